Source: an optimization exercise on an open RTL-to-GDS flow (aim: small area, a short achievable clock period and few clock cycles). Production flows keep margins and buffers that such runs may drop. The RTL was checked by simulation tests, not by an equivalence proof against the original design. The runs stand in the order in which they began. Some may have run side by side, so a run need not build on the results above it, and the first need not be the original design. Some runs may be left out. An edit can pass the tests and still lose a function that they never use. Power figures rest on the tool's default switching activity, not on a simulated workload.

## flow/config.mk

```make
export PLATFORM = sky130hd
export DESIGN_NAME = shk_lzw_dec
export DESIGN_NICKNAME = shk_lzw_dec
export VERILOG_FILES = /design/flow/design.v
export SDC_FILE = /design/flow/constraint.sdc
export NUM_CORES = 4
export LEC_CHECK = 0
export CAP_MARGIN = 20
export CORE_MARGIN = 2
export CORE_UTILIZATION = 40
export SLEW_MARGIN = 20
```

## flow/constraint.sdc

```tcl
create_clock -name core_clock -period 10.0 [get_ports {clk}]
set_input_delay 2.0000 -clock core_clock [delete_from_list [all_inputs] [get_ports {clk}]]
set_output_delay 2.0000 -clock core_clock [all_outputs]
set_load 0.01 [all_outputs]
```

## flow/design.v

```verilog
module shk_lzw_dec (
    input  wire       clk,
    input  wire       rst,
    input  wire [7:0] in_data,
    input  wire       in_valid,
    output wire       in_ready,
    input  wire       in_eof,
    output wire [7:0] out_data,
    output wire       out_valid,
    input  wire       out_ready,
    output wire       done,
    output wire [2:0] fault
);
    localparam [2:0] F_NONE    = 3'd0;
    localparam [2:0] F_CORRUPT = 3'd3;
    localparam [2:0] F_DICTOVF = 3'd6;
    localparam [2:0] S_FETCH  = 3'd0;
    localparam [2:0] S_DECODE = 3'd1;
    localparam [2:0] S_WALK   = 3'd2;
    localparam [2:0] S_ADD    = 3'd3;
    localparam [2:0] S_EMIT   = 3'd4;
    localparam [2:0] S_DONE   = 3'd5;
    localparam [2:0] S_FAULT  = 3'd6;
    reg  [2:0]  state;
    reg  [23:0] acc;
    reg  [4:0]  cnt;
    reg  [3:0]  width;
    reg  [9:0]  size;        
    reg         fresh;
    reg  [8:0]  w_code;      
    reg  [7:0]  w_first;     
    reg  [9:0]  code;        
    reg  [8:0]  cur;         
    reg  [7:0]  first;       
    reg  [2:0]  fault_r;
    reg  [8:0]  dict_prefix [0:255];
    reg  [7:0]  dict_char   [0:255];
    reg  [7:0]  stack [0:255];
    reg  [8:0]  sp;
    wire [9:0]  mask = (10'd1 << width) - 10'd1;
    wire        have_code = ({1'b0, cnt} >= {2'b00, width});
    wire [9:0]  acc_code = acc[9:0] & mask;
    assign in_ready  = (state == S_FETCH) && !have_code;
    assign out_valid = (state == S_EMIT) && (sp != 9'd0);
    assign out_data  = stack[sp[7:0] - 8'd1];
    assign done      = (state == S_DONE);
    assign fault     = fault_r;
    always @(posedge clk) begin
        if (rst) begin
            state   <= S_FETCH;
            acc     <= 24'd0;
            cnt     <= 5'd0;
            width   <= 4'd9;
            size    <= 10'd257;
            fresh   <= 1'b1;
            w_code  <= 9'd0;
            w_first <= 8'd0;
            code    <= 10'd0;
            cur     <= 9'd0;
            first   <= 8'd0;
            fault_r <= F_NONE;
            sp      <= 9'd0;
        end else begin
            case (state)
                S_FETCH: begin
                    if (have_code) begin
                        code  <= acc_code;
                        acc   <= acc >> width;
                        cnt   <= cnt - {1'b0, width};
                        state <= S_DECODE;
                    end else if (in_valid) begin
                        acc <= acc | ({16'd0, in_data} << cnt);
                        cnt <= cnt + 5'd8;
                    end else if (in_eof) begin
                        state <= S_DONE;
                    end
                end
                S_DECODE: begin
                    if (code == 10'h100) begin
                        size  <= 10'd257;
                        fresh <= 1'b1;
                        w_code <= 9'd0;
                        width <= 4'd9;
                        state <= S_FETCH;
                    end else if (fresh) begin
                        if (code < 10'h100) begin
                            stack[0] <= code[7:0];
                            sp       <= 9'd1;
                            w_code   <= code[8:0];
                            w_first  <= code[7:0];
                            fresh    <= 1'b0;
                            state    <= S_EMIT;
                        end else begin
                            fault_r <= F_CORRUPT;
                            state   <= S_FAULT;
                        end
                    end else if (code > size) begin
                        fault_r <= F_CORRUPT;
                        state   <= S_FAULT;
                    end else if (size == 10'd512) begin
                        fault_r <= F_DICTOVF;
                        state   <= S_FAULT;
                    end else if (code == size) begin
                        stack[0] <= w_first;
                        sp       <= 9'd1;
                        cur      <= w_code;
                        state    <= S_WALK;
                    end else begin
                        sp    <= 9'd0;
                        cur   <= code[8:0];
                        state <= S_WALK;
                    end
                end
                S_WALK: begin
                    if (cur < 9'h100) begin
                        stack[sp[7:0]] <= cur[7:0];
                        sp    <= sp + 9'd1;
                        first <= cur[7:0];
                        state <= S_ADD;
                    end else begin
                        stack[sp[7:0]] <= dict_char[cur[7:0]];
                        sp  <= sp + 9'd1;
                        cur <= dict_prefix[cur[7:0]];
                    end
                end
                S_ADD: begin
                    dict_prefix[size[7:0]] <= w_code;
                    dict_char[size[7:0]]   <= first;
                    size    <= size + 10'd1;
                    if ((size + 10'd1) == mask)
                        width <= width + 4'd1;
                    w_code  <= code[8:0];
                    w_first <= first;
                    state   <= S_EMIT;
                end
                S_EMIT: begin
                    if (sp == 9'd0)
                        state <= S_FETCH;
                    else if (out_ready)
                        sp <= sp - 9'd1;
                end
                default: ;
            endcase
        end
    end
endmodule
```

## flow/run.sh

```bash
#!/bin/bash
# synth_recipe.tcl (not shown) runs the flow's synth.tcl, then flattens the netlist and writes it again
# the make line also repeats each setting of config.mk as NAME=value (left out here)
make -C /OpenROAD-flow-scripts/flow DESIGN_CONFIG=/design/flow/config.mk WORK_HOME=/design/flow/orfs CLKGATE_MAP_FILE= SYNTH_SCRIPT=/design/flow/synth_recipe.tcl finish
```

==> results of run 1 <==
report_power, final:
| group | total [mW] | internal (mW) | switching [mW] |
|---|---|---|---|
| logic | 8.57 | 3.86 | 4.71 |
| clock network | 23.5 | 13.2 | 10.3 |
| registers | 30.0 | 29.8 | 0.168 |
state kept, by name, indices dropped and copies added (netlist names), 9 cells and up, named ones only:
name	cells
dict_char	2048
dict_prefix	2304
w_code	9
stack	2048
cur	9
code	10
acc	24
size	10
sp	9
final timing paths:
check                                                to  cells past startpoint
worst min register to register    first[7]$_SDFFE_PP0P_                      2
worst max register to register  stack[155][0]$_DFFE_PP_                     11
worst min-delay path              first[7]$_SDFFE_PP0P_                      2
worst max-delay path                        out_data[6]                      9
critical path: stages, from the launching register on:
cell             delay [ns]
dfxtp_4                0.68
inv_1                  0.22
ha_4                   1.03
buf_12                 0.51
mux4_2                 0.41
mux4_2                 0.53
mux4_2                 0.63
a22oi_1                0.29
nand2_1                0.26
clkdlybuf4s50_1        0.57
cell type report:
type,instances,area share
Tap cell,8379,0.0366
Clock buffer,797,0.0590
Clock inverter,353,0.0119
Sequential cell,6511,0.680
Inverter,42,0.000555
Timing Repair Buffer,444,0.0140
Antenna cell,11,0.0000962
Multi-Input combinational cell,3815,0.198
cell families after synthesis:
group | synth area share
flops | 0.769
mux | 0.187
simple gates | 0.0181
buf+inv | 0.0121
compound gates | 0.0112
fa+ha+maj | 0.00184
xor+xnor | 0.00111
cell usage after synthesis (all sizes together), types with 18 or more instances:
cell    number
a211oi      21
a21oi      142
a22oi       29
a311oi      20
buf        287
clkbuf     351
dfxtp      111
edfxtp    6400
ha          34
inv         41
mux2        33
mux2i      169
mux4      2009
nand2      209
nand2b      18
nand3       65
nor2       640
nor3        80
o21ai       71
o22ai       59
per-stage QoR:
step / worst slack, ns / cells
3_3_place_gp: 2.66 / 19177
5_1_grt: 1.27 / 20342
3_5_place_dp: 2.63 / 19177
6_report: 1.60 / 20352
4_1_cts: 1.45 / 20327
2_1_floorplan: 2.52 / 11006
routing by layer:
layer,part of all wire,vias up,track usage
li1,-,47810,-
met1,0.40,64835,0.276
met2,0.48,5718,0.317
met3,0.091,980,0.0416
met4,0.031,6,0.0564
met5,0.00035,-,0
==> results by group, run 1 <==
Outcome
  – Status: no timing/DRC/antenna violations

Detailed routing
  – Drt first pass iters: 6
  – Routed WL per cell: 31.7 um
  – Detailed Route WL: 645,000 um
  – Vias per cell: 5.86
  – Final antenna-violating net count: 0
  – Vias post-DR: 119,349
  – DRC: 0
  – DR iter-0 viols: 16,122

Floorplan
  – Io pins: 27
  – Initial Util: 0.401
  – Die extent in x: between 700 and 800 um
  – Die area: ~640,000 sq um
  – Chip height: 799 um
  – # rows: 292
  – Core outline area: 631,000 sq um

Yosys
  – Netlist cell types: 73
  – Mean Syn Cell Area: about 23 sq um
  – Dominant cells by area after synthesis: edfxtp_1 (76%), mux4_2 (18%), nor2_1 (0.95%), dfxtp_1 (0.88%), mux2i_1 (0.67%)
  – Post-Syn Instances: 11,006
  – Post-synth EDFFs: between 6,000 and 7,000
  – Fraction of registers with async set/reset: 0
  – Synthesized Nets: approximately 11,000
  – Synth Register Bits: roughly 6,500
  – Largest area contributor in the netlist: edfxtp_1
  – Post-synthesis sequential area ratio: 0.769
  – Syn. warnings: 1
  – Synth top area share: 0.760
  – Dominant synthesized flop cell: edfxtp_1
  – Synthesized cell area: about 250,000 sq um

Timing
  – WHS: around 0.48 ns
  – Max Slew Vio Count: 0
  – Normalized max-slew margin: 0.143
  – Maximum clock rate: between 0.1 and 0.15 GHz
  – Setup TNS: 0 ns
  – Final setup viols: 0
  – Hold Fails Final Rpt: 0
  – Period utilization: 0.840
  – Clock Skews: about 0.12 ns
  – RSZ-0062 raised after global routing: no
  – Final min period: 8.40 ns
  – Worst Tran Pin Value: 1.28 ns

Placement
  – Detailed placement HPWL: 371,000 um
  – Buffers on Ports: 26
  – Post-DP Area: 265,000 sq um
  – Final GP Congestion: around 0.85

Critical path
  – Worst path required time: 8.00 ns
  – Crit. End Element: output pin
  – WS Path Type: reg -> out
  – Max FO, Critical Path: 94
  – Type of origin of the critical path: flop
  – CP arrival: between 6 and 7 ns
  – Crit. Startpoint: sp[0]$_SDFFE_PP0P_
  – Worst R2R Setup Slack: 3.13 ns

CTS
  – Clock latency (worst-skew pair): 1.11 ns
  – Num CTS Buffers: 646
  – Clk buf depth: 4
  – CTS clock-pin slew for the worst setup and hold paths: 0.07 ns
  – Post-CTS Setup Inserts: 0
  – Hold Buf Count CTS: 0
  – H-tree depth: 6
  – # resized after CTS: 0
  – Root Buffer: clkbuf_16
  – CTS tree: done
  – Clk sinks: 6,511

Layout
  – Filler cells: 51,576
  – Footprint of the multi-input gates: about 57,000 sq um
  – Layout overhead on the synthesized area: 13.1%
  – Reg area: 194,000 sq um
  – Final Util: 0.453
  – Most common cell after layout, fill and taps aside: edfxtp_1
  – Design Area, Final: approximately 290,000 sq um
  – Fin nets: 11,509
  – Fraction of layout cells with a size suffix above 1: 0.303
  – Most frequent cells in the layout: edfxtp_1 (6,400), mux4_2 (2,009), clkbuf_16 (653)

Power
  – Max VDD drop: 0.277 mV
  – Leakage power: approximately 86 nW
  – P per Cell Area: 217 nW/um^2
  – Total power: 62.1 mW

Global route
  – Global-route wire length before repair: just over 900,000 um
  – Largest net degree at the start of global routing: roughly 230
  – Initial antenna violation count: 33
  – Grt ovf: 0
  – Vias in the first global route: 120,518
  – All-Layer GR Usage: 0.198

Min path
  – Hold/Removal Path Class: reg -> reg
  – HP Start: cur[7]$_SDFFE_PP0P_

Run
  – Max Cap Violations: 0
Testbench counts, summed over its fixed seeds: cycles 312,349.
==> inputs of run 2 (changes only) <==
==> flow/design.v (replaced) <==
module shk_lzw_dec (
    input  wire       clk,
    input  wire       rst,
    input  wire [7:0] in_data,
    input  wire       in_valid,
    output wire       in_ready,
    input  wire       in_eof,
    output wire [7:0] out_data,
    output wire       out_valid,
    input  wire       out_ready,
    output wire       done,
    output wire [2:0] fault
);
    localparam [2:0] F_NONE    = 3'd0;
    localparam [2:0] F_CORRUPT = 3'd3;
    localparam [2:0] F_DICTOVF = 3'd6;
    localparam integer RB = 4;           
    localparam integer R  = 1 << RB;     
    localparam integer JD = 4;           
    localparam integer QD = 8;           
    reg  [7:0]  ib;          
    reg         ibv;
    reg         in_rdy;
    reg  [23:0] acc;
    reg  [4:0]  cnt;
    reg         w10;         
    reg  [9:0]  size;        
    reg         fresh;
    reg         stop;        
    reg  [2:0]  fpend;       
    reg  [2:0]  fault_r;
    reg         done_r;
    reg  [10:0] jq [0:JD-1];
    reg  [3:0]  jcnt;
    wire [10:0] jq0 = jq[0];
    reg         wact;        
    reg  [8:0]  cur;         
    reg         wk;          
    reg         wkwk;        
    reg         wadd;        
    reg  [8:0]  wprev;       
    reg  [8:0]  wpfx;        
    reg  [7:0]  wsz;         
    reg  [7:0]  first_last;  
    reg  [8:0]  d;           
    reg         lm;          
    reg         lre;         
    reg         lwait;       
    reg  [8:0]  left;        
    reg  [RB:0] wp;          
    reg  [RB+1:0] cq [0:QD-1];
    reg  [3:0]  qcnt;
    wire [RB+1:0] cq0 = cq[0];
    reg         ract;        
    reg  [RB-1:0] rp;
    reg  [RB-1:0] rtop;
    reg  [RB:0] rs;          
    reg  [RB:0] htop;        
    reg  [7:0]  od;
    reg         ov;
    reg  [7:0]  ring [0:R-1];
    reg  [8:0]  dpfx [1:255];
    reg  [7:0]  dchr [1:255];
    assign in_ready  = in_rdy;
    assign out_valid = ov;
    assign out_data  = od;
    assign done      = done_r;
    assign fault     = fault_r;
    integer k;
    wire [9:0]  code   = w10 ? acc[9:0] : {1'b0, acc[8:0]};
    wire        have   = w10 ? (cnt >= 5'd10) : (cnt >= 5'd9);
    wire        dgo    = have && !stop && (jcnt != JD);
    wire        is_clr = (code == 10'h100);
    wire        c_lit  = !code[9] && !code[8];
    wire        c_big  = (code > size);
    wire        c_full = size[9];
    wire        c_kwk  = (code == size);
    wire        push   = dgo && !is_clr && (fresh ? c_lit : (!c_big && !c_full));
    wire [10:0] jnew   = {fresh, !fresh && c_kwk, code[8:0]};
    wire [4:0]  cnt_c  = dgo ? (cnt - (w10 ? 5'd10 : 5'd9)) : cnt;
    wire [23:0] acc_c  = dgo ? (w10 ? {10'd0, acc[23:10]} : {9'd0, acc[23:9]}) : acc;
    wire        absorb = ibv && (cnt <= 5'd16);
    wire [4:0]  cnt_n  = cnt_c + (absorb ? 5'd8 : 5'd0);
    wire [23:0] acc_n  = acc_c | (absorb ? ({16'd0, ib} << cnt_c) : 24'd0);
    wire        ibv_n  = (in_valid && in_rdy) || (ibv && !absorb);
    wire [8:0]  e_pfx  = dpfx[cur[7:0]];
    wire [7:0]  e_chr  = dchr[cur[7:0]];
    wire [7:0]  wbyte  = wk ? first_last : (cur[8] ? e_chr : cur[7:0]);
    wire        lit    = !wk && !cur[8];
    wire        stopn  = lre ? ((d + 9'd1) == left) : lit;
    wire [RB:0] used   = htop - wp;
    wire        full   = used[RB];
    wire        rd_idle = !ract && (qcnt == 4'd0);
    wire        wgo    = wact && !lwait && (lm || !full || rd_idle) &&
                         (!stopn || (qcnt != QD));
    wire        lfinal = (left <= R);
    wire        wfin   = wgo && stopn && (!(lm || full) || (lre && lfinal));
    wire        wend   = wgo && lit && !lre;       
    wire        jpop   = (!wact || wfin) && (jcnt != 4'd0);
    wire        cpush  = wgo && stopn;
    wire        ol     = !ov || out_ready;
    wire        rlast  = (rp == rtop);
    wire        rtake  = ol && !ract && (qcnt != 4'd0);
    wire [RB-1:0] q_top = cq0[RB+1] ? (cq0[RB-1:0] - 1'b1) : htop[RB-1:0];
    wire        all_idle = !wact && (jcnt == 4'd0) && (qcnt == 4'd0) && !ract && !ov;
    always @(posedge clk) begin
        if (rst) begin
            ibv     <= 1'b0;
            in_rdy  <= 1'b1;
            acc     <= 24'd0;
            cnt     <= 5'd0;
            w10     <= 1'b0;
            size    <= 10'd257;
            fresh   <= 1'b1;
            stop    <= 1'b0;
            fpend   <= F_NONE;
            fault_r <= F_NONE;
            done_r  <= 1'b0;
            jcnt    <= 4'd0;
            wact    <= 1'b0;
            wk      <= 1'b0;
            lm      <= 1'b0;
            lre     <= 1'b0;
            lwait   <= 1'b0;
            wp      <= {(RB+1){1'b0}};
            qcnt    <= 4'd0;
            ract    <= 1'b0;
            htop    <= {(RB+1){1'b0}};
            ov      <= 1'b0;
        end else begin
            if (in_rdy) ib <= in_data;
            ibv    <= ibv_n;
            in_rdy <= !ibv_n || (cnt_n <= 5'd16);
            acc    <= acc_n;
            cnt    <= cnt_n;
            if (dgo) begin
                if (is_clr) begin
                    size  <= 10'd257;
                    fresh <= 1'b1;
                    w10   <= 1'b0;
                end else if (fresh) begin
                    if (c_lit) fresh <= 1'b0;
                    else begin stop <= 1'b1; fpend <= F_CORRUPT; end
                end else if (c_big) begin
                    stop <= 1'b1; fpend <= F_CORRUPT;
                end else if (c_full) begin
                    stop <= 1'b1; fpend <= F_DICTOVF;
                end else begin
                    size <= size + 10'd1;
                    if (size == 10'd510) w10 <= 1'b1;
                end
            end
            for (k = 0; k < JD; k = k + 1) begin
                if (jpop && k < JD - 1) jq[k] <= jq[k + 1];
                if (push && (jcnt - {3'd0, jpop}) == k) jq[k] <= jnew;
            end
            jcnt <= jcnt + {3'd0, push} - {3'd0, jpop};
            if (wgo) begin
                ring[wp[RB-1:0]] <= wbyte;
                wp <= wp - 1'b1;
                d  <= d + 9'd1;
                if (wk) wk <= 1'b0;
                else if (cur[8]) cur <= e_pfx;
                if (!lm && full) lm <= 1'b1;    
            end
            dpfx[wsz] <= wpfx;
            dchr[wsz] <= cur[7:0];
            if (wend) begin
                first_last <= cur[7:0];
                if (wadd) wsz <= wsz + 8'd1;
            end
            if (cpush && !wfin) begin
                lwait <= 1'b1;
                lre   <= 1'b1;
                left  <= lre ? (left - R) : (d + 9'd1 - R);
            end
            if (lwait && rd_idle) begin
                lwait <= 1'b0;
                cur   <= wkwk ? wpfx : wprev;
                wk    <= wkwk;
                d     <= 9'd0;
            end
            if (wfin) begin
                lm  <= 1'b0;
                lre <= 1'b0;
            end
            if (wfin || !wact) begin
                wact <= (jcnt != 4'd0);
                if (jcnt != 4'd0) begin
                    wkwk  <= jq0[9];
                    wadd  <= !jq0[10];
                    wk    <= jq0[9];
                    cur   <= jq0[9] ? wprev : jq0[8:0];
                    wpfx  <= wprev;
                    wprev <= jq0[8:0];
                    d     <= 9'd0;
                    if (jq0[10]) wsz <= 8'd1;
                end
            end
            for (k = 0; k < QD; k = k + 1) begin
                if (rtake && k < QD - 1) cq[k] <= cq[k + 1];
                if (cpush && (qcnt - {3'd0, rtake}) == k) cq[k] <= {!wfin, wp};
            end
            qcnt <= qcnt + {3'd0, cpush} - {3'd0, rtake};
            if (ol) begin
                if (ract) begin
                    od <= ring[rp];
                    ov <= 1'b1;
                    if (rlast) begin
                        ract <= 1'b0;
                        htop <= rs - 1'b1;
                    end
                    rp <= rp + 1'b1;
                end else if (qcnt != 4'd0) begin
                    od <= ring[cq0[RB-1:0]];
                    ov <= 1'b1;
                    if (cq0[RB-1:0] == q_top) begin
                        htop <= cq0[RB:0] - 1'b1;
                    end else begin
                        ract <= 1'b1;
                        rp   <= cq0[RB-1:0] + 1'b1;
                        rs   <= cq0[RB:0];
                        rtop <= q_top;
                    end
                end else begin
                    ov <= 1'b0;
                end
            end
            if (stop && all_idle && fault_r == F_NONE)
                fault_r <= fpend;
            if (!have && !ibv && in_eof && !stop && all_idle)
                done_r <= 1'b1;
        end
    end
endmodule
--- a/flow/config.mk
+++ b/flow/config.mk
@@ -5,7 +5,10 @@
 export SDC_FILE = /design/flow/constraint.sdc
 export NUM_CORES = 4
 export LEC_CHECK = 0
+export ABC_CLOCK_PERIOD_IN_PS = 4000
 export CAP_MARGIN = 20
 export CORE_MARGIN = 2
-export CORE_UTILIZATION = 40
+export CORE_UTILIZATION = 55
+export PLACE_DENSITY = 0.65
+export SETUP_SLACK_MARGIN = 5
 export SLEW_MARGIN = 20
==> run 2 against run 1 <==
  * Synthesized area is 26% lower
  * Sequential power is 16% lower
  * Cell area is 27% lower
  * Final cell count is 32% lower
  * Via count is 23% lower
  * Clock power is 26% lower
  * Still clean
  * Largest power group unchanged
  * Wire length is 27% lower
==> results by group, run 2 <==
Outcome
  – Status: no timing/DRC/antenna violations (unchanged)

Layout
  – Most frequent cells in the layout: edfxtp_1 (4,647), mux4_2 (1,287), clkbuf_16 (470) (was edfxtp_1 (6,400), mux4_2 (2,009), clkbuf_16 (653))
  – Max reg flops: 2,295 (was 2,304)
  – Layout overhead on the synthesized area: 12.5% (was 13.1%)
  – Fin nets: 9,032 (was 11,509)
  – Fraction of layout cells with a size suffix above 1: 0.288 (was 0.303)
  – Post-Layout Cell Count: 13,882 (was 20,352)
  – Filler cells: 22,748 (was 51,576)
  – Most common cell after layout, fill and taps aside: edfxtp_1 (unchanged)

Yosys
  – Post-synthesis sequential area ratio: 0.760 (was 0.769)
  – Dominant synthesized flop cell: edfxtp_1 (unchanged)
  – Post-Syn Instances: 8,515 (was 11,006)
  – Netlist cell types: 89 (was 73)
  – Leading cell type by number of instances after synthesis: edfxtp_1 (unchanged)
  – Synthesized Nets: 8,583 (was 11,055)
  – Synth Register Bits: 4,738 (was 6,511)
  – Synthesized cell area: 186,000 sq um (was 253,000 sq um)
  – Largest area contributor in the netlist: edfxtp_1 (unchanged)
  – Mean Syn Cell Area: 21.8 sq um (was 23.0 sq um)
  – Dominant cells by area after synthesis: edfxtp_1 (75%), mux4_2 (16%), dfxtp_1 (0.98%), nor2_1 (0.80%), mux2i_1 (0.79%) (was edfxtp_1 (76%), mux4_2 (18%), nor2_1 (0.95%), dfxtp_1 (0.88%), mux2i_1 (0.67%))
  – Synth top area share: 0.750 (was 0.760)
  – Fraction of registers with async set/reset: 0 (unchanged)
  – Syn. warnings: 3 (was 1)
  – Post-synth EDFFs: 4,647 (was 6,400)
  – Synth top cells by count: edfxtp_1 (4,647), mux4_2 (1,287), nor2_1 (397), clkbuf_1 (229), nand2_1 (148) (was edfxtp_1 (6,400), mux4_2 (2,009), nor2_1 (640), clkbuf_1 (350), nand2_1 (209))

Detailed routing
  – Drt first pass iters: 6 (unchanged)
  – Final antenna-violating net count: 0 (unchanged)
  – Detailed Route WL: 473,000 um (was 645,000 um)
  – Routed WL per cell: 34.1 um (was 31.7 um)
  – DRC: 0 (unchanged)
  – Vias post-DR: 91,608 (was 119,349)
  – Vias per cell: 6.60 (was 5.86)
  – DR iter-0 viols: 12,581 (was 16,122)

CTS
  – Hold Buf Count CTS: 0 (unchanged)
  – Root Buffer: clkbuf_16 (unchanged)
  – Clk buf depth: 4 (unchanged)
  – Clk sinks: 4,738 (was 6,511)
  – H-tree depth: 5 (was 6)
  – Num CTS Buffers: 463 (was 646)
  – CTS tree: done (unchanged)
  – CTS clock-pin slew for the worst setup and hold paths: 0.06 ns (was 0.07 ns)
  – Clock latency (worst-skew pair): 1.00 ns (was 1.11 ns)

Global route
  – Grt ovf: 0 (unchanged)
  – Vias in the first global route: 90,978 (was 120,518)
  – Initial antenna violation count: 26 (was 33)
  – Largest net degree at the start of global routing: 241 (was 227)
  – Global-route wire length before repair: 674,000 um (was 911,000 um)
  – All-Layer GR Usage: 0.277 (was 0.198)

Floorplan
  – Initial Util: 0.552 (was 0.401)
  – Chip height: 585 um (was 799 um)
  – Die area: 343,000 sq um (was 639,000 sq um)
  – # rows: 213 (was 292)
  – Core outline area: 337,000 sq um (was 631,000 sq um)
  – Io pins: 27 (unchanged)
  – Die extent in x: 585 um (was 799 um)

Power
  – P per Cell Area: 294 nW/um^2 (was 217 nW/um^2)
  – Max VDD drop: 0.301 mV (was 0.277 mV)
  – Leakage power: 65.3 nW (was 86.3 nW)

Critical path
  – CP Cell Sequence: buf_4 -> buf_12 -> nor2b_4 -> buf_4 -> a221oi_1 -> o22ai_1 -> o21ai_0 -> or4_1 -> and3_1 -> o21ai_0 (was inv_1 -> ha_4 -> buf_12 -> mux4_2 -> mux4_2 -> mux4_2 -> a22oi_1 -> nand2_1 -> clkdlybuf4s50_1)
  – Type of origin of the critical path: flop (unchanged)
  – Crit. End Element: flop (was output pin)
  – Worst Path Buf+Inv: 3 (unchanged)
  – Max FO, Critical Path: 123 (was 94)
  – CP arrival: 5.81 ns (was 6.40 ns)
  – Critical Path Slowest Stage Cell: o22ai_1 (was ha_4)
  – WS Path Type: reg -> reg (was reg -> out)
  – Crit-path max cell delay: 0.72 ns (was 1.03 ns)
  – Worst path required time: 10.81 ns (was 8.00 ns)
  – Worst reg2reg path depth: 10 (was 11)
  – Crit path max-delay family: compound AO/OA/AOI/OAI gates (was multiplexers)
  – Critical path depth: 10 (was 9)

Run
  – Max Cap Violations: 0 (unchanged)

Placement
  – Pre-CTS setup slack: 3.55 ns (was 2.63 ns)
  – Detailed placement HPWL: 274,000 um (was 371,000 um)
  – Buffers on Ports: 26 (unchanged)
  – Inst Count DP: 12,984 (was 19,177)
  – Final GP Congestion: 0.858 (was 0.849)

Timing
  – Max Slew Vio Count: 0 (unchanged)
  – Hold Fails Final Rpt: 0 (unchanged)
  – Normalized max-slew margin: 0.190 (was 0.143)
  – Setup ws final: 5.00 ns (was 1.60 ns)
  – Maximum clock rate: 0.200 GHz (was 0.119 GHz)
  – Final setup viols: 0 (unchanged)
  – RSZ-0062 raised after global routing: no (unchanged)
  – Setup TNS: 0 ns (unchanged)
  – Clock Skews: 0.0704 ns (was 0.116 ns)
  – Final min period: 5.00 ns (was 8.40 ns)
  – Period utilization: 0.500 (was 0.840)
  – Worst Tran Pin Value: 1.21 ns (was 1.28 ns)

Min path
  – Hold path cells: 2 (unchanged)
  – Hold/Removal Path Class: reg -> reg (unchanged)
[run 2: area by class of cell]
cell class              count  area, sq um  area share
multi-input cells        3217        42400       0.203
flip-flops and latches   4738       141000       0.676
inverters                  63          240     0.00115
repair inverters            1         5.00   0.0000239
clock inverters           277         2930      0.0140
clock buffers             580        12200      0.0582
repair buffers            480         4340      0.0208
well taps                4515         5650      0.0270
diodes                     11         27.5    0.000132
[run 2: through the flow]
step	instance area, sq um	utilization	hold slack (ns)	power (mW)
after floorplan	186000	-	0.406	37.8
after global placement	193000	0.574	0.452	43.7
after detailed placement	193000	0.574	0.458	44.1
after CTS	209000	0.620	0.467	61.6
after global routing	209000	0.621	0.486	63.5
final	209000	0.621	0.469	61.6
[run 2: final timing paths]
kind | start | end | slack (ns)
max | flop | flop | 5.00
min | fpend[0]$_SDFFE_PP0P_ | fpend[0]$_SDFFE_PP0P_ | 0.47
max reg2reg | flop | flop | 5.00
min reg2reg | fpend[0]$_SDFFE_PP0P_ | fpend[0]$_SDFFE_PP0P_ | 0.47
[run 2: report_power, final]
group	total, mW	internal, mW	switching, mW
clock network	17.4	10.0	7.38
logic	19.0	7.34	11.7
registers	25.1	24.6	0.573
total	61.6	41.9	19.7
[run 2: worst register-to-register path, cell delays in order, from the launching register on]
cell and delay [ns]:
dfxtp_4 0.43, buf_4 0.29, buf_12 0.24, nor2b_4 0.85, buf_4 0.55, a221oi_1 0.35
o22ai_1 0.72, o21ai_0 0.23, or4_1 0.59, and3_1 0.24, o21ai_0 0.36
[run 2: routing by layer]
layer	vias up	GRT usage	part of all wire	wire (um)
met4	14	0.0820	0.032	15000
met1	49130	0.406	0.39	186000
met2	4837	0.428	0.47	222000
met3	743	0.0557	0.10	49300
li1	36884	-	-	-
met5	-	0	0.00019	91
[run 2: cell families after synthesis]
logic type / Yosys count / share of synthesized area
compound gates: 658 / 0.0242
buf+inv: 562 / 0.0157
mux: 1522 / 0.169
fa+ha+maj: 55 / 0.00382
flops: 4738 / 0.760
simple gates: 913 / 0.0237
xor+xnor: 67 / 0.00323
[run 2: timing repair]
action	4_1_cts	5_1_grt
resized for setup	42	24
setup endpoints to repair	230	174
setup buffers	15	2
gates cloned	6	1
pin swaps	4	2
Testbench counts for the RTL of run 2, summed over its fixed seeds: cycles 65,886.
==> inputs of run 3 (changes only) <==
--- a/flow/design.v
+++ b/flow/design.v
@@ -18,6 +18,7 @@
     localparam integer R  = 1 << RB;     
     localparam integer JD = 4;           
     localparam integer QD = 8;           
+    localparam [8:0]   R9 = R[8:0];
     reg  [7:0]  ib;          
     reg         ibv;
     reg         in_rdy;
@@ -31,7 +32,7 @@
     reg  [2:0]  fault_r;
     reg         done_r;
     reg  [10:0] jq [0:JD-1];
-    reg  [3:0]  jcnt;
+    reg  [JD-1:0] jv;
     wire [10:0] jq0 = jq[0];
     reg         wact;        
     reg  [8:0]  cur;         
@@ -47,9 +48,12 @@
     reg         lre;         
     reg         lwait;       
     reg  [8:0]  left;        
+    reg         lfinal;      
+    reg  [8:0]  rem;         
+    reg         rz;          
     reg  [RB:0] wp;          
     reg  [RB+1:0] cq [0:QD-1];
-    reg  [3:0]  qcnt;
+    reg  [QD-1:0] qv;
     wire [RB+1:0] cq0 = cq[0];
     reg         ract;        
     reg  [RB-1:0] rp;
@@ -66,10 +70,10 @@
     assign out_data  = od;
     assign done      = done_r;
     assign fault     = fault_r;
-    integer k;
+    integer j;
     wire [9:0]  code   = w10 ? acc[9:0] : {1'b0, acc[8:0]};
     wire        have   = w10 ? (cnt >= 5'd10) : (cnt >= 5'd9);
-    wire        dgo    = have && !stop && (jcnt != JD);
+    wire        dgo    = have && !stop && !jv[JD-1];
     wire        is_clr = (code == 10'h100);
     wire        c_lit  = !code[9] && !code[8];
     wire        c_big  = (code > size);
@@ -77,32 +81,34 @@
     wire        c_kwk  = (code == size);
     wire        push   = dgo && !is_clr && (fresh ? c_lit : (!c_big && !c_full));
     wire [10:0] jnew   = {fresh, !fresh && c_kwk, code[8:0]};
-    wire [4:0]  cnt_c  = dgo ? (cnt - (w10 ? 5'd10 : 5'd9)) : cnt;
-    wire [23:0] acc_c  = dgo ? (w10 ? {10'd0, acc[23:10]} : {9'd0, acc[23:9]}) : acc;
     wire        absorb = ibv && (cnt <= 5'd16);
-    wire [4:0]  cnt_n  = cnt_c + (absorb ? 5'd8 : 5'd0);
-    wire [23:0] acc_n  = acc_c | (absorb ? ({16'd0, ib} << cnt_c) : 24'd0);
+    wire [23:0] acc_a  = acc | (absorb ? ({16'd0, ib} << cnt) : 24'd0);
+    wire [23:0] acc_n  = !dgo ? acc_a :
+                         w10  ? {10'd0, acc_a[23:10]} : {9'd0, acc_a[23:9]};
+    wire [4:0]  cnt_n  = cnt + (absorb ? 5'd8 : 5'd0) -
+                         (!dgo ? 5'd0 : w10 ? 5'd10 : 5'd9);
     wire        ibv_n  = (in_valid && in_rdy) || (ibv && !absorb);
     wire [8:0]  e_pfx  = dpfx[cur[7:0]];
     wire [7:0]  e_chr  = dchr[cur[7:0]];
     wire [7:0]  wbyte  = wk ? first_last : (cur[8] ? e_chr : cur[7:0]);
     wire        lit    = !wk && !cur[8];
-    wire        stopn  = lre ? ((d + 9'd1) == left) : lit;
-    wire [RB:0] used   = htop - wp;
-    wire        full   = used[RB];
-    wire        rd_idle = !ract && (qcnt == 4'd0);
+    wire        stopn  = lre ? rz : lit;
+    wire        full   = (htop[RB-1:0] == wp[RB-1:0]) && (htop[RB] != wp[RB]);
+    wire        rd_idle = !ract && !qv[0];
     wire        wgo    = wact && !lwait && (lm || !full || rd_idle) &&
-                         (!stopn || (qcnt != QD));
-    wire        lfinal = (left <= R);
-    wire        wfin   = wgo && stopn && (!(lm || full) || (lre && lfinal));
+                         (!stopn || !qv[QD-1]);
+    wire        lmnow  = lm || full;
+    wire        wfin   = wgo && stopn && (lre ? lfinal : !lmnow);
     wire        wend   = wgo && lit && !lre;       
-    wire        jpop   = (!wact || wfin) && (jcnt != 4'd0);
+    wire        jpop   = (!wact || wfin) && jv[0];
     wire        cpush  = wgo && stopn;
+    wire        restart = lwait && rd_idle;
     wire        ol     = !ov || out_ready;
     wire        rlast  = (rp == rtop);
-    wire        rtake  = ol && !ract && (qcnt != 4'd0);
+    wire        rtake  = ol && !ract && qv[0];
     wire [RB-1:0] q_top = cq0[RB+1] ? (cq0[RB-1:0] - 1'b1) : htop[RB-1:0];
-    wire        all_idle = !wact && (jcnt == 4'd0) && (qcnt == 4'd0) && !ract && !ov;
+    wire        all_idle = !wact && !jv[0] && !qv[0] && !ract && !ov;
+    wire [8:0]  left_n = lre ? (left - R9) : (d + 9'd1 - R9);
     always @(posedge clk) begin
         if (rst) begin
             ibv     <= 1'b0;
@@ -116,19 +122,18 @@
             fpend   <= F_NONE;
             fault_r <= F_NONE;
             done_r  <= 1'b0;
-            jcnt    <= 4'd0;
+            jv      <= {JD{1'b0}};
             wact    <= 1'b0;
             wk      <= 1'b0;
             lm      <= 1'b0;
             lre     <= 1'b0;
             lwait   <= 1'b0;
             wp      <= {(RB+1){1'b0}};
-            qcnt    <= 4'd0;
+            qv      <= {QD{1'b0}};
             ract    <= 1'b0;
             htop    <= {(RB+1){1'b0}};
             ov      <= 1'b0;
         end else begin
-            if (in_rdy) ib <= in_data;
             ibv    <= ibv_n;
             in_rdy <= !ibv_n || (cnt_n <= 5'd16);
             acc    <= acc_n;
@@ -150,43 +155,43 @@
                     if (size == 10'd510) w10 <= 1'b1;
                 end
             end
-            for (k = 0; k < JD; k = k + 1) begin
-                if (jpop && k < JD - 1) jq[k] <= jq[k + 1];
-                if (push && (jcnt - {3'd0, jpop}) == k) jq[k] <= jnew;
-            end
-            jcnt <= jcnt + {3'd0, push} - {3'd0, jpop};
+            if (push && !jpop)
+                jv <= {jv[JD-2:0], 1'b1};
+            else if (!push && jpop)
+                jv <= {1'b0, jv[JD-1:1]};
             if (wgo) begin
-                ring[wp[RB-1:0]] <= wbyte;
-                wp <= wp - 1'b1;
-                d  <= d + 9'd1;
+                wp  <= wp - 1'b1;
+                d   <= d + 9'd1;
+                rem <= rem - 9'd1;
+                rz  <= (rem == 9'd1);
                 if (wk) wk <= 1'b0;
                 else if (cur[8]) cur <= e_pfx;
-                if (!lm && full) lm <= 1'b1;    
-            end
-            dpfx[wsz] <= wpfx;
-            dchr[wsz] <= cur[7:0];
+                if (full) lm <= 1'b1;    
+            end
             if (wend) begin
                 first_last <= cur[7:0];
                 if (wadd) wsz <= wsz + 8'd1;
             end
             if (cpush && !wfin) begin
-                lwait <= 1'b1;
-                lre   <= 1'b1;
-                left  <= lre ? (left - R) : (d + 9'd1 - R);
-            end
-            if (lwait && rd_idle) begin
+                lwait  <= 1'b1;
+                lre    <= 1'b1;
+                left   <= left_n;
+                lfinal <= (left_n <= R9);
+            end
+            if (restart) begin
                 lwait <= 1'b0;
                 cur   <= wkwk ? wpfx : wprev;
                 wk    <= wkwk;
-                d     <= 9'd0;
+                rem   <= left - 9'd1;
+                rz    <= (left == 9'd1);
             end
             if (wfin) begin
                 lm  <= 1'b0;
                 lre <= 1'b0;
             end
             if (wfin || !wact) begin
-                wact <= (jcnt != 4'd0);
-                if (jcnt != 4'd0) begin
+                wact <= jv[0];
+                if (jv[0]) begin
                     wkwk  <= jq0[9];
                     wadd  <= !jq0[10];
                     wk    <= jq0[9];
@@ -197,22 +202,19 @@
                     if (jq0[10]) wsz <= 8'd1;
                 end
             end
-            for (k = 0; k < QD; k = k + 1) begin
-                if (rtake && k < QD - 1) cq[k] <= cq[k + 1];
-                if (cpush && (qcnt - {3'd0, rtake}) == k) cq[k] <= {!wfin, wp};
-            end
-            qcnt <= qcnt + {3'd0, cpush} - {3'd0, rtake};
+            if (cpush && !rtake)
+                qv <= {qv[QD-2:0], 1'b1};
+            else if (!cpush && rtake)
+                qv <= {1'b0, qv[QD-1:1]};
             if (ol) begin
                 if (ract) begin
-                    od <= ring[rp];
                     ov <= 1'b1;
                     if (rlast) begin
                         ract <= 1'b0;
                         htop <= rs - 1'b1;
                     end
                     rp <= rp + 1'b1;
-                end else if (qcnt != 4'd0) begin
-                    od <= ring[cq0[RB-1:0]];
+                end else if (qv[0]) begin
                     ov <= 1'b1;
                     if (cq0[RB-1:0] == q_top) begin
                         htop <= cq0[RB:0] - 1'b1;
@@ -232,4 +234,36 @@
                 done_r <= 1'b1;
         end
     end
+    always @(posedge clk) begin
+        if (in_rdy) ib <= in_data;
+        for (j = 0; j < JD; j = j + 1) begin
+            if (jpop) begin
+                if (push && jv[j] && (j == JD - 1 || !jv[j + 1]))
+                    jq[j] <= jnew;
+                else if (j < JD - 1)
+                    jq[j] <= jq[j + 1];
+            end else begin
+                if (push && !jv[j] && (j == 0 || jv[j - 1]))
+                    jq[j] <= jnew;
+            end
+        end
+        for (j = 0; j < QD; j = j + 1) begin
+            if (rtake) begin
+                if (cpush && qv[j] && (j == QD - 1 || !qv[j + 1]))
+                    cq[j] <= {!wfin, wp};
+                else if (j < QD - 1)
+                    cq[j] <= cq[j + 1];
+            end else begin
+                if (cpush && !qv[j] && (j == 0 || qv[j - 1]))
+                    cq[j] <= {!wfin, wp};
+            end
+        end
+        if (wgo) ring[wp[RB-1:0]] <= wbyte;
+        dpfx[wsz] <= wpfx;
+        dchr[wsz] <= cur[7:0];
+        if (ol) begin
+        if (ract) od <= ring[rp];
+        else if (qv[0]) od <= ring[cq0[RB-1:0]];
+        end
+    end
 endmodule
==> flow/flow/run.sh (new file) <==
#!/bin/bash
set -euo pipefail
export SETUP_SLACK_MARGIN=6.4
bash standard.sh finish > standard.log 2>&1
==> flow/standard.sh (new file) <==
#!/bin/bash
# synth_recipe.tcl (not shown) runs the flow's synth.tcl, then flattens the netlist and writes it again
# the make line also repeats each setting of config.mk as NAME=value (left out here)
make -C /OpenROAD-flow-scripts/flow DESIGN_CONFIG=/design/flow/config.mk WORK_HOME=/design/flow/orfs CLKGATE_MAP_FILE= SYNTH_SCRIPT=/design/flow/synth_recipe.tcl "${@:-finish}"
--- a/flow/config.mk
+++ b/flow/config.mk
@@ -10,5 +10,4 @@
 export CORE_MARGIN = 2
 export CORE_UTILIZATION = 55
 export PLACE_DENSITY = 0.65
-export SETUP_SLACK_MARGIN = 5
 export SLEW_MARGIN = 20
removed: flow/run.sh
==> run 3 against run 2 <==
  * Still clean
  * Clock power is essentially flat
  * Core utilization up 2.2 points
  * Non-clock buffer count increased by 285
  * Final cell count up 4.5%
  * Maximum frequency is 15% higher
  * Worst hold slack worse by 0.017 ns
  * Register-to-register slack improved by 0.66 ns
  * Combinational power up 14%
  * Total power rose by 2.9%
  * Critical path type unchanged
==> results by group, run 3 <==
Outcome
  – Status: no timing/DRC/antenna violations (unchanged)

Detailed routing
  – DR iter-0 viols: 15,620 (was 12,581)
  – Vias per cell: 6.85 (was 6.60)
  – Drt first pass iters: 6 (unchanged)
  – Vias post-DR: 99,374 (was 91,608)
  – DRC: 0 (unchanged)
  – Detailed Route WL: 553,000 um (was 473,000 um)
  – Routed WL per cell: 38.1 um (was 34.1 um)
  – Final antenna-violating net count: 0 (unchanged)

Yosys
  – Synthesized Nets: 8,904 (was 8,583)
  – Syn. warnings: 7 (was 3)
  – Post-Syn Instances: 8,851 (was 8,515)
  – Synth top cells by count: edfxtp_1 (4,658), mux4_2 (1,120), nor2_1 (457), clkbuf_1 (228), mux2i_1 (213) (was edfxtp_1 (4,647), mux4_2 (1,287), nor2_1 (397), clkbuf_1 (229), nand2_1 (148))
  – Post-synth EDFFs: 4,658 (was 4,647)
  – Dominant cells by area after synthesis: edfxtp_1 (75%), mux4_2 (14%), mux2i_1 (1.1%), dfxtp_1 (1.0%), nor2_1 (0.92%) (was edfxtp_1 (75%), mux4_2 (16%), dfxtp_1 (0.98%), nor2_1 (0.80%), mux2i_1 (0.79%))
  – Dominant synthesized flop cell: edfxtp_1 (unchanged)
  – Mean Syn Cell Area: 21.0 sq um (was 21.8 sq um)
  – Synth Register Bits: 4,753 (was 4,738)
  – Synthesized cell area: 186,000 sq um (about the same)
  – Netlist cell types: 81 (was 89)
  – Largest area contributor in the netlist: edfxtp_1 (unchanged)
  – Fraction of registers with async set/reset: 0 (unchanged)
  – Leading cell type by number of instances after synthesis: edfxtp_1 (unchanged)
  – Post-synthesis sequential area ratio: 0.762 (was 0.760)
  – Synth top area share: 0.752 (was 0.750)

CTS
  – Clk buf depth: 4 (unchanged)
  – Root Buffer: clkbuf_16 (unchanged)
  – CTS clock-pin slew for the worst setup and hold paths: 0.06 ns (about the same)
  – Num CTS Buffers: 468 (was 463)
  – Clock latency (worst-skew pair): 1.02 ns (was 1.00 ns)
  – H-tree depth: 5 (unchanged)
  – CTS tree: done (unchanged)
  – Clk sinks: 4,753 (was 4,738)
  – Hold Buf Count CTS: 0 (unchanged)

Floorplan
  – Initial Util: 0.552 (about the same)
  – Die extent in x: 585 um (about the same)
  – Io pins: 27 (unchanged)
  – Die area: 343,000 sq um (about the same)
  – Core outline area: 337,000 sq um (unchanged)
  – Chip height: 585 um (about the same)
  – # rows: 213 (unchanged)

Layout
  – Filler cells: 22,005 (was 22,748)
  – Post-Layout Cell Count: 14,500 (was 13,882)
  – Max reg flops: 2,295 (unchanged)
  – Footprint of the multi-input gates: 44,600 sq um (was 42,400 sq um)
  – Reg area: 142,000 sq um (was 141,000 sq um)
  – Fraction of layout cells with a size suffix above 1: 0.322 (was 0.288)
  – Fin nets: 9,630 (was 9,032)
  – Most common cell after layout, fill and taps aside: edfxtp_1 (unchanged)
  – Design Area, Final: 217,000 sq um (was 209,000 sq um)
  – Final Util: 0.644 (was 0.621)
  – Most frequent cells in the layout: edfxtp_1 (4,658), mux4_2 (1,120), buf_4 (493) (was edfxtp_1 (4,647), mux4_2 (1,287), clkbuf_16 (470))
  – Layout overhead on the synthesized area: 16.5% (was 12.5%)

Min path
  – Hold/Removal Path Class: reg -> reg (unchanged)

Global route
  – All-Layer GR Usage: 0.317 (was 0.277)
  – Largest net degree at the start of global routing: 226 (was 241)
  – Grt ovf: 0 (unchanged)
  – Vias in the first global route: 95,967 (was 90,978)
  – Initial antenna violation count: 22 (was 26)
  – Global-route wire length before repair: 752,000 um (was 674,000 um)

Run
  – Max Cap Violations: 0 (unchanged)

Timing
  – Normalized max-slew margin: 0.162 (was 0.190)
  – Worst Tran Pin Value: 1.25 ns (was 1.21 ns)
  – Final min period: 4.34 ns (was 5.00 ns)
  – Clock Skews: 0.0528 ns (was 0.0704 ns)
  – Hold Fails Final Rpt: 0 (unchanged)
  – RSZ-0062 raised after global routing: yes (was no)
  – Maximum clock rate: 0.231 GHz (was 0.200 GHz)
  – Period utilization: 0.434 (was 0.500)
  – Setup TNS: 0 ns (unchanged)
  – Final setup viols: 0 (unchanged)
  – Max Slew Vio Count: 0 (unchanged)

Placement
  – Post-DP Area: 193,000 sq um (about the same)
  – Final GP Congestion: 0.871 (was 0.858)
  – Inst Count DP: 13,294 (was 12,984)
  – Buffers on Ports: 26 (unchanged)
  – Detailed placement HPWL: 305,000 um (was 274,000 um)

Critical path
  – Max FO, Critical Path: 16 (was 123)
  – Worst path required time: 10.68 ns (was 10.81 ns)
  – Crit. End Element: flop (unchanged)
  – Type of origin of the critical path: flop (unchanged)
  – CP arrival: 5.02 ns (was 5.81 ns)
  – WS Path Type: reg -> reg (unchanged)

Power
  – Leakage power: 68.2 nW (was 65.3 nW)
  – Max VDD drop: 0.199 mV (was 0.301 mV)
  – P per Cell Area: 292 nW/um^2 (was 294 nW/um^2)
run 3: changes by cell type in the layout (fill, tap and decap cells not counted), moves of 28 or more:
cell,change
nor2_1,-28
buf_16,+62
a22o_1,+43
nand2_1,+38
buf_12,+60
mux4_2,-167
mux2i_1,+57
nor2_4,+55
nor2_2,+33
buf_4,+95
a211oi_1,+36
a22oi_1,+28
a21oi_1,-30
run 3: final timing paths:
kind / end / start / slack [ns] / depth (start not counted)
setup reg to reg: ring[11][6]$_DFFE_PP_ / flop / 5.66 / 8
hold reg to reg: rs[4]$_DFFE_PP_ / cq[0][4]$_DFFE_PN_ / 0.45 / 0
hold / removal: rs[4]$_DFFE_PP_ / cq[0][4]$_DFFE_PN_ / 0.45 / 0
setup / recovery: ring[11][6]$_DFFE_PP_ / flop / 5.66 / 8
run 3: logic make-up after synthesis:
family	share of synthesized area
AO/OA/AOI/OAI	0.0354
adder cells (fa/ha/maj)	0.00277
flip-flops	0.762
buffers and inverters	0.0170
XOR/XNOR	0.00306
multiplexers	0.154
AND/OR/NAND/NOR	0.0256
run 3: per-layer routing:
| metal | track usage | share of wire | up-vias |
|---|---|---|---|
| met5 | 0 | 0.00015 | - |
| met4 | 0.133 | 0.050 | 8 |
| met3 | 0.0694 | 0.12 | 1162 |
| met2 | 0.491 | 0.47 | 6937 |
| met1 | 0.441 | 0.36 | 52495 |
| li1 | - | - | 38772 |
run 3: stage by stage:
step | total power [mW] | hold slack, ns | setup WS, ns
floorplan | 35.4 | 0.403 | 5.66
global route | 64.8 | 0.463 | 5.94
finish | 63.3 | 0.452 | 5.66
detailed placement | 41.4 | 0.442 | 3.48
global placement | 41.2 | 0.442 | 2.99
CTS | 61.4 | 0.455 | 5.87
run 3: power breakdown:
part,switching (mW),internal [mW],total (mW),leakage (nW)
Sequential,0.458,23.7,24.1,42.7
Clock,7.55,9.92,17.5,7.32
Combinational,13.0,8.74,21.7,18.2
Total,21.0,42.3,63.3,68.2
run 3: repair_timing:
item,in CTS,in global routing
cloned,53,26
setup buffers,92,155
endpoints found under the setup margin,383,409
resized for setup,509,245
pin swaps,49,89
run 3: area by class of cell:
cell class                      count  area share
Inverter                           66     0.00122
Multi-Input combinational cell   3523       0.206
Timing Repair Buffer              765      0.0426
Tap cell                         4515      0.0261
Antenna cell                       14    0.000162
Clock buffer                      558      0.0558
Sequential cell                  4753       0.655
Clock inverter                    306      0.0136
run 3: critical path, cell delays in order, from the launching register on:
cell      delay (ns)
dfxtp_4         0.66
buf_4           0.44
buf_6           0.37
mux4_2          0.36
o211ai_1        1.00
nand4_1         0.51
nor3_4          0.26
buf_6           0.17
a21oi_4         0.13
Testbench counts for the RTL of run 3, summed over its fixed seeds: cycles 65,886.
==> inputs of run 4 (changes only) <==
--- a/flow/design.v
+++ b/flow/design.v
@@ -62,9 +62,12 @@
     reg  [RB:0] htop;        
     reg  [7:0]  od;
     reg         ov;
+    reg         pwv;
+    reg  [RB-1:0] pwa;
+    reg  [7:0]  pwd;
     reg  [7:0]  ring [0:R-1];
-    reg  [8:0]  dpfx [1:255];
-    reg  [7:0]  dchr [1:255];
+    wire [16:0] ent [0:255];
+    reg  [5:0]  ca0, ca1, ca2, ca3;
     assign in_ready  = in_rdy;
     assign out_valid = ov;
     assign out_data  = od;
@@ -88,8 +91,10 @@
     wire [4:0]  cnt_n  = cnt + (absorb ? 5'd8 : 5'd0) -
                          (!dgo ? 5'd0 : w10 ? 5'd10 : 5'd9);
     wire        ibv_n  = (in_valid && in_rdy) || (ibv && !absorb);
-    wire [8:0]  e_pfx  = dpfx[cur[7:0]];
-    wire [7:0]  e_chr  = dchr[cur[7:0]];
+    wire [16:0] eq [0:3];
+    wire [16:0] e_sel  = cur[7] ? (cur[6] ? eq[3] : eq[2]) : (cur[6] ? eq[1] : eq[0]);
+    wire [8:0]  e_pfx  = e_sel[16:8];
+    wire [7:0]  e_chr  = e_sel[7:0];
     wire [7:0]  wbyte  = wk ? first_last : (cur[8] ? e_chr : cur[7:0]);
     wire        lit    = !wk && !cur[8];
     wire        stopn  = lre ? rz : lit;
@@ -103,10 +108,17 @@
     wire        jpop   = (!wact || wfin) && jv[0];
     wire        cpush  = wgo && stopn;
     wire        restart = lwait && rd_idle;
+    wire        wload  = (wfin || !wact) && jv[0];
+    wire        cmove  = wload || restart || (wgo && !wk && cur[8]);
+    wire [8:0]  cur_n  = wload   ? (jq0[9] ? wprev : jq0[8:0]) :
+                         restart ? (wkwk ? wpfx : wprev) :
+                         (wgo && !wk && cur[8]) ? e_pfx : cur;
     wire        ol     = !ov || out_ready;
     wire        rlast  = (rp == rtop);
     wire        rtake  = ol && !ract && qv[0];
     wire [RB-1:0] q_top = cq0[RB+1] ? (cq0[RB-1:0] - 1'b1) : htop[RB-1:0];
+    wire [RB-1:0] raddr = ract ? rp : cq0[RB-1:0];
+    wire [7:0]  rbyte  = (pwv && pwa == raddr) ? pwd : ring[raddr];
     wire        all_idle = !wact && !jv[0] && !qv[0] && !ract && !ov;
     wire [8:0]  left_n = lre ? (left - R9) : (d + 9'd1 - R9);
     always @(posedge clk) begin
@@ -133,7 +145,16 @@
             ract    <= 1'b0;
             htop    <= {(RB+1){1'b0}};
             ov      <= 1'b0;
+            pwv     <= 1'b0;
+            ca0     <= 6'd0;
+            ca1     <= 6'd63;
+            ca3     <= 6'd0;
         end else begin
+            pwv    <= wgo;
+            cur    <= cur_n;
+            ca0    <= cur_n[5:0];
+            ca1    <= cur_n[5:0];
+            if (cmove) ca3 <= cur_n[5:0];
             ibv    <= ibv_n;
             in_rdy <= !ibv_n || (cnt_n <= 5'd16);
             acc    <= acc_n;
@@ -165,7 +186,6 @@
                 rem <= rem - 9'd1;
                 rz  <= (rem == 9'd1);
                 if (wk) wk <= 1'b0;
-                else if (cur[8]) cur <= e_pfx;
                 if (full) lm <= 1'b1;    
             end
             if (wend) begin
@@ -180,7 +200,6 @@
             end
             if (restart) begin
                 lwait <= 1'b0;
-                cur   <= wkwk ? wpfx : wprev;
                 wk    <= wkwk;
                 rem   <= left - 9'd1;
                 rz    <= (left == 9'd1);
@@ -195,7 +214,6 @@
                     wkwk  <= jq0[9];
                     wadd  <= !jq0[10];
                     wk    <= jq0[9];
-                    cur   <= jq0[9] ? wprev : jq0[8:0];
                     wpfx  <= wprev;
                     wprev <= jq0[8:0];
                     d     <= 9'd0;
@@ -236,6 +254,7 @@
     end
     always @(posedge clk) begin
         if (in_rdy) ib <= in_data;
+        ca2 <= cur_n[5:0];
         for (j = 0; j < JD; j = j + 1) begin
             if (jpop) begin
                 if (push && jv[j] && (j == JD - 1 || !jv[j + 1]))
@@ -258,12 +277,43 @@
                     cq[j] <= {!wfin, wp};
             end
         end
-        if (wgo) ring[wp[RB-1:0]] <= wbyte;
-        dpfx[wsz] <= wpfx;
-        dchr[wsz] <= cur[7:0];
-        if (ol) begin
-        if (ract) od <= ring[rp];
-        else if (qv[0]) od <= ring[cq0[RB-1:0]];
-        end
+        pwa <= wp[RB-1:0];
+        pwd <= wbyte;
+        if (pwv) ring[pwa] <= pwd;
+        if (ol && (ract || qv[0])) od <= rbyte;
     end
+    genvar g, t;
+    generate
+        for (g = 1; g < 256; g = g + 1) begin : dict
+            reg [16:0] e;
+            always @(posedge clk)
+                if (wsz == g) e <= {wpfx, cur[7:0]};
+            assign ent[g] = e;
+        end
+        assign ent[0] = ent[1];      
+        for (t = 0; t < 4; t = t + 1) begin : rdq
+            wire [5:0]  a = (t == 0) ? ca0 : (t == 1) ? ca1 : (t == 2) ? ca2 : ca3;
+            wire [16:0] m1 [0:31];
+            wire [16:0] m2 [0:15];
+            wire [16:0] m3 [0:7];
+            wire [16:0] m4 [0:3];
+            wire [16:0] m5 [0:1];
+            for (g = 0; g < 32; g = g + 1) begin : l1
+                assign m1[g] = a[0] ? ent[64*t + 2*g + 1] : ent[64*t + 2*g];
+            end
+            for (g = 0; g < 16; g = g + 1) begin : l2
+                assign m2[g] = a[1] ? m1[2*g + 1] : m1[2*g];
+            end
+            for (g = 0; g < 8; g = g + 1) begin : l3
+                assign m3[g] = a[2] ? m2[2*g + 1] : m2[2*g];
+            end
+            for (g = 0; g < 4; g = g + 1) begin : l4
+                assign m4[g] = a[3] ? m3[2*g + 1] : m3[2*g];
+            end
+            for (g = 0; g < 2; g = g + 1) begin : l5
+                assign m5[g] = a[4] ? m4[2*g + 1] : m4[2*g];
+            end
+            assign eq[t] = a[5] ? m5[1] : m5[0];
+        end
+    endgenerate
 endmodule
--- a/flow/config.mk
+++ b/flow/config.mk
@@ -9,5 +9,7 @@
 export CAP_MARGIN = 20
 export CORE_MARGIN = 2
 export CORE_UTILIZATION = 55
+export CTS_CLUSTER_DIAMETER = 70
+export CTS_CLUSTER_SIZE = 20
 export PLACE_DENSITY = 0.65
 export SLEW_MARGIN = 20
==> run 4 against run 3 <==
  * Synthesized area barely moved
  * Sequential share of layout area rose by 3.8 points
  * Wire length fell by 8.8%
  * Via count fell by 4.6%
  * Maximum frequency rose by 18%
  * Global-route usage fell by 2.4 points
  * Count of clock-buffer cells in the layout fell by 202
  * Critical path depth rose by 3
  * Combinational power fell by 17%
==> results by group, run 4 <==
Placement
  – Final GP Congestion: 0.879 (was 0.871)
  – Inst Count DP: 13,405 (was 13,294)
  – Buffers on Ports: 26 (unchanged)
  – Detailed placement HPWL: 285,000 um (was 305,000 um)
  – Pre-CTS setup slack: 4.87 ns (was 3.48 ns)

Timing
  – RSZ-0062 raised after global routing: yes (unchanged)
  – Final min period: 3.66 ns (was 4.34 ns)
  – Period utilization: 0.366 (was 0.434)
  – Maximum clock rate: 0.273 GHz (was 0.231 GHz)
  – Max Slew Vio Count: 0 (unchanged)
  – Setup TNS: 0 ns (unchanged)
  – WHS: 0.458 ns (was 0.452 ns)
  – Hold Fails Final Rpt: 0 (unchanged)
  – Final setup viols: 0 (unchanged)
  – Normalized max-slew margin: 0.143 (was 0.162)
  – Clock Skews: 0.0391 ns (was 0.0528 ns)
  – Setup ws final: 6.34 ns (was 5.66 ns)
  – Worst Tran Pin Value: 1.29 ns (was 1.25 ns)

Layout
  – Most common cell after layout, fill and taps aside: edfxtp_1 (unchanged)
  – Layout overhead on the synthesized area: 10.4% (was 16.5%)
  – Final Util: 0.610 (was 0.644)
  – Filler cells: 23,125 (was 22,005)
  – Post-Layout Cell Count: 13,957 (was 14,500)
  – Footprint of the multi-input gates: 42,800 sq um (was 44,600 sq um)
  – Reg area: 142,000 sq um (about the same)
  – Fraction of layout cells with a size suffix above 1: 0.262 (was 0.322)
  – Fin nets: 9,363 (was 9,630)
  – Max reg flops: 4,335 (was 2,295)
  – Most frequent cells in the layout: edfxtp_1 (4,658), mux4_2 (1,152), buf_4 (404) (was edfxtp_1 (4,658), mux4_2 (1,120), buf_4 (493))

Yosys
  – Synthesized cell area: 186,000 sq um (about the same)
  – Synth top area share: 0.752 (about the same)
  – Dominant cells by area after synthesis: edfxtp_1 (75%), mux4_2 (14%), dfxtp_1 (1.2%), mux2i_1 (1.2%), nor2_1 (0.99%) (was edfxtp_1 (75%), mux4_2 (14%), mux2i_1 (1.1%), dfxtp_1 (1.0%), nor2_1 (0.92%))
  – Dominant synthesized flop cell: edfxtp_1 (unchanged)
  – Post-synthesis sequential area ratio: 0.764 (was 0.762)
  – Synth top cells by count: edfxtp_1 (4,658), mux4_2 (1,152), nor2_1 (489), nand2_1 (353), clkbuf_1 (239) (was edfxtp_1 (4,658), mux4_2 (1,120), nor2_1 (457), clkbuf_1 (228), mux2i_1 (213))
  – Synth Register Bits: 4,774 (was 4,753)
  – Leading cell type by number of instances after synthesis: edfxtp_1 (unchanged)
  – Fraction of registers with async set/reset: 0 (unchanged)
  – Post-synth EDFFs: 4,658 (unchanged)
  – Netlist cell types: 87 (was 81)
  – Largest area contributor in the netlist: edfxtp_1 (unchanged)
  – Synthesized Nets: 9,005 (was 8,904)
  – Mean Syn Cell Area: 20.8 sq um (was 21.0 sq um)
  – Syn. warnings: 7 (unchanged)
  – Post-Syn Instances: 8,956 (was 8,851)

CTS
  – Num CTS Buffers: 285 (was 468)
  – Clock latency (worst-skew pair): 0.97 ns (was 1.02 ns)
  – H-tree depth: 5 (unchanged)
  – CTS tree: done (unchanged)
  – Hold Buf Count CTS: 0 (unchanged)
  – Clk sinks: 4,774 (was 4,753)
  – CTS clock-pin slew for the worst setup and hold paths: 0.09 ns (was 0.06 ns)
  – Root Buffer: clkbuf_16 (unchanged)
  – Clk buf depth: 4 (unchanged)

Outcome
  – Status: no timing/DRC/antenna violations (unchanged)

Global route
  – Global-route wire length before repair: 705,000 um (was 752,000 um)
  – Vias in the first global route: 92,263 (was 95,967)
  – Initial antenna violation count: 24 (was 22)
  – Largest net degree at the start of global routing: 240 (was 226)
  – All-Layer GR Usage: 0.293 (was 0.317)
  – Grt ovf: 0 (unchanged)

Critical path
  – Crit. End Element: flop (unchanged)
  – CP arrival: 4.46 ns (was 5.02 ns)
  – Max FO, Critical Path: 33 (was 16)
  – WS Path Type: reg -> reg (unchanged)
  – Type of origin of the critical path: flop (unchanged)
  – Worst path required time: 10.80 ns (was 10.68 ns)

Floorplan
  – # rows: 213 (unchanged)
  – Chip height: 586 um (was 585 um)
  – Die extent in x: 586 um (was 585 um)
  – Core outline area: 337,000 sq um (unchanged)
  – Io pins: 27 (unchanged)
  – Initial Util: 0.553 (was 0.552)
  – Die area: 343,000 sq um (about the same)

Detailed routing
  – DRC: 0 (unchanged)
  – Detailed Route WL: 504,000 um (was 553,000 um)
  – Vias per cell: 6.79 (was 6.85)
  – Final antenna-violating net count: 0 (unchanged)
  – DR iter-0 viols: 13,478 (was 15,620)
  – Vias post-DR: 94,815 (was 99,374)
  – Drt first pass iters: 8 (was 6)
  – Routed WL per cell: 36.1 um (was 38.1 um)

Power
  – P per Cell Area: 265 nW/um^2 (was 292 nW/um^2)
  – Leakage power: 63.3 nW (was 68.2 nW)
  – Max VDD drop: 0.280 mV (was 0.199 mV)

Run
  – Max Cap Violations: 0 (unchanged)

Min path
  – Hold/Removal Path Class: reg -> reg (unchanged)
run 4: logic make-up after synthesis:
family | Yosys count | synth area share
fa+ha+maj | 36 | 0.00250
buf+inv | 569 | 0.0142
xor+xnor | 65 | 0.00306
simple gates | 1310 | 0.0319
flops | 4774 | 0.764
mux | 1465 | 0.157
compound gates | 737 | 0.0274
run 4: metrics by stage:
step	power [mW]	instance area, sq um
final	54.5	205000
after global routing	56.0	205000
after CTS	54.1	205000
after detailed placement	41.1	194000
after global placement	40.8	194000
after floorplan	35.2	186000
run 4: report_power, final:
group	total (mW)	internal, mW	switching, mW
combinational	18.1	7.01	11.0
clock	12.0	5.52	6.45
sequential	24.5	23.9	0.527
run 4: path summary, 6_finish.rpt:
| kind | from | endpoint | slack [ns] | cells past startpoint |
|---|---|---|---|---|
| setup reg to reg | ca3[3]$_SDFFE_PP0P_ | cur[8]$_DFFE_PP_ | 6.34 | 11 |
| setup / recovery | ca3[3]$_SDFFE_PP0P_ | cur[8]$_DFFE_PP_ | 6.34 | 11 |
| hold / removal | wp[1]$_SDFFE_PP0N_ | pwa[1]$_DFF_P_ | 0.46 | 0 |
| hold reg to reg | wp[1]$_SDFFE_PP0N_ | pwa[1]$_DFF_P_ | 0.46 | 0 |
run 4: layout make-up:
type                            count  share of cell area
Tap cell                         4515              0.0275
Inverter                           73             0.00138
Timing Repair Buffer              567              0.0305
Clock buffer                      356              0.0367
Clock inverter                     51             0.00300
Sequential cell                  4774               0.693
Antenna cell                        8           0.0000975
Multi-Input combinational cell   3613               0.208
run 4: what timing repair did:
| item | in CTS | in global routing |
|---|---|---|
| gates cloned | 22 | 10 |
| setup endpoints to repair | 428 | 154 |
| setup buffers | 74 | 28 |
| endpoints found under the hold margin | 0 | 0 |
| pin swaps | 20 | 11 |
| resized for setup | 244 | 60 |
run 4: critical path, stage by stage (launching register included):
cell and delay, ns:
dfxtp_2 0.32, buf_4 0.40, buf_12 0.34, and2_1 0.33, buf_4 0.33, a22oi_1 0.13, a21oi_1 0.33, nor3_1 0.13
or3b_1 0.44, o211ai_1 0.30, nand3_1 0.19, a31oi_1 0.23
run 4: layer usage:
layer	track usage	vias up	part of all wire
li1	-	37687	-
met1	0.420	50583	0.38
met2	0.456	5675	0.47
met3	0.0536	862	0.11
met4	0.107	8	0.042
met5	0	-	0.00010
Testbench counts for the RTL of run 4, summed over its fixed seeds: cycles 65,886.
==> inputs of run 5 (changes only) <==
--- a/flow/design.v
+++ b/flow/design.v
@@ -66,8 +66,8 @@
     reg  [RB-1:0] pwa;
     reg  [7:0]  pwd;
     reg  [7:0]  ring [0:R-1];
-    wire [16:0] ent [0:255];
-    reg  [5:0]  ca0, ca1, ca2, ca3;
+    reg  [8:0]  dpfx [1:255];
+    reg  [7:0]  dchr [1:255];
     assign in_ready  = in_rdy;
     assign out_valid = ov;
     assign out_data  = od;
@@ -91,10 +91,8 @@
     wire [4:0]  cnt_n  = cnt + (absorb ? 5'd8 : 5'd0) -
                          (!dgo ? 5'd0 : w10 ? 5'd10 : 5'd9);
     wire        ibv_n  = (in_valid && in_rdy) || (ibv && !absorb);
-    wire [16:0] eq [0:3];
-    wire [16:0] e_sel  = cur[7] ? (cur[6] ? eq[3] : eq[2]) : (cur[6] ? eq[1] : eq[0]);
-    wire [8:0]  e_pfx  = e_sel[16:8];
-    wire [7:0]  e_chr  = e_sel[7:0];
+    wire [8:0]  e_pfx  = dpfx[cur[7:0]];
+    wire [7:0]  e_chr  = dchr[cur[7:0]];
     wire [7:0]  wbyte  = wk ? first_last : (cur[8] ? e_chr : cur[7:0]);
     wire        lit    = !wk && !cur[8];
     wire        stopn  = lre ? rz : lit;
@@ -108,11 +106,6 @@
     wire        jpop   = (!wact || wfin) && jv[0];
     wire        cpush  = wgo && stopn;
     wire        restart = lwait && rd_idle;
-    wire        wload  = (wfin || !wact) && jv[0];
-    wire        cmove  = wload || restart || (wgo && !wk && cur[8]);
-    wire [8:0]  cur_n  = wload   ? (jq0[9] ? wprev : jq0[8:0]) :
-                         restart ? (wkwk ? wpfx : wprev) :
-                         (wgo && !wk && cur[8]) ? e_pfx : cur;
     wire        ol     = !ov || out_ready;
     wire        rlast  = (rp == rtop);
     wire        rtake  = ol && !ract && qv[0];
@@ -146,15 +139,8 @@
             htop    <= {(RB+1){1'b0}};
             ov      <= 1'b0;
             pwv     <= 1'b0;
-            ca0     <= 6'd0;
-            ca1     <= 6'd63;
-            ca3     <= 6'd0;
         end else begin
             pwv    <= wgo;
-            cur    <= cur_n;
-            ca0    <= cur_n[5:0];
-            ca1    <= cur_n[5:0];
-            if (cmove) ca3 <= cur_n[5:0];
             ibv    <= ibv_n;
             in_rdy <= !ibv_n || (cnt_n <= 5'd16);
             acc    <= acc_n;
@@ -186,6 +172,7 @@
                 rem <= rem - 9'd1;
                 rz  <= (rem == 9'd1);
                 if (wk) wk <= 1'b0;
+                else if (cur[8]) cur <= e_pfx;
                 if (full) lm <= 1'b1;    
             end
             if (wend) begin
@@ -200,6 +187,7 @@
             end
             if (restart) begin
                 lwait <= 1'b0;
+                cur   <= wkwk ? wpfx : wprev;
                 wk    <= wkwk;
                 rem   <= left - 9'd1;
                 rz    <= (left == 9'd1);
@@ -214,6 +202,7 @@
                     wkwk  <= jq0[9];
                     wadd  <= !jq0[10];
                     wk    <= jq0[9];
+                    cur   <= jq0[9] ? wprev : jq0[8:0];
                     wpfx  <= wprev;
                     wprev <= jq0[8:0];
                     d     <= 9'd0;
@@ -254,7 +243,6 @@
     end
     always @(posedge clk) begin
         if (in_rdy) ib <= in_data;
-        ca2 <= cur_n[5:0];
         for (j = 0; j < JD; j = j + 1) begin
             if (jpop) begin
                 if (push && jv[j] && (j == JD - 1 || !jv[j + 1]))
@@ -280,40 +268,8 @@
         pwa <= wp[RB-1:0];
         pwd <= wbyte;
         if (pwv) ring[pwa] <= pwd;
+        dpfx[wsz] <= wpfx;
+        dchr[wsz] <= cur[7:0];
         if (ol && (ract || qv[0])) od <= rbyte;
     end
-    genvar g, t;
-    generate
-        for (g = 1; g < 256; g = g + 1) begin : dict
-            reg [16:0] e;
-            always @(posedge clk)
-                if (wsz == g) e <= {wpfx, cur[7:0]};
-            assign ent[g] = e;
-        end
-        assign ent[0] = ent[1];      
-        for (t = 0; t < 4; t = t + 1) begin : rdq
-            wire [5:0]  a = (t == 0) ? ca0 : (t == 1) ? ca1 : (t == 2) ? ca2 : ca3;
-            wire [16:0] m1 [0:31];
-            wire [16:0] m2 [0:15];
-            wire [16:0] m3 [0:7];
-            wire [16:0] m4 [0:3];
-            wire [16:0] m5 [0:1];
-            for (g = 0; g < 32; g = g + 1) begin : l1
-                assign m1[g] = a[0] ? ent[64*t + 2*g + 1] : ent[64*t + 2*g];
-            end
-            for (g = 0; g < 16; g = g + 1) begin : l2
-                assign m2[g] = a[1] ? m1[2*g + 1] : m1[2*g];
-            end
-            for (g = 0; g < 8; g = g + 1) begin : l3
-                assign m3[g] = a[2] ? m2[2*g + 1] : m2[2*g];
-            end
-            for (g = 0; g < 4; g = g + 1) begin : l4
-                assign m4[g] = a[3] ? m3[2*g + 1] : m3[2*g];
-            end
-            for (g = 0; g < 2; g = g + 1) begin : l5
-                assign m5[g] = a[4] ? m4[2*g + 1] : m4[2*g];
-            end
-            assign eq[t] = a[5] ? m5[1] : m5[0];
-        end
-    endgenerate
 endmodule
==> run 5 against run 4 <==
  * Worst hold slack improved by 0.0085 ns
  * Die area down 0.42%
  * Critical endpoint is now cur[5]$_DFFE_PN_
  * Still clean on timing, DRC and antenna
  * Register-to-register slack lost 0.23 ns
  * Critical path depth shrank 2
  * Sequential power about the same
  * Maximum frequency is 5.8% lower
  * Via count up 4.1%
  * Core utilization rose by 0.091 points
  * Sequential share of layout area decreased by 0.16 points
  * Largest power group unchanged
  * Clock skew increased by 0.015 ns
  * Synthesized cell count grew 1.8%
  * Synthesized area shrank 0.42%
==> results by group, run 5 <==
Detailed routing
  – Met2 Wirelength: 255,000 um (was 238,000 um)
  – Vias post-DR: 98,682 (was 94,815)
  – DRC: 0 (unchanged)
  – Metal-1 WL: 198,000 um (was 191,000 um)
  – Drt first pass iters: 14 (was 8)
  – Routed WL per cell: 39.6 um (was 36.1 um)
  – Detailed Route WL: 557,000 um (was 504,000 um)
  – Vias per cell: 7.01 (was 6.79)
  – DR iter-0 viols: 15,404 (was 13,478)
  – Final antenna-violating net count: 0 (unchanged)
  – Max Used Layer: met5 (unchanged)
  – Met3 WL: 67,700 um (was 54,000 um)

Min path
  – HP Start: first_last[1]$_DFFE_PP_ (was wp[1]$_SDFFE_PP0N_)
  – Hold path cells: 2 (was 0)
  – Hold endpoint: pwd[1]$_DFF_P_ (was pwa[1]$_DFF_P_)
  – Hold/Removal Path Class: reg -> reg (unchanged)

Power
  – Max VDD drop: 0.240 mV (was 0.280 mV)
  – P per Cell Area: 281 nW/um^2 (was 265 nW/um^2)
  – Leakage power: 63.8 nW (was 63.3 nW)

Floorplan
  – Io pins: 27 (unchanged)
  – Chip height: 584 um (was 586 um)
  – Initial Util: 0.551 (was 0.553)
  – Die area: 342,000 sq um (was 343,000 sq um)
  – Core outline area: 336,000 sq um (was 337,000 sq um)
  – Die extent in x: 584 um (was 586 um)
  – # rows: 213 (unchanged)

Critical path
  – Worst path required time: 10.75 ns (was 10.80 ns)
  – CP arrival: 4.63 ns (was 4.46 ns)
  – Worst R2R End: cur[5]$_DFFE_PN_ (was cur[8]$_DFFE_PP_)
  – WS Path Type: reg -> reg (unchanged)
  – Crit. End Element: flop (unchanged)
  – Worst R2R Setup Slack: 6.11 ns (was 6.34 ns)
  – Type of origin of the critical path: flop (unchanged)
  – Worst reg2reg path depth: 9 (was 11)
  – Max FO, Critical Path: 17 (was 33)

Yosys
  – Synthesized Nets: 9,165 (was 9,005)
  – Synthesized cell area: 185,000 sq um (was 186,000 sq um)
  – Compound-cell area share of the yosys netlist: 0.0354 (was 0.0274)
  – Post-synth EDFFs: 4,658 (unchanged)
  – Dominant cells by area after synthesis: edfxtp_1 (75%), mux4_2 (12%), mux2i_1 (1.8%), dfxtp_1 (1.1%), nor2_1 (0.98%) (was edfxtp_1 (75%), mux4_2 (14%), dfxtp_1 (1.2%), mux2i_1 (1.2%), nor2_1 (0.99%))
  – Leading cell type by number of instances after synthesis: edfxtp_1 (unchanged)
  – Post-synthesis sequential area ratio: 0.766 (was 0.764)
  – Largest family of logic cells by synthesized area: multiplexers (unchanged)
  – Dominant synthesized flop cell: edfxtp_1 (unchanged)
  – Synth top cells by count: edfxtp_1 (4,658), mux4_2 (984), nor2_1 (486), nand2_1 (380), mux2i_1 (330) (was edfxtp_1 (4,658), mux4_2 (1,152), nor2_1 (489), nand2_1 (353), clkbuf_1 (239))
  – Synth Register Bits: 4,758 (was 4,774)
  – Post-synthesis mux area share: 0.145 (was 0.157)
  – Syn. warnings: 7 (unchanged)
  – Mean Syn Cell Area: 20.3 sq um (was 20.8 sq um)
  – Fraction of registers with async set/reset: 0 (unchanged)
  – Post-Syn Instances: 9,116 (was 8,956)
  – Simple-gate share of the synthesized area: 0.0313 (was 0.0319)
  – Adder-Cell Fraction of Synth Area: 0.00251 (was 0.00250)
  – Synth top area share: 0.755 (was 0.752)
  – XOR/XNOR Fraction of Synth Area: 0.00312 (was 0.00306)
  – Netlist cell types: 85 (was 87)
  – Largest area contributor in the netlist: edfxtp_1 (unchanged)

Global route
  – Initial antenna violation count: 30 (was 24)
  – Largest net degree at the start of global routing: 256 (was 240)
  – Vias in the first global route: 95,243 (was 92,263)
  – Grt ovf: 0 (unchanged)
  – Global-route wire length before repair: 765,000 um (was 705,000 um)
  – All-Layer GR Usage: 0.325 (was 0.293)

Timing
  – Final setup viols: 0 (unchanged)
  – Period utilization: 0.389 (was 0.366)
  – Final min period: 3.89 ns (was 3.66 ns)
  – Max Slew Vio Count: 0 (unchanged)
  – Normalized max-slew margin: 0.0683 (was 0.143)
  – WHS: 0.466 ns (was 0.458 ns)
  – Worst Tran Pin Value: 1.40 ns (was 1.29 ns)
  – Clock Skews: 0.0539 ns (was 0.0391 ns)
  – Maximum clock rate: 0.257 GHz (was 0.273 GHz)
  – RSZ-0062 raised after global routing: yes (unchanged)
  – Hold Fails Final Rpt: 0 (unchanged)
  – Setup TNS: 0 ns (unchanged)

Layout
  – Most common cell after layout, fill and taps aside: edfxtp_1 (unchanged)
  – Fraction of layout cells with a size suffix above 1: 0.252 (was 0.262)
  – Footprint of the multi-input gates: 42,600 sq um (was 42,800 sq um)
  – Reg area: 142,000 sq um (about the same)
  – Filler cells: 23,144 (was 23,125)
  – Layout overhead on the synthesized area: 10.8% (was 10.4%)
  – Max reg flops: 2,295 (was 4,335)
  – Most frequent cells in the layout: edfxtp_1 (4,658), mux4_2 (984), buf_4 (380) (was edfxtp_1 (4,658), mux4_2 (1,152), buf_4 (404))
  – Fin nets: 9,501 (was 9,363)

CTS
  – Num CTS Buffers: 285 (unchanged)
  – H-tree depth: 5 (unchanged)
  – Clock latency (worst-skew pair): 1.02 ns (was 0.97 ns)
  – Root Buffer: clkbuf_16 (unchanged)
  – CTS clock-pin slew for the worst setup and hold paths: 0.09 ns (about the same)
  – CTS tree: done (unchanged)
  – Clk buf depth: 4 (unchanged)
  – Clk sinks: 4,758 (was 4,774)

Outcome
  – Status: no timing/DRC/antenna violations (unchanged)

Run
  – Max Cap Violations: 0 (unchanged)

Placement
  – Detailed placement HPWL: 322,000 um (was 285,000 um)
  – Final GP Congestion: 0.970 (was 0.879)
  – Buffers on Ports: 26 (unchanged)
[run 5: cell types whose count changed in the layout (fill, tap and decap cells not counted), sizes merged, moves of 22 or more]
cell    before  now
a22oi      126  190
mux4      1152  993
nand2      353  380
bufbuf      13   40
buf        519  497
o22ai       31  177
mux2i      215  330
clkbuf     369  341
[run 5: logic make-up after synthesis]
family	count (synthesis)
DFF	4758
AOI/OAI and AO/OA	950
muxes	1428
and+or+nand+nor	1302
buffers and inverters	576
xor gates and xnor gates	66
adders and majority gates	36
[run 5: metrics by stage]
step,std cells,power [mW],area [sq um],util,setup WS [ns]
2_1_floorplan,9116,35.8,185000,-,5.74
3_3_place_gp,13524,42.7,193000,0.573,4.33
3_5_place_dp,13528,43.0,193000,0.574,4.57
4_1_cts,14012,56.8,204000,0.608,6.30
5_1_grt,14064,58.8,205000,0.611,6.28
6_report,14081,57.8,205000,0.611,6.11
[run 5: area by class of cell]
cell class,count,share of cell area
Clock buffer,332,0.0369
Clock inverter,47,0.00258
Antenna cell,22,0.000268
Sequential cell,4758,0.691
Inverter,56,0.00110
Tap cell,4515,0.0275
Multi-Input combinational cell,3782,0.207
Timing Repair Buffer,568,0.0336
Timing Repair inverter,1,0.0000244
[run 5: per-layer routing]
layer	vias up	GRT usage
li1	38234	-
met1	52011	0.436
met2	6951	0.493
met3	1470	0.0850
met4	16	0.174
met5	-	0.00518
[run 5: timing repair]
action,in CTS,in global routing
pin swaps,21,22
setup buffers,59,34
setup endpoints to repair,160,155
gates cloned,46,7
gates resized for setup,349,89
hold buffers,0,0
[run 5: power breakdown]
group          switching, mW  total [mW]  internal, mW
Combinational           13.6        21.3          7.75
Clock                   6.46        12.0          5.49
Sequential             0.549        24.5          24.0
[run 5: how the worst max path moves through the flow]
stage	slack (ns)	endpoint	from
after floorplan	5.74	cur[6]$_DFFE_PN_	wpfx[6]$_DFFE_PP_
after global placement	4.33	pwd[7]$_DFF_P_	flop
after detailed placement	4.57	pwd[7]$_DFF_P_	flop
after CTS	6.30	pwd[1]$_DFF_P_	flop
after global routing	6.28	cur[5]$_DFFE_PN_	flop
final	6.11	cur[5]$_DFFE_PN_	flop
[run 5: critical path, cell delays in order, from the launching register on]
cell	delay (ns)
dfxtp_4	0.37
clkinv_2	0.07
buf_8	0.31
buf_8	0.36
buf_8	0.31
mux4_2	0.59
a22oi_2	0.29
nand4_1	0.63
a2111oi_4	0.54
a21oi_1	0.07
Testbench counts for the RTL of run 5, summed over its fixed seeds: cycles 65,886.

## separate check: timing with driven ports
In the flow no input, the clock included, has a driving cell. The finished layouts below were timed again as built, in two steps. Step 1 assumes that a clkbuf_16 drives the clock port and a buf_2 every other input. Step 2 moves the port delays by t, midway between the first and last clock arrival at a register: inputs arrive t later, outputs are due t later. That takes back most of the time a late clock gives input paths. Slacks: no drivers / after step 1 / after step 2; pairs: no drivers / after step 1.
run | t, ns | setup slack, ns | worst data-port slew with drivers (ns)
run 1 | 1.173 | 1.604 / 1.482 / 2.144 | 0.38
run 2 | 1.073 | 5.003 / 5.003 / 4.205 | 0.23
run 3 | 1.095 | 5.665 / 5.665 / 5.665 | 0.04
run 4 | 1.064 | 6.341 / 6.341 / 5.607 | 0.05
run 5 | 1.091 | 6.114 / 6.114 / 5.719 | 0.04
After both steps setup and hold are still met in every run listed. For run 2, which loses most, drivers alone change the setup slack by 0.000 ns; drivers and shift together by -0.798 ns.
